This design comes from an exercise in tuning for a short achievable clock period and few clock cycles on the open sky130 flow, not from production work.
RTL that was checked went through simulation tests only; none was proved equivalent to the original.
Runs are listed by start time; runs that overlapped did not see each other's results, and the first one shown may already differ from the original design.
The series may have gaps, and a smaller design here may also do less where the tests do not look.
No functional check of the RTL was part of runs 1 and 2.
Power and IR drop assume default switching activity.

==> design/flow/design.v <==
module anna_cpu (
    input  wire        clk,
    input  wire        rst,           
    input  wire        run_start,
    input  wire [15:0] run_budget,
    output reg         done,
    output reg  [1:0]  stop_reason,   
    output reg  [1:0]  fault_code,    
    output reg  [1:0]  status,        
    output reg  [15:0] pc,
    output reg  [31:0] cycles,
    output reg         mem_req,
    output reg         mem_we,
    output reg  [15:0] mem_addr,
    output reg  [15:0] mem_wdata,
    input  wire        mem_gnt,
    input  wire [15:0] mem_rdata,
    input  wire        in_valid,
    input  wire [15:0] in_data,
    output reg         in_pop,
    output reg         out_valid,
    output reg  [1:0]  out_kind,      
    output reg  [15:0] out_data
);
    localparam [1:0] ST_HALTED = 2'd0, ST_RUNNING = 2'd1, ST_PAUSED = 2'd2;
    localparam [1:0] SR_HALTED = 2'd0, SR_CYCLES = 2'd1, SR_FAULT = 2'd2;
    localparam [1:0] F_INPUT = 2'd1, F_OPCODE = 2'd2, F_DIVZERO = 2'd3;
    localparam [1:0] S_IDLE = 2'd0, S_RUN = 2'd1, S_END = 2'd2;
    localparam [1:0] K_FETCH = 2'd0, K_LOAD = 2'd1, K_STORE = 2'd2, K_STR = 2'd3;
    localparam [2:0] L_IDLE = 3'd0, L_MUL = 3'd1, L_ALIGN = 3'd2, L_STEP = 3'd3, L_FIN = 3'd4;
    integer i;
    reg [1:0]  st;
    reg [15:0] budget;
    reg [15:0] regs [1:7];
    reg [7:1]  pend;               
    reg [2:0]  q_v;
    reg [15:0] q_w [0:2];
    reg [15:0] q_a [0:2];          
    reg [15:0] q_n [0:2];          
    reg [15:0] fp;                 
    reg [1:0]  pkind;
    reg [2:0]  prd;
    reg        pep;
    reg        d_v;
    reg        d_we;
    reg [15:0] d_addr;
    reg [15:0] d_wdata;
    reg [2:0]  d_rd;
    reg        rv;
    reg [1:0]  rkind;
    reg [2:0]  rrd;
    reg        rep;
    reg [15:0] raddr;
    reg        st_chk;
    reg [15:0] st_addr;
    reg        s_act;
    reg        s_zero;
    reg        s_ep;
    reg [15:0] s_ptr;
    reg        inq_v;
    reg [15:0] inq_d;
    reg [1:0]  in_stale;
    reg [1:0]  e_reason;
    reg [1:0]  e_status;
    reg [1:0]  e_code;
    reg [2:0]  lu_st;
    reg        lu_mod;
    reg [2:0]  lu_rd;
    reg [15:0] lu_a;               
    reg [15:0] lu_b;               
    reg [15:0] lu_orig;            
    reg        lu_qneg, lu_rneg;
    reg [15:0] dv_r, dv_d, dv_q;
    reg [3:0]  dv_cnt;             
    wire [15:0] ir   = q_w[0];
    wire [15:0] ipc  = q_a[0];
    wire [15:0] ipc1 = q_n[0];
    wire        iv   = q_v[0] & (st == S_RUN);
    wire [3:0] op  = ir[15:12];
    wire [2:0] rd  = ir[11:9];
    wire [2:0] rs1 = ir[8:6];
    wire [2:0] rs2 = ir[5:3];
    wire [2:0] fn  = ir[2:0];
    wire [15:0] imm6 = {{10{ir[5]}}, ir[5:0]};
    wire [15:0] imm8 = {{8{ir[7]}}, ir[7:0]};
    wire [15:0] xrd  = (rd  == 3'd0) ? 16'd0 : regs[rd];
    wire [15:0] xrs1 = (rs1 == 3'd0) ? 16'd0 : regs[rs1];
    wire [15:0] xrs2 = (rs2 == 3'd0) ? 16'd0 : regs[rs2];
    wire is_math = (op == 4'd0);
    wire is_jalr = (op == 4'd1);
    wire is_in   = (op == 4'd2);
    wire is_addi = (op == 4'd3);
    wire is_shf  = (op == 4'd4);
    wire is_lw   = (op == 4'd5);
    wire is_sw   = (op == 4'd6);
    wire is_lli  = (op == 4'd7);
    wire is_lui  = (op == 4'd8);
    wire is_br   = (op >= 4'd9) && (op <= 4'd14);
    wire is_op15 = (op == 4'd15);
    wire is_sent = (ir == 16'hF000);
    wire is_inv  = is_op15 && (fn > 3'd2);
    wire is_halt = is_op15 && (fn <= 3'd2) && (rd == 3'd0);
    wire is_outs = is_op15 && (fn == 3'd1) && (rd != 3'd0);
    wire is_out  = is_op15 && (fn == 3'd0 || fn == 3'd2) && (rd != 3'd0);
    wire is_mul  = is_math && (fn == 3'd5);
    wire is_div  = is_math && (fn[2:1] == 2'b11);
    wire is_lu   = (is_mul || is_div) && (rd != 3'd0);
    wire use_rs1 = is_math || is_addi || is_shf || is_lw || is_sw || is_jalr;
    wire use_rs2 = is_math && (fn != 3'd4);
    wire [7:0] pmask = {pend, 1'b0};
    wire hz = pmask[rd] || (use_rs1 && pmask[rs1]) || (use_rs2 && pmask[rs2]);
    wire xrd_z = (xrd == 16'd0);
    reg br_taken;
    always @(*) begin
        case (op)
            4'd9:    br_taken = xrd_z;
            4'd10:   br_taken = !xrd_z;
            4'd11:   br_taken = !xrd[15] && !xrd_z;
            4'd12:   br_taken = !xrd[15];
            4'd13:   br_taken = xrd[15];
            4'd14:   br_taken = xrd[15] || xrd_z;
            default: br_taken = 1'b0;
        endcase
    end
    wire [15:0] br_tgt = ipc1 + imm8;
    wire [5:0] sh  = ir[5:0];
    wire [5:0] nsh = 6'd0 - ir[5:0];
    wire       sh_left = !sh[5] && (sh != 6'd0);
    wire [15:0] shl = sh[4] ? 16'd0 : (xrs1 << sh[3:0]);
    wire [15:0] shr = (nsh[5] || nsh[4]) ? 16'd0 : (xrs1 >> nsh[3:0]);
    wire [15:0] shf_res = sh_left ? shl : shr;
    reg         e_wr;
    reg  [2:0]  e_widx;
    reg  [15:0] e_wval;
    always @(*) begin
        e_wr   = 1'b0;
        e_widx = rd;
        e_wval = 16'd0;
        case (op)
            4'd0: begin
                e_wr = (fn <= 3'd4);
                case (fn)
                    3'd0:    e_wval = xrs1 + xrs2;
                    3'd1:    e_wval = xrs1 - xrs2;
                    3'd2:    e_wval = xrs1 & xrs2;
                    3'd3:    e_wval = xrs1 | xrs2;
                    default: e_wval = ~xrs1;
                endcase
            end
            4'd1: begin e_wr = 1'b1; e_widx = rs1; e_wval = ipc1; end
            4'd2: begin e_wr = 1'b1; e_wval = inq_d; end
            4'd3: begin e_wr = 1'b1; e_wval = xrs1 + imm6; end
            4'd4: begin e_wr = 1'b1; e_wval = shf_res; end
            4'd7: begin e_wr = 1'b1; e_wval = imm8; end
            4'd8: begin e_wr = 1'b1; e_wval = {ir[7:0], xrd[7:0]}; end
            default: ;
        endcase
    end
    wire [15:0] e_addr = xrs1 + imm6;
    wire smc_hit = st_chk && (
        (q_v[0] && q_a[0] == st_addr) || (q_v[1] && q_a[1] == st_addr) ||
        (q_v[2] && q_a[2] == st_addr) || (rv && rkind == K_FETCH && raddr == st_addr));
    wire kill = smc_hit && (st == S_RUN);
    wire e_memop = (is_lw && rd != 3'd0) || is_sw;
    wire stall = hz || (e_memop && d_v) || (is_lu && lu_st != L_IDLE) ||
                 (is_in && in_stale != 2'd0) || (is_outs && s_act && !s_zero);
    wire go = iv && !stall && !kill;
    wire f_sent  = go && is_sent;
    wire f_inv   = go && !is_sent && is_inv;
    wire f_dz    = go && is_div && (xrs2 == 16'd0);
    wire f_in    = go && is_in && !inq_v;
    wire s_start = go && is_outs && !s_act;
    wire commit  = go && !is_sent && !is_inv && !(is_div && xrs2 == 16'd0) &&
                   !(is_in && !inq_v) && !(is_outs && !s_act);
    wire c_last  = commit && (is_halt || budget == 16'd1);
    wire fin     = f_sent || f_inv || f_dz || f_in || c_last;
    wire e_mem_go = commit && e_memop;
    wire e_lu_go  = commit && is_lu;
    wire        taken  = is_br && br_taken && (ir[7:0] != 8'd0);
    wire        redir  = commit && (taken || is_jalr) && !c_last;
    wire [15:0] npc    = is_jalr ? xrd : (is_br && br_taken) ? br_tgt : is_halt ? ipc : ipc1;
    wire port_data = mem_req && (pkind == K_LOAD || pkind == K_STORE);
    wire drained = !e_mem_go && !e_lu_go && (pend == 7'd0) && (lu_st == L_IDLE) &&
                   !d_v && !port_data;
    function [3:0] clz16(input [15:0] v);
        integer k;
        reg found;
        begin
            clz16 = 4'd0;
            found = 1'b0;
            for (k = 15; k >= 0; k = k - 1) begin
                if (!found && v[k]) begin
                    clz16 = 4'd15 - k[3:0];
                    found = 1'b1;
                end
            end
        end
    endfunction
    wire [15:0] mul_res = lu_a * lu_b;
    wire [3:0]  lz_a = clz16(lu_a);
    wire [3:0]  lz_b = clz16(lu_b);
    wire [3:0]  al_p = lz_b - lz_a;
    wire        a_lt_b = (lu_a < lu_b);
    wire        g1  = (dv_r >= dv_d);
    wire [15:0] r1  = g1 ? dv_r - dv_d : dv_r;
    wire [15:0] d1  = {1'b0, dv_d[15:1]};
    wire        g2  = (r1 >= d1);
    wire [15:0] r2  = g2 ? r1 - d1 : r1;
    wire        two = (dv_cnt != 4'd0);
    reg         lu_we;
    reg  [15:0] lu_wval;
    always @(*) begin
        lu_we   = 1'b0;
        lu_wval = 16'd0;
        case (lu_st)
            L_MUL:   begin lu_we = 1'b1; lu_wval = mul_res; end
            L_ALIGN: begin lu_we = a_lt_b; lu_wval = lu_mod ? lu_orig : 16'd0; end
            L_FIN:   begin
                lu_we = 1'b1;
                if (lu_mod) lu_wval = lu_rneg ? (16'd0 - dv_r) : dv_r;
                else        lu_wval = lu_qneg ? (16'd0 - dv_q) : dv_q;
            end
            default: ;
        endcase
    end
    wire rv_f  = rv && (rkind == K_FETCH);
    wire [1:0] q_cnt = {1'b0, q_v[0]} + {1'b0, q_v[1]} + {1'b0, q_v[2]};
    wire deq   = commit;
    wire flush = kill || redir || fin || (st != S_RUN);
    wire [2:0] occ = flush ? 3'd0 : ({1'b0, q_cnt} + {2'b0, rv_f} - {2'b0, deq});
    wire p_fetch = mem_req && (pkind == K_FETCH);
    wire [15:0] redir_tgt = kill ? pc : npc;
    wire [15:0] fa_g1 = (kill || redir) ? redir_tgt : p_fetch ? fp + 16'd1 : fp;
    wire [15:0] fa_g0 = (kill || redir) ? redir_tgt : fp;
    wire fok_g1 = (occ + {2'b0, p_fetch && !flush}) <= 3'd2;
    wire fok_g0 = (occ <= 3'd2);
    wire str_ok = s_act && !s_zero;
    always @(posedge clk) begin
        if (rst) begin
            st          <= S_IDLE;
            pc          <= 16'd0;
            cycles      <= 32'd0;
            status      <= ST_HALTED;
            done        <= 1'b0;
            stop_reason <= SR_HALTED;
            fault_code  <= 2'd0;
            budget      <= 16'd0;
            for (i = 1; i < 8; i = i + 1) regs[i] <= 16'd0;
            pend        <= 7'd0;
            q_v         <= 3'd0;
            for (i = 0; i < 3; i = i + 1) begin
                q_w[i] <= 16'd0; q_a[i] <= 16'd0; q_n[i] <= 16'd0;
            end
            fp          <= 16'd0;
            mem_req     <= 1'b1;
            mem_we      <= 1'b0;
            mem_addr    <= 16'd0;
            mem_wdata   <= 16'd0;
            pkind       <= K_FETCH;
            prd         <= 3'd0;
            pep         <= 1'b0;
            d_v         <= 1'b0;
            d_we        <= 1'b0;
            d_addr      <= 16'd0;
            d_wdata     <= 16'd0;
            d_rd        <= 3'd0;
            rv          <= 1'b0;
            rkind       <= K_FETCH;
            rrd         <= 3'd0;
            rep         <= 1'b0;
            raddr       <= 16'd0;
            st_chk      <= 1'b0;
            st_addr     <= 16'd0;
            s_act       <= 1'b0;
            s_zero      <= 1'b0;
            s_ep        <= 1'b0;
            s_ptr       <= 16'd0;
            inq_v       <= 1'b0;
            inq_d       <= 16'd0;
            in_stale    <= 2'd2;
            e_reason    <= 2'd0;
            e_status    <= 2'd0;
            e_code      <= 2'd0;
            in_pop      <= 1'b0;
            out_valid   <= 1'b0;
            out_kind    <= 2'd0;
            out_data    <= 16'd0;
            lu_st       <= L_IDLE;
            lu_mod      <= 1'b0;
            lu_rd       <= 3'd0;
            lu_a        <= 16'd0;
            lu_b        <= 16'd0;
            lu_orig     <= 16'd0;
            lu_qneg     <= 1'b0;
            lu_rneg     <= 1'b0;
            dv_r        <= 16'd0;
            dv_d        <= 16'd0;
            dv_q        <= 16'd0;
            dv_cnt      <= 4'd0;
        end else begin
            done      <= 1'b0;
            in_pop    <= 1'b0;
            out_valid <= 1'b0;
            inq_v <= in_valid;
            inq_d <= in_data;
            if (in_stale != 2'd0) in_stale <= in_stale - 2'd1;
            rv <= 1'b0;
            if (rv && rkind == K_LOAD) begin
                regs[rrd] <= mem_rdata;
                pend[rrd] <= 1'b0;
            end
            if (rv && rkind == K_STR && rep == s_ep && s_act && !s_zero) begin
                out_valid <= 1'b1;
                out_kind  <= (mem_rdata == 16'd0) ? 2'd3 : 2'd2;
                out_data  <= mem_rdata;
                if (mem_rdata == 16'd0) s_zero <= 1'b1;
            end
            if (lu_we) begin
                regs[lu_rd] <= lu_wval;
                pend[lu_rd] <= 1'b0;
            end
            case (lu_st)
                L_MUL: lu_st <= L_IDLE;
                L_ALIGN: begin
                    if (a_lt_b) begin
                        lu_st <= L_IDLE;
                    end else begin
                        dv_r   <= lu_a;
                        dv_d   <= lu_b << al_p;
                        dv_q   <= 16'd0;
                        dv_cnt <= al_p;
                        lu_st  <= L_STEP;
                    end
                end
                L_STEP: begin
                    if (two) begin
                        dv_r <= r2;
                        dv_d <= {1'b0, d1[15:1]};
                        dv_q <= {dv_q[13:0], g1, g2};
                        if (dv_cnt == 4'd1) lu_st <= L_FIN;
                        else dv_cnt <= dv_cnt - 4'd2;
                    end else begin
                        dv_r <= r1;
                        dv_q <= {dv_q[14:0], g1};
                        lu_st <= L_FIN;
                    end
                end
                L_FIN: lu_st <= L_IDLE;
                default: ;
            endcase
            st_chk <= 1'b0;
            if (commit) begin
                pc     <= npc;
                cycles <= cycles + 32'd1;
                budget <= budget - 16'd1;
                if (e_wr && e_widx != 3'd0)
                    regs[e_widx] <= e_wval;
                if (is_in) begin
                    in_pop   <= 1'b1;
                    in_stale <= 2'd2;
                end
                if (is_out) begin
                    out_valid <= 1'b1;
                    out_kind  <= (fn == 3'd2) ? 2'd1 : 2'd0;
                    out_data  <= xrd;
                end
                if (is_outs) s_act <= 1'b0;
                if (e_mem_go && is_lw) pend[rd] <= 1'b1;
                if (e_mem_go && is_sw) begin
                    st_chk  <= 1'b1;
                    st_addr <= e_addr;
                end
                if (e_lu_go) begin
                    pend[rd] <= 1'b1;
                    lu_rd    <= rd;
                    lu_mod   <= fn[0];
                    if (is_mul) begin
                        lu_a  <= xrs1;
                        lu_b  <= xrs2;
                        lu_st <= L_MUL;
                    end else begin
                        lu_a    <= xrs1[15] ? (16'd0 - xrs1) : xrs1;
                        lu_b    <= xrs2[15] ? (16'd0 - xrs2) : xrs2;
                        lu_orig <= xrs1;
                        lu_qneg <= xrs1[15] ^ xrs2[15];
                        lu_rneg <= xrs1[15];
                        lu_st   <= L_ALIGN;
                    end
                end
            end
            if (s_start) begin
                s_act  <= 1'b1;
                s_zero <= 1'b0;
                s_ep   <= ~s_ep;
                s_ptr  <= xrd;
            end
            if (flush) begin
                q_v <= 3'd0;
            end else begin
                case ({deq, q_v})
                    4'b0_000: begin
                        q_v[0] <= rv_f;
                        q_w[0] <= mem_rdata; q_a[0] <= raddr; q_n[0] <= raddr + 16'd1;
                    end
                    4'b0_001: begin
                        q_v[1] <= rv_f;
                        q_w[1] <= mem_rdata; q_a[1] <= raddr; q_n[1] <= raddr + 16'd1;
                    end
                    4'b0_011: begin
                        q_v[2] <= rv_f;
                        q_w[2] <= mem_rdata; q_a[2] <= raddr; q_n[2] <= raddr + 16'd1;
                    end
                    4'b1_001: begin
                        q_v[0] <= rv_f;
                        q_w[0] <= mem_rdata; q_a[0] <= raddr; q_n[0] <= raddr + 16'd1;
                    end
                    4'b1_011: begin
                        q_v[0] <= 1'b1;
                        q_w[0] <= q_w[1]; q_a[0] <= q_a[1]; q_n[0] <= q_n[1];
                        q_v[1] <= rv_f;
                        q_w[1] <= mem_rdata; q_a[1] <= raddr; q_n[1] <= raddr + 16'd1;
                    end
                    4'b1_111: begin
                        q_w[0] <= q_w[1]; q_a[0] <= q_a[1]; q_n[0] <= q_n[1];
                        q_w[1] <= q_w[2]; q_a[1] <= q_a[2]; q_n[1] <= q_n[2];
                        q_v[2] <= rv_f;
                        q_w[2] <= mem_rdata; q_a[2] <= raddr; q_n[2] <= raddr + 16'd1;
                    end
                    default: ;    
                endcase
            end
            if (st == S_RUN) begin
                if (mem_gnt && mem_req && pkind != K_STORE &&
                    !(pkind == K_FETCH && flush)) begin
                    rv    <= 1'b1;
                    rkind <= pkind;
                    rrd   <= prd;
                    rep   <= pep;
                    raddr <= mem_addr;
                end
                fp <= mem_gnt ? fa_g1 : fa_g0;
                if (mem_gnt || !mem_req || p_fetch) begin
                    if (d_v) begin
                        mem_req <= 1'b1; mem_we <= d_we; mem_addr <= d_addr; mem_wdata <= d_wdata;
                        pkind <= d_we ? K_STORE : K_LOAD; prd <= d_rd;
                        d_v <= 1'b0;
                    end else if (e_mem_go) begin
                        mem_req <= 1'b1; mem_we <= is_sw; mem_addr <= e_addr; mem_wdata <= xrd;
                        pkind <= is_sw ? K_STORE : K_LOAD; prd <= rd;
                    end else if (str_ok) begin
                        mem_req <= 1'b1; mem_we <= 1'b0; mem_addr <= s_ptr;
                        pkind <= K_STR; pep <= s_ep;
                        s_ptr <= s_ptr + 16'd1;
                    end else if (mem_gnt ? fok_g1 : fok_g0) begin
                        mem_req <= 1'b1; mem_we <= 1'b0;
                        mem_addr <= mem_gnt ? fa_g1 : fa_g0;
                        pkind <= K_FETCH;
                    end else begin
                        mem_req <= 1'b0; mem_we <= 1'b0;
                        pkind <= K_FETCH;
                    end
                end else if (e_mem_go) begin
                    d_v <= 1'b1; d_we <= is_sw; d_addr <= e_addr; d_wdata <= xrd; d_rd <= rd;
                end
            end else if (st == S_END) begin
                if (mem_gnt && mem_req && pkind == K_LOAD) begin
                    rv    <= 1'b1;
                    rkind <= pkind;
                    rrd   <= prd;
                    raddr <= mem_addr;
                end
                if (mem_gnt || !mem_req || pkind == K_FETCH || pkind == K_STR) begin
                    if (d_v) begin
                        mem_req <= 1'b1; mem_we <= d_we; mem_addr <= d_addr; mem_wdata <= d_wdata;
                        pkind <= d_we ? K_STORE : K_LOAD; prd <= d_rd;
                        d_v <= 1'b0;
                    end else begin
                        mem_req <= 1'b0; mem_we <= 1'b0; pkind <= K_FETCH;
                    end
                end
            end
            case (st)
                S_IDLE: begin
                    mem_req  <= 1'b1;
                    mem_we   <= 1'b0;
                    pkind    <= K_FETCH;
                    mem_addr <= pc;
                    fp       <= pc;
                    if (run_start) begin
                        budget <= run_budget;
                        if (run_budget == 16'd0) begin
                            done        <= 1'b1;
                            stop_reason <= SR_CYCLES;
                            status      <= ST_PAUSED;
                            fault_code  <= 2'd0;
                        end else begin
                            st <= S_RUN;
                            if (mem_gnt) begin
                                rv       <= 1'b1;
                                rkind    <= K_FETCH;
                                raddr    <= pc;
                                mem_addr <= pc + 16'd1;
                                fp       <= pc + 16'd1;
                            end
                        end
                    end
                end
                S_RUN: begin
                    if (fin) begin
                        if (f_sent || c_last && is_halt) begin
                            e_reason <= SR_HALTED; e_status <= ST_HALTED; e_code <= 2'd0;
                        end else if (c_last) begin
                            e_reason <= SR_CYCLES; e_status <= ST_PAUSED; e_code <= 2'd0;
                        end else begin
                            e_reason <= SR_FAULT; e_status <= ST_RUNNING;
                            e_code <= f_inv ? F_OPCODE : f_dz ? F_DIVZERO : F_INPUT;
                        end
                        if (drained) begin
                            st          <= S_IDLE;
                            done        <= 1'b1;
                            mem_req     <= 1'b1;
                            mem_we      <= 1'b0;
                            pkind       <= K_FETCH;
                            mem_addr    <= commit ? npc : pc;
                            if (f_sent || c_last && is_halt) begin
                                stop_reason <= SR_HALTED; status <= ST_HALTED; fault_code <= 2'd0;
                            end else if (c_last) begin
                                stop_reason <= SR_CYCLES; status <= ST_PAUSED; fault_code <= 2'd0;
                            end else begin
                                stop_reason <= SR_FAULT; status <= ST_RUNNING;
                                fault_code  <= f_inv ? F_OPCODE : f_dz ? F_DIVZERO : F_INPUT;
                            end
                        end else begin
                            st <= S_END;
                        end
                    end
                end
                S_END: begin
                    if ((pend == 7'd0) && (lu_st == L_IDLE) && !d_v && !port_data) begin
                        st          <= S_IDLE;
                        done        <= 1'b1;
                        mem_req     <= 1'b1;
                        mem_we      <= 1'b0;
                        pkind       <= K_FETCH;
                        mem_addr    <= pc;
                        stop_reason <= e_reason;
                        status      <= e_status;
                        fault_code  <= e_code;
                    end
                end
                default: st <= S_IDLE;
            endcase
        end
    end
endmodule
==> design/flow/run.sh <==
#!/bin/bash
# synth_recipe.tcl (not shown) runs the flow's synth.tcl, then flattens the netlist and writes it again
# the make line also repeats each setting of config.mk as NAME=value (left out here)
make -C /OpenROAD-flow-scripts/flow DESIGN_CONFIG=/design/flow/config.mk WORK_HOME=/design/flow/orfs CLKGATE_MAP_FILE= SYNTH_SCRIPT=/design/flow/synth_recipe.tcl finish
==> design/flow/config.mk <==
export PLATFORM = sky130hd
export DESIGN_NAME = anna_cpu
export DESIGN_NICKNAME = anna_cpu
export VERILOG_FILES = /design/flow/design.v
export SDC_FILE = /design/flow/constraint.sdc
export NUM_CORES = 4
export LEC_CHECK = 0
export CAP_MARGIN = 20
export CORE_MARGIN = 2
export CORE_UTILIZATION = 40
export SLEW_MARGIN = 20
==> design/flow/constraint.sdc <==
create_clock -name core_clock -period 10.0 [get_ports {clk}]
set_input_delay 2.0000 -clock core_clock [delete_from_list [all_inputs] [get_ports {clk}]]
set_output_delay 2.0000 -clock core_clock [all_outputs]
set_load 0.01 [all_outputs]
==> results.yml, run 1 <==
run_status:
  status: "no timing/DRC/antenna violations"
grt:
  grt_overflow_total: 0
  grt_pass1_vias: 45345
  grt_pass1_wl_mm: 302.6
  grt_max_degree: 176
  grt_use_total_pct: 31.34
  antenna_found_initial: 7
critical_path:
  crit_type: "reg -> reg"
  end_kind: "flip-flop"
  cp.required_ns: 10.59
  arrival_ns: 8.07
  startpoint_type: "flip-flop"
  crit_top_cell: "ha_1"
  crit_path_max_fanout: 19
  max_stage_delay_ns: 1.08
  slowest_stage: "dfxtp_1"
yosys:
  ys_seq_area_share_pct: 29.17
  yosysTopAreaCellShare_pct: 21.48
  synth-compound-area-share_pct: 20.63
  ys_top_cells_by_area: "dfxtp_1, edfxtp_1, nand2_1"
  synthSimpleGateAreaFrac_pct: 20.86
  avgSynthCellArea_um2: 7.927
  synth.top_cells.by_count: "nand2_1, nor2_1, dfxtp_1, a21oi_1, clkbuf_1"
  synthesis.area_um2: 50040
  async_reset_ff_share_pct: 0
  synthCells: 6312
  synthAdderAreaFrac_pct: 8.722
  yosys_warnings: 4
  syn-num-nets: 6661
  synth-xor-area-share_pct: 5.654
  synth_top_cell_by_area: "dfxtp_1"
  synthFlopType: "dfxtp_1"
  synth.distinct_cells: 88
  synthMostInstantiatedCell: "nand2_1"
  yosys_register_bits: 665
  synth_comb_area_leader: "simple AND/OR/NAND/NOR gates"
  synth_edf_count: 128
  synth.mux.area_fraction_pct: 9.099
final_layout:
  syn_to_final_growth_pct: 11.93
  n_fill_cell: 12325
  nets: 6562
  final_area_um2: 56010
  finish.utilization_pct: 45.18
  instances_no_fill: 7917
  drive_above_1_share_pct: 8.413
route:
  antenna_left: 0
  drt_iter0_drc: 6341
  drt-pass1-iter-count: 6
  wl_per_cell_um: 26.13
  vias_per_cell: 6.211
  route.detailed.drc: 0
  vias: 49172
  wl_mm: 206.9
place:
  gp_congestion: 0.9959
  dp_slack_ns: 2.698
  postPlaceCellArea_um2: 53160
  io_buffers: 161
  placed_cells: 7765
  dp_hpwl_mm: 147.2
floorplan:
  die_w_um: 357.7
  chipHeight_um: 357.7
  start_util_pct: 40.37
  die_area_um2: 127900
  core_area_um2: 124000
  num_rows: 129
  ios: 162
timing:
  slew_violations: 0
  fin_ws_ns: 2.521
  setup-violations-final: 0
  max_clock_freq_ghz: 0.1337
  finalCritPeriodShare_pct: 74.79
  tightest_slew_ns: 1.238
  rsz0062_at_grt: "no"
  finClkSkew_ns: 0.04863
  slew_headroom_pct: 16.56
  finalHoldViolCount: 0
  period_needed_ns: 7.479
  tns_ns: 0
power_and_ir_drop:
  seqPwrFrac_pct: 31.5
  intPower_mw: 5.700
  power_leakage_nw: 21.06
  clock_power_share_pct: 33.5
  swShare_pct: 39.57
  power_density_nw_per_um2: 168.4
  combPwrFrac_pct: 35.0
  vdd_drop_max_mv: 0.1253
  p_sw_mw: 3.732
clock_tree:
  cts-buffers-inserted: 81
  post_cts_resized: 0
  cts_max_path_buffers: 3
  cts_setup_buffers: 0
  cts_hold_buf: 0
  path_clk_slew_ns: 0.07
  clock_sinks: 665
  cts_tree: "done"
  cts_max_level: 3
  clock_latency_ns: 0.70
  cts-root-buf: "clkbuf_16"
job:
  max_cap_viol_count: 0
worst_hold_path:
  hold_path_class: "reg -> reg"
==> state kept, by name, indices dropped and copies added, names as in the netlist, 32 cells and up, named ones only <==
signal	flops
cycles	32
q_w	48
q_a	48
q_n	48
regs	128
==> critical path: cells and delay by family, from the launching register on <==
| kind | cells | cell delay (ns) |
|---|---|---|
| flops | 1 | 1.08 |
| mux | 2 | 0.77 |
| simple gates | 10 | 2.15 |
| compound gates | 4 | 0.93 |
| fa+ha+maj | 6 | 1.93 |
| buf+inv | 5 | 0.49 |
==> cell usage in the layout (no fill, tap or decap), types with 20 or more instances in the layout <==
master	instances
nand2_1	877
nor2_1	777
dfxtp_1	533
a21oi_1	480
o21ai_0	253
inv_1	241
ha_1	208
a211oi_1	183
mux2i_1	177
xor2_1	172
buf_4	168
clkdlybuf4s50_1	160
nand3_1	155
xnor2_1	150
nor3_1	129
edfxtp_1	128
mux4_2	100
a311oi_1	95
fa_1	88
clkbuf_16	84
and2_1	75
o211ai_1	73
a31oi_1	72
a21o_1	69
nor4_1	61
or3_1	48
mux2_2	46
nor2b_1	44
and3_1	41
nand4_1	38
nand2b_1	31
a221oi_1	30
o21a_1	28
a22oi_1	26
o221ai_1	25
o31ai_1	24
o22ai_1	20
==> metal layers <==
layer,track usage [%],vias up,share of wire [%]
met5,0,-,0.0063
li1,-,22302,-
met3,6.982,451,11
met1,43.66,23784,42
met2,46.44,2633,42
met4,13.53,2,4.7
==> area by class of cell <==
type | instances | area (um2) | share of cell area [%]
diodes | 4 | 10.01 | 0.01787
clock buffers | 109 | 2336 | 4.171
clock inverters | 37 | 464.2 | 0.8288
inverters | 248 | 930.9 | 1.662
multi-input cells | 4885 | 32700 | 58.39
flip-flops and latches | 665 | 14600 | 26.06
well taps | 1637 | 2048 | 3.657
repair buffers | 332 | 2918 | 5.209
==> final timing paths <==
kind,cells after the start,from,to,slack (ns)
setup / recovery,27,flip-flop,mem_addr[10]$_SDFF_PP0_,2.52
hold / removal,2,q_n[1][3]$_SDFFE_PP0P_,q_n[1][3]$_SDFFE_PP0P_,0.45
setup reg to reg,27,flip-flop,mem_addr[10]$_SDFF_PP0_,2.52
hold reg to reg,2,q_n[1][3]$_SDFFE_PP0P_,q_n[1][3]$_SDFFE_PP0P_,0.45
==> kinds of logic (layout without fill, tap and decap cells) <==
family / count (synthesis) / count (layout)
flops: 665 / 665
mux: 324 / 324
fa+ha+maj: 296 / 296
xor+xnor: 323 / 323
simple gates: 2375 / 2375
other cells: 0 / 4
compound gates: 1567 / 1567
buf+inv: 762 / 726
==> power by group through the flow <==
stage               clock, mW  sequential, mW  combinational (mW)
finish                   3.16            2.97                3.30
floorplan                   0            2.93                1.96
detailed placement          0            3.02                3.13
global placement            0            3.02                3.14
global route             3.29            2.98                3.43
CTS                      3.19            2.97                3.15
==> per-stage QoR <==
| stage | hold slack (ns) | total power [mW] |
|---|---|---|
| 2_1_floorplan | 0.4222 | 4.890 |
| 3_3_place_gp | 0.4312 | 6.159 |
| 3_5_place_dp | 0.4410 | 6.158 |
| 4_1_cts | 0.4516 | 9.308 |
| 5_1_grt | 0.4706 | 9.697 |
| 6_report | 0.4500 | 9.432 |
==> inputs of run 2 (changes only) <==
--- a/design/flow/config.mk
+++ b/design/flow/config.mk
@@ -8,4 +8,6 @@
 export CAP_MARGIN = 20
 export CORE_MARGIN = 2
 export CORE_UTILIZATION = 40
+export SETUP_SLACK_MARGIN = 5
 export SLEW_MARGIN = 20
+export TNS_END_PERCENT = 100
==> results.yml, run 2 <==
yosys:
  ys_top_cells_by_area: "dfxtp_1, edfxtp_1, nand2_1"
  synthAdderAreaFrac_pct: 8.722
  synth.distinct_cells: 88
  syn-num-nets: 6661
  synthesis.area_um2: 50040
  avgSynthCellArea_um2: 7.927
  synthFlopType: "dfxtp_1"
  synth_comb_area_leader: "simple AND/OR/NAND/NOR gates"
  synth_edf_count: 128
  yosys_warnings: 4
  synth-compound-area-share_pct: 20.63
  synth-xor-area-share_pct: 5.654
  synthMostInstantiatedCell: "nand2_1"
  synthSimpleGateAreaFrac_pct: 20.86
  yosysTopAreaCellShare_pct: 21.48
  async_reset_ff_share_pct: 0
  yosys_register_bits: 665
  ys_seq_area_share_pct: 29.17
  synth.mux.area_fraction_pct: 9.099
  synth_top_cell_by_area: "dfxtp_1"
  synth.top_cells.by_count: "nand2_1, nor2_1, dfxtp_1, a21oi_1, clkbuf_1"
  synthCells: 6312
clock_tree:
  cts_max_level: 3
  cts_max_path_buffers: 3
  cts-root-buf: "clkbuf_16"
  cts-buffers-inserted: 82
  clock_latency_ns: 0.70
  clock_sinks: 665
  cts_tree: "done"
  cts_hold_buf: 0
  path_clk_slew_ns: 0.06
job:
  max_cap_viol_count: 0
route:
  wl_mm: 213.8
  drt-pass1-iter-count: 6
  drt_iter0_drc: 6474
  antenna_left: 0
  vias_per_cell: 6.185
  vias: 50076
  wl_per_cell_um: 26.41
  route.detailed.drc: 0
timing:
  finalHoldViolCount: 0
  rsz0062_at_grt: "yes"
  slew_headroom_pct: 19.38
  tightest_slew_ns: 1.205
  period_needed_ns: 5.870
  finalCritPeriodShare_pct: 58.70
  max_clock_freq_ghz: 0.1704
  setup-violations-final: 0
  slew_violations: 0
  finClkSkew_ns: 0.05397
  tns_ns: 0
final_layout:
  mostFrequentLayoutCells: "nand2_1, nor2_1, dfxtp_1"
  final_common_cell: "nand2_1"
  largest-register: "regs"
  largest_register_ffs: 128
  nets: 6743
  finish.utilization_pct: 48.44
  instances_no_fill: 8096
  drive_above_1_share_pct: 16.13
  syn_to_final_growth_pct: 20.01
  n_antenna_cell: 0
  n_fill_cell: 11865
critical_path:
  end_kind: "flip-flop"
  crit_top_cell: "buf_6"
  startpoint_type: "flip-flop"
  r2r_cells: 29
  crit_path_max_fanout: 6
  arrival_ns: 6.43
  max_stage_delay_ns: 0.53
  crit_type: "reg -> reg"
  r2r_setup_slack_ns: 4.13
  cp.required_ns: 10.56
  slowest_stage: "mux4_2"
  rr_endpoint: "mem_addr[5]$_SDFF_PP0_"
floorplan:
  num_rows: 129
  core_area_um2: 124000
  start_util_pct: 40.37
  die_area_um2: 127900
  ios: 162
  chipHeight_um: 357.7
  die_w_um: 357.7
worst_hold_path:
  hold_end: "q_n[1][13]$_SDFFE_PP0P_"
  min_from: "q_n[1][13]$_SDFFE_PP0P_"
  hold_path_class: "reg -> reg"
  min_path_cells: 2
grt:
  grt_max_degree: 102
  grt_pass1_vias: 46325
  antenna_found_initial: 7
  grt_overflow_total: 0
  grt_use_total_pct: 32.34
  grt_pass1_wl_mm: 312.2
power_and_ir_drop:
  power_density_nw_per_um2: 166.0
  vdd_drop_max_mv: 0.1324
  swShare_pct: 40.14
  combPwrFrac_pct: 37.6
  seqPwrFrac_pct: 29.8
  p_sw_mw: 4.001
  intPower_mw: 5.966
  clock_power_share_pct: 32.6
  power_leakage_nw: 22.59
place:
  io_buffers: 161
  placed_cells: 7770
  gp_congestion: 0.9869
  dp_hpwl_mm: 149.6
run_status:
  status: "no timing/DRC/antenna violations"
-- run 2: cell counts after synthesis --
No cell type changed its count.
-- run 2: metrics by stage --
| stage | instance area (um2) | hold WS, ns | power, mW | worst slack (ns) |
|---|---|---|---|---|
| 2_1_floorplan | 50830 | 0.4222 | 4.911 | 3.936 |
| 3_3_place_gp | 53610 | 0.4314 | 6.294 | 2.665 |
| 3_5_place_dp | 53650 | 0.4435 | 6.286 | 2.594 |
| 4_1_cts | 58980 | 0.4518 | 9.765 | 4.134 |
| 5_1_grt | 60050 | 0.4678 | 10.24 | 3.943 |
| 6_report | 60050 | 0.4488 | 9.966 | 4.130 |
-- run 2: worst max-delay path by stage --
| stage | start | end | cells past startpoint |
|---|---|---|---|
| 6_report | flip-flop | mem_addr[5]$_SDFF_PP0_ | 29 |
| 5_1_grt | q_w[0][9]$_SDFFE_PP0P_ | mem_addr[3]$_SDFF_PP0_ | 29 |
| 4_1_cts | flip-flop | mem_addr[13]$_SDFF_PP0_ | 29 |
| 3_5_place_dp | flip-flop | mem_addr[5]$_SDFF_PP0_ | 22 |
| 3_3_place_gp | q_w[0][0]$_SDFFE_PP0P_ | regs[2][0]$_DFFE_PP_ | 14 |
| 2_1_floorplan | q_w[0][1]$_SDFFE_PP0P_ | mem_addr[3]$_SDFF_PP0_ | 31 |
-- run 2: power by group through the flow --
stage / sequential, mW / combinational [mW] / clock (mW)
2_1_floorplan: 2.93 / 1.98 / 0
3_3_place_gp: 3.03 / 3.27 / 0
3_5_place_dp: 3.03 / 3.25 / 0
4_1_cts: 2.96 / 3.53 / 3.28
5_1_grt: 2.98 / 3.88 / 3.38
6_report: 2.97 / 3.75 / 3.25
-- run 2: cell type report --
type / count / area, um2 / share of cell area (%)
timing repair buffer: 510 / 4826 / 8.037
timing repair inverter: 1 / 8.758 / 0.01459
clock inverter: 44 / 610.6 / 1.017
sequential: 665 / 14710 / 24.50
multi-input combinational: 4886 / 34600 / 57.62
clock buffer: 105 / 2281 / 3.798
inverter: 248 / 963.4 / 1.604
tap: 1637 / 2048 / 3.411
-- run 2: routing by layer --
metal	up-vias	GRT usage, %	share of wire (%)
li1	22684	-	-
met1	24121	45.08	42
met2	2749	48.29	43
met3	514	7.089	11
met4	8	13.32	4.6
met5	-	0	0.025
-- run 2: cells by family after synthesis --
| kind of cell | count (synthesis) |
|---|---|
| AND/OR/NAND/NOR | 2375 |
| buffers and inverters | 762 |
| multiplexers | 324 |
| AO/OA/AOI/OAI | 1567 |
| flip-flops | 665 |
| XOR/XNOR | 323 |
| adder cells (fa/ha/maj) | 296 |
-- run 2: repair_timing --
action | in CTS | in global routing
endpoints found under the setup margin | 571 | 338
setup buffers | 124 | 46
gates resized for setup | 312 | 158
gates cloned | 5 | 0
pin swaps | 126 | 114
-- run 2: critical path, delay by kind of cell (launching register included) --
family	cells	cell delay (ns)
buffers and inverters	8	0.84
and+or+nand+nor	8	1.24
muxes	3	0.93
AOI/OAI and AO/OA	5	0.63
DFF	1	0.44
adders and majority gates	5	1.64
==> inputs of run 3 (changes only) <==
--- a/design/flow/design.v
+++ b/design/flow/design.v
@@ -27,17 +27,134 @@
     localparam [1:0] F_INPUT = 2'd1, F_OPCODE = 2'd2, F_DIVZERO = 2'd3;
     localparam [1:0] S_IDLE = 2'd0, S_RUN = 2'd1, S_END = 2'd2;
     localparam [1:0] K_FETCH = 2'd0, K_LOAD = 2'd1, K_STORE = 2'd2, K_STR = 2'd3;
-    localparam [2:0] L_IDLE = 3'd0, L_MUL = 3'd1, L_ALIGN = 3'd2, L_STEP = 3'd3, L_FIN = 3'd4;
-    integer i;
+    localparam [2:0] L_IDLE = 3'd0, L_MUL1 = 3'd1, L_MUL2 = 3'd2, L_ALIGN = 3'd3, L_STEP = 3'd4,
+                     L_FIN = 3'd5;
+    localparam NB = 4;                
+    integer i, j;
+    function [16:0] add16(input [15:0] x, input [15:0] y, input ci);
+        reg [15:0] g, p, g2, p2;
+        integer k, d;
+        begin
+            g = x & y;
+            p = x ^ y;
+            g[0] = g[0] | (p[0] & ci);
+            for (d = 1; d < 16; d = d * 2) begin
+                g2 = g;
+                p2 = p;
+                for (k = d; k < 16; k = k + 1) begin
+                    g2[k] = g[k] | (p[k] & g[k-d]);
+                    p2[k] = p[k] & p[k-d];
+                end
+                g = g2;
+                p = p2;
+            end
+            add16 = {g[15], (x ^ y) ^ {g[14:0], ci}};
+        end
+    endfunction
+    function [18:0] add18(input [17:0] x, input [17:0] y, input ci);
+        reg [17:0] g, p, g2, p2;
+        integer k, d;
+        begin
+            g = x & y;
+            p = x ^ y;
+            g[0] = g[0] | (p[0] & ci);
+            for (d = 1; d < 18; d = d * 2) begin
+                g2 = g;
+                p2 = p;
+                for (k = d; k < 18; k = k + 1) begin
+                    g2[k] = g[k] | (p[k] & g[k-d]);
+                    p2[k] = p[k] & p[k-d];
+                end
+                g = g2;
+                p = p2;
+            end
+            add18 = {g[17], (x ^ y) ^ {g[16:0], ci}};
+        end
+    endfunction
+    function [31:0] csa(input [15:0] x, input [15:0] y, input [15:0] z);
+        reg [15:0] c;
+        begin
+            c = (x & y) | (x & z) | (y & z);
+            csa = {c[14:0], 1'b0, x ^ y ^ z};
+        end
+    endfunction
+    function [63:0] mul4rows(input [15:0] a, input [15:0] b);
+        reg [255:0] r;
+        reg [175:0] t;
+        reg [127:0] u;
+        reg [95:0]  v;
+        integer k;
+        begin
+            for (k = 0; k < 16; k = k + 1)
+                r[16*k +: 16] = b[k] ? (a << k) : 16'd0;
+            for (k = 0; k < 5; k = k + 1)
+                t[32*k +: 32] = csa(r[48*k +: 16], r[48*k+16 +: 16], r[48*k+32 +: 16]);
+            t[160 +: 16] = r[240 +: 16];
+            for (k = 0; k < 3; k = k + 1)
+                u[32*k +: 32] = csa(t[48*k +: 16], t[48*k+16 +: 16], t[48*k+32 +: 16]);
+            u[96 +: 32] = t[144 +: 32];
+            for (k = 0; k < 2; k = k + 1)
+                v[32*k +: 32] = csa(u[48*k +: 16], u[48*k+16 +: 16], u[48*k+32 +: 16]);
+            v[64 +: 32] = u[96 +: 32];
+            for (k = 0; k < 2; k = k + 1)
+                mul4rows[32*k +: 32] = csa(v[48*k +: 16], v[48*k+16 +: 16], v[48*k+32 +: 16]);
+        end
+    endfunction
+    function [15:0] inc16(input [15:0] x);
+        reg [15:0] c, c2;
+        integer k, d;
+        begin
+            c = x;
+            for (d = 1; d < 16; d = d * 2) begin
+                c2 = c;
+                for (k = d; k < 16; k = k + 1) c2[k] = c[k] & c[k-d];
+                c = c2;
+            end
+            inc16 = x ^ {c[14:0], 1'b1};
+        end
+    endfunction
+    function [31:0] inc32(input [31:0] x);
+        reg [31:0] c, c2;
+        integer k, d;
+        begin
+            c = x;
+            for (d = 1; d < 32; d = d * 2) begin
+                c2 = c;
+                for (k = d; k < 32; k = k + 1) c2[k] = c[k] & c[k-d];
+                c = c2;
+            end
+            inc32 = x ^ {c[30:0], 1'b1};
+        end
+    endfunction
+    function [20:0] predec(input [15:0] w);
+        integer k;
+        begin
+            for (k = 1; k < 8; k = k + 1) begin
+                predec[k-1]    = (w[11:9] == k);
+                predec[7+k-1]  = (w[8:6]  == k);
+                predec[14+k-1] = (w[5:3]  == k);
+            end
+        end
+    endfunction
+    function [15:0] neg16(input [15:0] x);
+        neg16 = inc16(~x);
+    endfunction
     reg [1:0]  st;
     reg [15:0] budget;
+    reg        bud1;                  
     reg [15:0] regs [1:7];
-    reg [7:1]  pend;               
+    reg [7:1]  pend;                  
     reg [2:0]  q_v;
+    reg [2:0]  q_p;                   
     reg [15:0] q_w [0:2];
-    reg [15:0] q_a [0:2];          
-    reg [15:0] q_n [0:2];          
-    reg [15:0] fp;                 
+    reg [15:0] q_a [0:2];             
+    reg [15:0] q_n [0:2];             
+    reg [20:0] q_s [0:2];             
+    reg [15:0] fp;                    
+    reg [NB-1:0] bt_v;
+    reg [15:0]   bt_a [0:NB-1];
+    reg [15:0]   bt_t [0:NB-1];
+    reg [1:0]    bt_ptr;
     reg [1:0]  pkind;
     reg [2:0]  prd;
     reg        pep;
@@ -50,7 +167,9 @@
     reg [1:0]  rkind;
     reg [2:0]  rrd;
     reg        rep;
+    reg        rpt;
     reg [15:0] raddr;
+    reg [15:0] raddr1;
     reg        st_chk;
     reg [15:0] st_addr;
     reg        s_act;
@@ -66,15 +185,17 @@
     reg [2:0]  lu_st;
     reg        lu_mod;
     reg [2:0]  lu_rd;
-    reg [15:0] lu_a;               
-    reg [15:0] lu_b;               
-    reg [15:0] lu_orig;            
+    reg [15:0] lu_a;                  
+    reg [15:0] lu_b;                  
+    reg [15:0] lu_orig;               
     reg        lu_qneg, lu_rneg;
     reg [15:0] dv_r, dv_d, dv_q;
-    reg [3:0]  dv_cnt;             
+    reg [3:0]  dv_cnt;                
+    reg [63:0] m_rows;                
     wire [15:0] ir   = q_w[0];
     wire [15:0] ipc  = q_a[0];
     wire [15:0] ipc1 = q_n[0];
+    wire        ipt  = q_p[0];
     wire        iv   = q_v[0] & (st == S_RUN);
     wire [3:0] op  = ir[15:12];
     wire [2:0] rd  = ir[11:9];
@@ -83,9 +204,18 @@
     wire [2:0] fn  = ir[2:0];
     wire [15:0] imm6 = {{10{ir[5]}}, ir[5:0]};
     wire [15:0] imm8 = {{8{ir[7]}}, ir[7:0]};
-    wire [15:0] xrd  = (rd  == 3'd0) ? 16'd0 : regs[rd];
-    wire [15:0] xrs1 = (rs1 == 3'd0) ? 16'd0 : regs[rs1];
-    wire [15:0] xrs2 = (rs2 == 3'd0) ? 16'd0 : regs[rs2];
+    wire [6:0] oh_rd  = q_s[0][6:0];
+    wire [6:0] oh_rs1 = q_s[0][13:7];
+    wire [6:0] oh_rs2 = q_s[0][20:14];
+    reg  [15:0] xrd, xrs1, xrs2;
+    always @(*) begin
+        xrd = 16'd0; xrs1 = 16'd0; xrs2 = 16'd0;
+        for (j = 1; j < 8; j = j + 1) begin
+            xrd  = xrd  | ({16{oh_rd[j-1]}}  & regs[j]);
+            xrs1 = xrs1 | ({16{oh_rs1[j-1]}} & regs[j]);
+            xrs2 = xrs2 | ({16{oh_rs2[j-1]}} & regs[j]);
+        end
+    end
     wire is_math = (op == 4'd0);
     wire is_jalr = (op == 4'd1);
     wire is_in   = (op == 4'd2);
@@ -93,8 +223,6 @@
     wire is_shf  = (op == 4'd4);
     wire is_lw   = (op == 4'd5);
     wire is_sw   = (op == 4'd6);
-    wire is_lli  = (op == 4'd7);
-    wire is_lui  = (op == 4'd8);
     wire is_br   = (op >= 4'd9) && (op <= 4'd14);
     wire is_op15 = (op == 4'd15);
     wire is_sent = (ir == 16'hF000);
@@ -105,10 +233,13 @@
     wire is_mul  = is_math && (fn == 3'd5);
     wire is_div  = is_math && (fn[2:1] == 2'b11);
     wire is_lu   = (is_mul || is_div) && (rd != 3'd0);
+    wire e_memop = (is_lw && rd != 3'd0) || is_sw;
     wire use_rs1 = is_math || is_addi || is_shf || is_lw || is_sw || is_jalr;
     wire use_rs2 = is_math && (fn != 3'd4);
     wire [7:0] pmask = {pend, 1'b0};
-    wire hz = pmask[rd] || (use_rs1 && pmask[rs1]) || (use_rs2 && pmask[rs2]);
+    wire hz = (|(oh_rd & pend)) || (use_rs1 && (|(oh_rs1 & pend))) ||
+              (use_rs2 && (|(oh_rs2 & pend)));
+    wire [6:0] e_woh = is_jalr ? oh_rs1 : oh_rd;
     wire xrd_z = (xrd == 16'd0);
     reg br_taken;
     always @(*) begin
@@ -122,13 +253,16 @@
             default: br_taken = 1'b0;
         endcase
     end
-    wire [15:0] br_tgt = ipc1 + imm8;
+    wire [15:0] br_tgt = add16(ipc1, imm8, 1'b0);
     wire [5:0] sh  = ir[5:0];
     wire [5:0] nsh = 6'd0 - ir[5:0];
     wire       sh_left = !sh[5] && (sh != 6'd0);
     wire [15:0] shl = sh[4] ? 16'd0 : (xrs1 << sh[3:0]);
     wire [15:0] shr = (nsh[5] || nsh[4]) ? 16'd0 : (xrs1 >> nsh[3:0]);
     wire [15:0] shf_res = sh_left ? shl : shr;
+    wire [15:0] sum_rr  = add16(xrs1, xrs2, 1'b0);
+    wire [15:0] dif_rr  = add16(xrs1, ~xrs2, 1'b1);
+    wire [15:0] e_addr  = add16(xrs1, imm6, 1'b0);       
     reg         e_wr;
     reg  [2:0]  e_widx;
     reg  [15:0] e_wval;
@@ -140,8 +274,8 @@
             4'd0: begin
                 e_wr = (fn <= 3'd4);
                 case (fn)
-                    3'd0:    e_wval = xrs1 + xrs2;
-                    3'd1:    e_wval = xrs1 - xrs2;
+                    3'd0:    e_wval = sum_rr;
+                    3'd1:    e_wval = dif_rr;
                     3'd2:    e_wval = xrs1 & xrs2;
                     3'd3:    e_wval = xrs1 | xrs2;
                     default: e_wval = ~xrs1;
@@ -149,36 +283,37 @@
             end
             4'd1: begin e_wr = 1'b1; e_widx = rs1; e_wval = ipc1; end
             4'd2: begin e_wr = 1'b1; e_wval = inq_d; end
-            4'd3: begin e_wr = 1'b1; e_wval = xrs1 + imm6; end
+            4'd3: begin e_wr = 1'b1; e_wval = e_addr; end
             4'd4: begin e_wr = 1'b1; e_wval = shf_res; end
             4'd7: begin e_wr = 1'b1; e_wval = imm8; end
             4'd8: begin e_wr = 1'b1; e_wval = {ir[7:0], xrd[7:0]}; end
             default: ;
         endcase
     end
-    wire [15:0] e_addr = xrs1 + imm6;
     wire smc_hit = st_chk && (
         (q_v[0] && q_a[0] == st_addr) || (q_v[1] && q_a[1] == st_addr) ||
         (q_v[2] && q_a[2] == st_addr) || (rv && rkind == K_FETCH && raddr == st_addr));
     wire kill = smc_hit && (st == S_RUN);
-    wire e_memop = (is_lw && rd != 3'd0) || is_sw;
     wire stall = hz || (e_memop && d_v) || (is_lu && lu_st != L_IDLE) ||
                  (is_in && in_stale != 2'd0) || (is_outs && s_act && !s_zero);
     wire go = iv && !stall && !kill;
+    wire dz      = (xrs2 == 16'd0);
     wire f_sent  = go && is_sent;
     wire f_inv   = go && !is_sent && is_inv;
-    wire f_dz    = go && is_div && (xrs2 == 16'd0);
+    wire f_dz    = go && is_div && dz;
     wire f_in    = go && is_in && !inq_v;
     wire s_start = go && is_outs && !s_act;
-    wire commit  = go && !is_sent && !is_inv && !(is_div && xrs2 == 16'd0) &&
+    wire commit  = go && !is_sent && !is_inv && !(is_div && dz) &&
                    !(is_in && !inq_v) && !(is_outs && !s_act);
-    wire c_last  = commit && (is_halt || budget == 16'd1);
+    wire c_last  = commit && (is_halt || bud1);
     wire fin     = f_sent || f_inv || f_dz || f_in || c_last;
     wire e_mem_go = commit && e_memop;
     wire e_lu_go  = commit && is_lu;
     wire        taken  = is_br && br_taken && (ir[7:0] != 8'd0);
-    wire        redir  = commit && (taken || is_jalr) && !c_last;
+    wire        redir  = commit && !c_last && (is_jalr || (taken != ipt));
+    wire        bt_ins = commit && taken && !ipt;
     wire [15:0] npc    = is_jalr ? xrd : (is_br && br_taken) ? br_tgt : is_halt ? ipc : ipc1;
+    wire [15:0] redir_tgt = kill ? pc : is_jalr ? xrd : (is_br && !ipt) ? br_tgt : ipc1;
     wire port_data = mem_req && (pkind == K_LOAD || pkind == K_STORE);
     wire drained = !e_mem_go && !e_lu_go && (pend == 7'd0) && (lu_st == L_IDLE) &&
                    !d_v && !port_data;
@@ -196,45 +331,73 @@
             end
         end
     endfunction
-    wire [15:0] mul_res = lu_a * lu_b;
+    wire [63:0] m_rows_n = mul4rows(lu_a, lu_b);
+    wire [31:0] m_c1  = csa(m_rows[15:0], m_rows[31:16], m_rows[47:32]);
+    wire [31:0] m_c2  = csa(m_c1[15:0], m_c1[31:16], m_rows[63:48]);
+    wire [15:0] mul_res = add16(m_c2[15:0], m_c2[31:16], 1'b0);
     wire [3:0]  lz_a = clz16(lu_a);
     wire [3:0]  lz_b = clz16(lu_b);
     wire [3:0]  al_p = lz_b - lz_a;
-    wire        a_lt_b = (lu_a < lu_b);
-    wire        g1  = (dv_r >= dv_d);
-    wire [15:0] r1  = g1 ? dv_r - dv_d : dv_r;
-    wire [15:0] d1  = {1'b0, dv_d[15:1]};
-    wire        g2  = (r1 >= d1);
-    wire [15:0] r2  = g2 ? r1 - d1 : r1;
-    wire        two = (dv_cnt != 4'd0);
+    wire [16:0] ab_c = add16(lu_a, ~lu_b, 1'b1);
+    wire        a_lt_b = !ab_c[16];
+    wire [15:0] dv_h = {1'b0, dv_d[15:1]};
+    wire [16:0] s1   = add16(dv_r, ~dv_d, 1'b1);           
+    wire        g1   = s1[16];
+    wire [15:0] r1   = g1 ? s1[15:0] : dv_r;
+    wire [16:0] s2a  = add16(dv_r, ~dv_h, 1'b1);           
+    wire [17:0] t_x  = {2'b00, dv_r};
+    wire [17:0] t_y  = ~{2'b00, dv_d};
+    wire [17:0] t_z  = ~{2'b00, dv_h};
+    wire [17:0] t_s  = t_x ^ t_y ^ t_z;
+    wire [17:0] t_m  = (t_x & t_y) | (t_x & t_z) | (t_y & t_z);
+    wire [18:0] s2b  = add18(t_s, {t_m[16:0], 1'b1}, 1'b1);     
+    wire        g2   = g1 ? !s2b[17] : s2a[16];
+    wire [15:0] r2   = g1 ? (!s2b[17] ? s2b[15:0] : s1[15:0]) : (s2a[16] ? s2a[15:0] : dv_r);
+    wire        two  = (dv_cnt != 4'd0);
     reg         lu_we;
     reg  [15:0] lu_wval;
     always @(*) begin
         lu_we   = 1'b0;
         lu_wval = 16'd0;
         case (lu_st)
-            L_MUL:   begin lu_we = 1'b1; lu_wval = mul_res; end
+            L_MUL2:  begin lu_we = 1'b1; lu_wval = mul_res; end
             L_ALIGN: begin lu_we = a_lt_b; lu_wval = lu_mod ? lu_orig : 16'd0; end
             L_FIN:   begin
                 lu_we = 1'b1;
-                if (lu_mod) lu_wval = lu_rneg ? (16'd0 - dv_r) : dv_r;
-                else        lu_wval = lu_qneg ? (16'd0 - dv_q) : dv_q;
+                if (lu_mod) lu_wval = lu_rneg ? neg16(dv_r) : dv_r;
+                else        lu_wval = lu_qneg ? neg16(dv_q) : dv_q;
             end
             default: ;
         endcase
     end
-    wire rv_f  = rv && (rkind == K_FETCH);
-    wire [1:0] q_cnt = {1'b0, q_v[0]} + {1'b0, q_v[1]} + {1'b0, q_v[2]};
-    wire deq   = commit;
-    wire flush = kill || redir || fin || (st != S_RUN);
-    wire [2:0] occ = flush ? 3'd0 : ({1'b0, q_cnt} + {2'b0, rv_f} - {2'b0, deq});
+    wire rv_f    = rv && (rkind == K_FETCH);
     wire p_fetch = mem_req && (pkind == K_FETCH);
-    wire [15:0] redir_tgt = kill ? pc : npc;
-    wire [15:0] fa_g1 = (kill || redir) ? redir_tgt : p_fetch ? fp + 16'd1 : fp;
+    wire deq     = commit;
+    wire flush   = kill || redir || fin || (st != S_RUN);
+    wire [2:0] base_g1 = {2'b0, q_v[0]} + {2'b0, q_v[1]} + {2'b0, q_v[2]} +
+                         {2'b0, rv_f} + {2'b0, p_fetch};
+    wire [2:0] base_g0 = {2'b0, q_v[0]} + {2'b0, q_v[1]} + {2'b0, q_v[2]} + {2'b0, rv_f};
+    wire fok_g1 = flush || (base_g1 <= 3'd2) || (base_g1 == 3'd3 && deq);
+    wire fok_g0 = flush || (base_g0 <= 3'd2) || (base_g0 == 3'd3 && deq);
+    reg         bt_hit;
+    reg  [15:0] bt_tgt;
+    wire [15:0] fp1 = inc16(fp);
+    always @(*) begin
+        bt_hit = 1'b0;
+        bt_tgt = fp1;
+        for (j = 0; j < NB; j = j + 1)
+            if (bt_v[j] && bt_a[j] == fp) begin
+                bt_hit = 1'b1;
+                bt_tgt = bt_t[j];
+            end
+    end
+    wire [15:0] fa_g1 = (kill || redir) ? redir_tgt : p_fetch ? bt_tgt : fp;
     wire [15:0] fa_g0 = (kill || redir) ? redir_tgt : fp;
-    wire fok_g1 = (occ + {2'b0, p_fetch && !flush}) <= 3'd2;
-    wire fok_g0 = (occ <= 3'd2);
-    wire str_ok = s_act && !s_zero;
+    wire e_is_mem = iv && e_memop && !d_v;           
+    wire e_is_str = iv && is_outs && !s_act && !e_is_mem;
+    wire s_more   = s_act && !s_zero;
+    wire [15:0] str_a = e_is_str ? xrd : s_ptr;
+    wire port_free = mem_gnt || !mem_req || p_fetch;
     always @(posedge clk) begin
         if (rst) begin
             st          <= S_IDLE;
@@ -245,13 +408,20 @@
             stop_reason <= SR_HALTED;
             fault_code  <= 2'd0;
             budget      <= 16'd0;
+            bud1        <= 1'b0;
             for (i = 1; i < 8; i = i + 1) regs[i] <= 16'd0;
             pend        <= 7'd0;
             q_v         <= 3'd0;
+            q_p         <= 3'd0;
             for (i = 0; i < 3; i = i + 1) begin
-                q_w[i] <= 16'd0; q_a[i] <= 16'd0; q_n[i] <= 16'd0;
+                q_w[i] <= 16'd0; q_a[i] <= 16'd0; q_n[i] <= 16'd0; q_s[i] <= 21'd0;
             end
             fp          <= 16'd0;
+            bt_v        <= {NB{1'b0}};
+            bt_ptr      <= 2'd0;
+            for (i = 0; i < NB; i = i + 1) begin
+                bt_a[i] <= 16'd0; bt_t[i] <= 16'd0;
+            end
             mem_req     <= 1'b1;
             mem_we      <= 1'b0;
             mem_addr    <= 16'd0;
@@ -268,7 +438,9 @@
             rkind       <= K_FETCH;
             rrd         <= 3'd0;
             rep         <= 1'b0;
+            rpt         <= 1'b0;
             raddr       <= 16'd0;
+            raddr1      <= 16'd0;
             st_chk      <= 1'b0;
             st_addr     <= 16'd0;
             s_act       <= 1'b0;
@@ -286,6 +458,7 @@
             out_kind    <= 2'd0;
             out_data    <= 16'd0;
             lu_st       <= L_IDLE;
+            m_rows      <= 64'd0;
             lu_mod      <= 1'b0;
             lu_rd       <= 3'd0;
             lu_a        <= 16'd0;
@@ -304,26 +477,36 @@
             inq_v <= in_valid;
             inq_d <= in_data;
             if (in_stale != 2'd0) in_stale <= in_stale - 2'd1;
-            rv <= 1'b0;
-            if (rv && rkind == K_LOAD) begin
-                regs[rrd] <= mem_rdata;
-                pend[rrd] <= 1'b0;
+            for (i = 1; i < 8; i = i + 1) begin
+                if (rv && rkind == K_LOAD && rrd == i)
+                    regs[i] <= mem_rdata;
+                else if (lu_we && lu_rd == i)
+                    regs[i] <= lu_wval;
+                else if (commit && e_wr && e_woh[i-1])
+                    regs[i] <= e_wval;
             end
+            if (rv && rkind == K_LOAD) pend[rrd] <= 1'b0;
+            if (lu_we) pend[lu_rd] <= 1'b0;
+            rv <= 1'b0;
             if (rv && rkind == K_STR && rep == s_ep && s_act && !s_zero) begin
                 out_valid <= 1'b1;
                 out_kind  <= (mem_rdata == 16'd0) ? 2'd3 : 2'd2;
                 out_data  <= mem_rdata;
                 if (mem_rdata == 16'd0) s_zero <= 1'b1;
             end
-            if (lu_we) begin
-                regs[lu_rd] <= lu_wval;
-                pend[lu_rd] <= 1'b0;
-            end
             case (lu_st)
-                L_MUL: lu_st <= L_IDLE;
+                L_MUL1: begin
+                    m_rows <= m_rows_n;
+                    lu_st  <= L_MUL2;
+                end
+                L_MUL2: lu_st <= L_IDLE;
                 L_ALIGN: begin
                     if (a_lt_b) begin
                         lu_st <= L_IDLE;
+                    end else if (al_p == 4'd0) begin
+                        dv_r  <= ab_c[15:0];
+                        dv_q  <= 16'd1;
+                        lu_st <= L_FIN;
                     end else begin
                         dv_r   <= lu_a;
                         dv_d   <= lu_b << al_p;
@@ -335,7 +518,7 @@
                 L_STEP: begin
                     if (two) begin
                         dv_r <= r2;
-                        dv_d <= {1'b0, d1[15:1]};
+                        dv_d <= {2'b0, dv_d[15:2]};
                         dv_q <= {dv_q[13:0], g1, g2};
                         if (dv_cnt == 4'd1) lu_st <= L_FIN;
                         else dv_cnt <= dv_cnt - 4'd2;
@@ -351,10 +534,9 @@
             st_chk <= 1'b0;
             if (commit) begin
                 pc     <= npc;
-                cycles <= cycles + 32'd1;
-                budget <= budget - 16'd1;
-                if (e_wr && e_widx != 3'd0)
-                    regs[e_widx] <= e_wval;
+                cycles <= inc32(cycles);
+                budget <= add16(budget, 16'hFFFF, 1'b0);
+                bud1   <= (budget == 16'd2);
                 if (is_in) begin
                     in_pop   <= 1'b1;
                     in_stale <= 2'd2;
@@ -377,10 +559,10 @@
                     if (is_mul) begin
                         lu_a  <= xrs1;
                         lu_b  <= xrs2;
-                        lu_st <= L_MUL;
+                        lu_st <= L_MUL1;
                     end else begin
-                        lu_a    <= xrs1[15] ? (16'd0 - xrs1) : xrs1;
-                        lu_b    <= xrs2[15] ? (16'd0 - xrs2) : xrs2;
+                        lu_a    <= xrs1[15] ? neg16(xrs1) : xrs1;
+                        lu_b    <= xrs2[15] ? neg16(xrs2) : xrs2;
                         lu_orig <= xrs1;
                         lu_qneg <= xrs1[15] ^ xrs2[15];
                         lu_rneg <= xrs1[15];
@@ -394,37 +576,49 @@
                 s_ep   <= ~s_ep;
                 s_ptr  <= xrd;
             end
+            if (st != S_RUN) begin
+                bt_v <= {NB{1'b0}};
+            end else begin
+                for (i = 0; i < NB; i = i + 1)
+                    if (st_chk && bt_a[i] == st_addr) bt_v[i] <= 1'b0;
+                if (bt_ins) begin
+                    bt_v[bt_ptr] <= 1'b1;
+                    bt_a[bt_ptr] <= ipc;
+                    bt_t[bt_ptr] <= br_tgt;
+                    bt_ptr       <= bt_ptr + 2'd1;
+                end
+            end
             if (flush) begin
                 q_v <= 3'd0;
             end else begin
                 case ({deq, q_v})
                     4'b0_000: begin
                         q_v[0] <= rv_f;
-                        q_w[0] <= mem_rdata; q_a[0] <= raddr; q_n[0] <= raddr + 16'd1;
+                        q_w[0] <= mem_rdata; q_s[0] <= predec(mem_rdata); q_p[0] <= rpt; q_a[0] <= raddr; q_n[0] <= raddr1;
                     end
                     4'b0_001: begin
                         q_v[1] <= rv_f;
-                        q_w[1] <= mem_rdata; q_a[1] <= raddr; q_n[1] <= raddr + 16'd1;
+                        q_w[1] <= mem_rdata; q_s[1] <= predec(mem_rdata); q_p[1] <= rpt; q_a[1] <= raddr; q_n[1] <= raddr1;
                     end
                     4'b0_011: begin
                         q_v[2] <= rv_f;
-                        q_w[2] <= mem_rdata; q_a[2] <= raddr; q_n[2] <= raddr + 16'd1;
+                        q_w[2] <= mem_rdata; q_s[2] <= predec(mem_rdata); q_p[2] <= rpt; q_a[2] <= raddr; q_n[2] <= raddr1;
                     end
                     4'b1_001: begin
                         q_v[0] <= rv_f;
-                        q_w[0] <= mem_rdata; q_a[0] <= raddr; q_n[0] <= raddr + 16'd1;
+                        q_w[0] <= mem_rdata; q_s[0] <= predec(mem_rdata); q_p[0] <= rpt; q_a[0] <= raddr; q_n[0] <= raddr1;
                     end
                     4'b1_011: begin
                         q_v[0] <= 1'b1;
-                        q_w[0] <= q_w[1]; q_a[0] <= q_a[1]; q_n[0] <= q_n[1];
+                        q_w[0] <= q_w[1]; q_s[0] <= q_s[1]; q_p[0] <= q_p[1]; q_a[0] <= q_a[1]; q_n[0] <= q_n[1];
                         q_v[1] <= rv_f;
-                        q_w[1] <= mem_rdata; q_a[1] <= raddr; q_n[1] <= raddr + 16'd1;
+                        q_w[1] <= mem_rdata; q_s[1] <= predec(mem_rdata); q_p[1] <= rpt; q_a[1] <= raddr; q_n[1] <= raddr1;
                     end
                     4'b1_111: begin
-                        q_w[0] <= q_w[1]; q_a[0] <= q_a[1]; q_n[0] <= q_n[1];
-                        q_w[1] <= q_w[2]; q_a[1] <= q_a[2]; q_n[1] <= q_n[2];
+                        q_w[0] <= q_w[1]; q_s[0] <= q_s[1]; q_p[0] <= q_p[1]; q_a[0] <= q_a[1]; q_n[0] <= q_n[1];
+                        q_w[1] <= q_w[2]; q_s[1] <= q_s[2]; q_p[1] <= q_p[2]; q_a[1] <= q_a[2]; q_n[1] <= q_n[2];
                         q_v[2] <= rv_f;
-                        q_w[2] <= mem_rdata; q_a[2] <= raddr; q_n[2] <= raddr + 16'd1;
+                        q_w[2] <= mem_rdata; q_s[2] <= predec(mem_rdata); q_p[2] <= rpt; q_a[2] <= raddr; q_n[2] <= raddr1;
                     end
                     default: ;    
                 endcase
@@ -432,31 +626,31 @@
             if (st == S_RUN) begin
                 if (mem_gnt && mem_req && pkind != K_STORE &&
                     !(pkind == K_FETCH && flush)) begin
-                    rv    <= 1'b1;
-                    rkind <= pkind;
-                    rrd   <= prd;
-                    rep   <= pep;
-                    raddr <= mem_addr;
+                    rv     <= 1'b1;
+                    rkind  <= pkind;
+                    rrd    <= prd;
+                    rep    <= pep;
+                    rpt    <= bt_hit;
+                    raddr  <= mem_addr;
+                    raddr1 <= inc16(mem_addr);
                 end
                 fp <= mem_gnt ? fa_g1 : fa_g0;
-                if (mem_gnt || !mem_req || p_fetch) begin
+                if (port_free) begin
                     if (d_v) begin
                         mem_req <= 1'b1; mem_we <= d_we; mem_addr <= d_addr; mem_wdata <= d_wdata;
                         pkind <= d_we ? K_STORE : K_LOAD; prd <= d_rd;
                         d_v <= 1'b0;
-                    end else if (e_mem_go) begin
-                        mem_req <= 1'b1; mem_we <= is_sw; mem_addr <= e_addr; mem_wdata <= xrd;
+                    end else if (e_is_mem) begin
+                        mem_req <= e_mem_go; mem_we <= is_sw && e_mem_go;
+                        mem_addr <= e_addr; mem_wdata <= xrd;
                         pkind <= is_sw ? K_STORE : K_LOAD; prd <= rd;
-                    end else if (str_ok) begin
-                        mem_req <= 1'b1; mem_we <= 1'b0; mem_addr <= s_ptr;
-                        pkind <= K_STR; pep <= s_ep;
-                        s_ptr <= s_ptr + 16'd1;
-                    end else if (mem_gnt ? fok_g1 : fok_g0) begin
-                        mem_req <= 1'b1; mem_we <= 1'b0;
-                        mem_addr <= mem_gnt ? fa_g1 : fa_g0;
-                        pkind <= K_FETCH;
+                    end else if (e_is_str || s_more) begin
+                        mem_req <= e_is_str ? s_start : 1'b1; mem_we <= 1'b0; mem_addr <= str_a;
+                        pkind <= K_STR; pep <= e_is_str ? ~s_ep : s_ep;
+                        s_ptr <= inc16(str_a);
                     end else begin
-                        mem_req <= 1'b0; mem_we <= 1'b0;
+                        mem_req <= mem_gnt ? fok_g1 : fok_g0; mem_we <= 1'b0;
+                        mem_addr <= mem_gnt ? fa_g1 : fa_g0;
                         pkind <= K_FETCH;
                     end
                 end else if (e_mem_go) begin
@@ -488,6 +682,7 @@
                     fp       <= pc;
                     if (run_start) begin
                         budget <= run_budget;
+                        bud1   <= (run_budget == 16'd1);
                         if (run_budget == 16'd0) begin
                             done        <= 1'b1;
                             stop_reason <= SR_CYCLES;
@@ -495,12 +690,14 @@
                             fault_code  <= 2'd0;
                         end else begin
                             st <= S_RUN;
-                            if (mem_gnt) begin
+                            if (mem_gnt && mem_req && pkind == K_FETCH && mem_addr == pc) begin
                                 rv       <= 1'b1;
                                 rkind    <= K_FETCH;
+                                rpt      <= 1'b0;
                                 raddr    <= pc;
-                                mem_addr <= pc + 16'd1;
-                                fp       <= pc + 16'd1;
+                                raddr1   <= inc16(pc);
+                                mem_addr <= inc16(pc);
+                                fp       <= inc16(pc);
                             end
                         end
                     end
@@ -521,7 +718,7 @@
                             mem_req     <= 1'b1;
                             mem_we      <= 1'b0;
                             pkind       <= K_FETCH;
-                            mem_addr    <= commit ? npc : pc;
+                            mem_addr    <= (is_op15 || is_div || is_in) ? ipc : ipc1;
                             if (f_sent || c_last && is_halt) begin
                                 stop_reason <= SR_HALTED; status <= ST_HALTED; fault_code <= 2'd0;
                             end else if (c_last) begin
==> results.yml, run 3 <==
critical_path:
  cp.required_ns: 10.65
  worstPathCellList: "xor2_1, or4b_2, nor4_1, o31a_1, or4_4, buf_8, nand2_1, a21o_1, a21oi_4, buf_12, buf_6, nor2_1, a311oi_1"
  crit_path_max_fanout: 30
  slowest_stage: "dfxtp_1"
  arrival_ns: 5.67
  startpoint_type: "flip-flop"
  max_stage_delay_ns: 1.08
  end_kind: "flip-flop"
  crit_type: "reg -> reg"
grt:
  antenna_found_initial: 14
  grt_max_degree: 103
  grt_overflow_total: 0
  grt_pass1_wl_mm: 420.3
  grt_use_total_pct: 34.67
  grt_pass1_vias: 59721
route:
  vias_per_cell: 6.335
  wl_per_cell_um: 28.92
  antenna_left: 0
  vias: 64372
  route.detailed.drc: 0
  wl_mm: 293.9
  drt_iter0_drc: 8921
  drt-pass1-iter-count: 10
final_layout:
  mostFrequentLayoutCells: "nor2_1, nand2_1, dfxtp_1"
  largest-register: "regs"
  largest_register_ffs: 112
  final_common_cell: "nor2_1"
  drive_above_1_share_pct: 9.116
  syn_to_final_growth_pct: 13.45
  nets: 8426
  reg.largest.list: "regs x112, bt_a x64, bt_t x64"
timing:
  period_needed_ns: 5.018
  finalHoldViolCount: 0
  max_clock_freq_ghz: 0.1993
  slew_headroom_pct: 14.24
  tightest_slew_ns: 1.277
  finalCritPeriodShare_pct: 50.18
  setup-violations-final: 0
  fin_ws_ns: 4.982
  holdWs_ns: 0.4490
  tns_ns: 0
  rsz0062_at_grt: "yes"
  finClkSkew_ns: 0.06100
  slew_violations: 0
yosys:
  synth.distinct_cells: 102
  synthesis.area_um2: 63300
  synthMostInstantiatedCell: "nor2_1"
  async_reset_ff_share_pct: 0
  yosys_warnings: 6
  ys_seq_area_share_pct: 30.23
  yosys_register_bits: 892
  synthFlopType: "dfxtp_1"
  yosysTopAreaCellShare_pct: 24.16
  avgSynthCellArea_um2: 7.822
  ys_top_cells_by_area: "dfxtp_1, nor2_1, edfxtp_1"
  syn-num-nets: 8511
  synthCells: 8092
  synth.top_cells.by_count: "nor2_1, nand2_1, dfxtp_1, a21oi_1, clkbuf_1"
  synth_edf_count: 128
  synth_top_cell_by_area: "dfxtp_1"
floorplan:
  core_area_um2: 156800
  num_rows: 145
  start_util_pct: 40.38
  ios: 162
  die_area_um2: 161400
  chipHeight_um: 401.8
  die_w_um: 401.8
place:
  io_buffers: 161
  dp_hpwl_mm: 207.6
  gp_congestion: 1.027
  dp_slack_ns: 3.442
clock_tree:
  clock_latency_ns: 0.77
  cts_max_level: 3
  cts_tree: "done"
  cts_hold_buf: 0
  path_clk_slew_ns: 0.07
  clock_sinks: 892
  cts-root-buf: "clkbuf_16"
  cts-buffers-inserted: 106
  cts_max_path_buffers: 3
job:
  max_cap_viol_count: 0
power_and_ir_drop:
  seqPwrFrac_pct: 41.1
  power_density_nw_per_um2: 131.1
  vdd_drop_max_mv: 0.1438
  power_leakage_nw: 26.14
  combPwrFrac_pct: 15.0
  intPower_mw: 6.507
  clock_power_share_pct: 43.9
  p_sw_mw: 2.905
  swShare_pct: 30.87
run_status:
  status: "no timing/DRC/antenna violations"
worst_hold_path:
  hold_path_class: "reg -> reg"
run 3: changes by cell type in the layout (fill, tap and decap cells not counted), moves of 103 or more:
cell	previous run	this run
and2_1	67	170
dfxtp_1	493	752
nor2_1	749	1081
nand2_1	857	990
a22oi_1	26	143
xnor2_1	139	320
a21oi_1	450	615
run 3: worst paths after layout:
path,start,to,slack [ns],cells after the start
min reg2reg,q_n[2][3]$_SDFFE_PP0P_,q_n[1][3]$_SDFFE_PP0P_,0.45,2
max reg2reg,q_a[0][0]$_SDFFE_PP0P_,q_s[0][15]$_SDFFE_PP0P_,4.98,13
min,q_n[2][3]$_SDFFE_PP0P_,q_n[1][3]$_SDFFE_PP0P_,0.45,2
max,q_a[0][0]$_SDFFE_PP0P_,q_s[0][15]$_SDFFE_PP0P_,4.98,13
run 3: routing by layer:
metal | GRT usage (%) | vias up | share of wire [%]
met5 | 0 | - | 0.025
met4 | 19.60 | 10 | 6.6
met3 | 7.730 | 830 | 11
met2 | 51.33 | 3762 | 42
met1 | 46.45 | 31116 | 41
li1 | - | 28654 | -
run 3: cells by family (layout without fill, tap and decap cells):
| family | Yosys count | count (layout) | synth area share (%) |
|---|---|---|---|
| DFF | 892 | 892 | 30.23 |
| and+or+nand+nor | 3134 | 3141 | 22.48 |
| xor gates and xnor gates | 517 | 518 | 7.153 |
| muxes | 182 | 182 | 3.489 |
| AOI/OAI and AO/OA | 2086 | 2086 | 22.22 |
| buffers and inverters | 915 | 911 | 5.896 |
| other | 0 | 8 | 0 |
| adders and majority gates | 366 | 366 | 8.527 |
run 3: layout make-up:
type                       count  area [um2]
clock inverter                57       620.6
fill                       15611       84930
tap                         2058        2575
multi-input combinational   6293       41290
inverter                     271        1041
sequential                   892       19170
timing repair buffer         443        4040
antenna                        8       20.02
clock buffer                 140        3060
run 3: repair_timing:
action | in CTS | in global routing
gates cloned | 7 | 8
setup endpoints to repair | 742 | 581
pin swaps | 10 | 24
setup buffers | 22 | 29
gates resized for setup | 90 | 88
run 3: critical path, delay by kind of cell (launching register included):
family,cells,cell delay (ns)
compound gates,4,1.26
xor+xnor,1,0.17
buf+inv,3,0.76
flops,1,1.08
simple gates,5,1.60
run 3: through the flow:
step                area (um2)  utilization (%)  cells  power [mW]
detailed placement       66680            42.54   9890       5.200
global route             71800            45.81  10156       9.633
floorplan                63310                -   8092       4.622
finish                   71820            45.82  10162       9.412
CTS                      71010            45.30  10116       9.344
global placement         66640            42.52   9889       5.191
run 3: power groups by stage:
stage | combinational (mW) | clock [mW] | sequential (mW)
5_1_grt | 1.46 | 4.31 | 3.86
6_report | 1.41 | 4.13 | 3.87
3_5_place_dp | 1.27 | 0 | 3.93
2_1_floorplan | 0.782 | 0 | 3.84
3_3_place_gp | 1.26 | 0 | 3.93
4_1_cts | 1.31 | 4.18 | 3.85
Testbench counts for the RTL of run 3, summed over its fixed seeds: cycles 139,980.
==> inputs of run 4 (changes only) <==
--- a/design/flow/design.v
+++ b/design/flow/design.v
@@ -30,6 +30,8 @@
     localparam [2:0] L_IDLE = 3'd0, L_MUL1 = 3'd1, L_MUL2 = 3'd2, L_ALIGN = 3'd3, L_STEP = 3'd4,
                      L_FIN = 3'd5;
     localparam NB = 4;                
+    localparam QD = 5;                
+    localparam NC = 16;               
     integer i, j;
     function [16:0] add16(input [15:0] x, input [15:0] y, input ci);
         reg [15:0] g, p, g2, p2;
@@ -126,7 +128,7 @@
             inc32 = x ^ {c[30:0], 1'b1};
         end
     endfunction
-    function [20:0] predec(input [15:0] w);
+    function [21:0] predec(input [15:0] w);
         integer k;
         begin
             for (k = 1; k < 8; k = k + 1) begin
@@ -134,8 +136,12 @@
                 predec[7+k-1]  = (w[8:6]  == k);
                 predec[14+k-1] = (w[5:3]  == k);
             end
+            predec[21] = (w[5:3] == 3'd0);
         end
     endfunction
+    function integer nxk(input integer k, input integer d);
+        nxk = (k + d < QD) ? k + d : QD - 1;
+    endfunction
     function [15:0] neg16(input [15:0] x);
         neg16 = inc16(~x);
     endfunction
@@ -144,17 +150,24 @@
     reg        bud1;                  
     reg [15:0] regs [1:7];
     reg [7:1]  pend;                  
-    reg [2:0]  q_v;
-    reg [2:0]  q_p;                   
-    reg [15:0] q_w [0:2];
-    reg [15:0] q_a [0:2];             
-    reg [15:0] q_n [0:2];             
-    reg [20:0] q_s [0:2];             
+    reg [6:0]  regz;                  
+    reg [6:0]  wr_last;               
+    reg [QD-1:0] q_v;
+    reg [QD-1:0] q_p;                 
+    reg [15:0] q_w [0:QD-1];
+    reg [15:0] q_a [0:QD-1];          
+    reg [15:0] q_n [0:QD-1];          
+    reg [21:0] q_s [0:QD-1];          
     reg [15:0] fp;                    
     reg [NB-1:0] bt_v;
     reg [15:0]   bt_a [0:NB-1];
     reg [15:0]   bt_t [0:NB-1];
     reg [1:0]    bt_ptr;
+    reg [NC-1:0] c_v;
+    reg [15:0]   c_a [0:NC-1];
+    reg [15:0]   c_d [0:NC-1];
+    reg [21:0]   c_s [0:NC-1];        
+    reg [3:0]    c_ptr;
     reg [1:0]  pkind;
     reg [2:0]  prd;
     reg        pep;
@@ -260,44 +273,66 @@
     wire [15:0] shl = sh[4] ? 16'd0 : (xrs1 << sh[3:0]);
     wire [15:0] shr = (nsh[5] || nsh[4]) ? 16'd0 : (xrs1 >> nsh[3:0]);
     wire [15:0] shf_res = sh_left ? shl : shr;
-    wire [15:0] sum_rr  = add16(xrs1, xrs2, 1'b0);
-    wire [15:0] dif_rr  = add16(xrs1, ~xrs2, 1'b1);
-    wire [15:0] e_addr  = add16(xrs1, imm6, 1'b0);       
+    wire        a_sub   = is_math && (fn == 3'd1);
+    wire [15:0] a_b     = is_math ? (a_sub ? ~xrs2 : xrs2) : imm6;
+    wire [15:0] e_sum   = add16(xrs1, a_b, a_sub);
+    wire [15:0] e_addr  = e_sum;
+    wire        e_arith = (is_math && fn[2:1] == 2'b00) || is_addi;
     reg         e_wr;
     reg  [2:0]  e_widx;
     reg  [15:0] e_wval;
+    reg  [15:0] e_oval;               
     always @(*) begin
         e_wr   = 1'b0;
         e_widx = rd;
-        e_wval = 16'd0;
+        e_oval = 16'd0;
         case (op)
             4'd0: begin
                 e_wr = (fn <= 3'd4);
                 case (fn)
-                    3'd0:    e_wval = sum_rr;
-                    3'd1:    e_wval = dif_rr;
-                    3'd2:    e_wval = xrs1 & xrs2;
-                    3'd3:    e_wval = xrs1 | xrs2;
-                    default: e_wval = ~xrs1;
+                    3'd2:    e_oval = xrs1 & xrs2;
+                    3'd3:    e_oval = xrs1 | xrs2;
+                    default: e_oval = ~xrs1;
                 endcase
             end
-            4'd1: begin e_wr = 1'b1; e_widx = rs1; e_wval = ipc1; end
-            4'd2: begin e_wr = 1'b1; e_wval = inq_d; end
-            4'd3: begin e_wr = 1'b1; e_wval = e_addr; end
-            4'd4: begin e_wr = 1'b1; e_wval = shf_res; end
-            4'd7: begin e_wr = 1'b1; e_wval = imm8; end
-            4'd8: begin e_wr = 1'b1; e_wval = {ir[7:0], xrd[7:0]}; end
+            4'd1: begin e_wr = 1'b1; e_widx = rs1; e_oval = ipc1; end
+            4'd2: begin e_wr = 1'b1; e_oval = inq_d; end
+            4'd3: begin e_wr = 1'b1; end
+            4'd4: begin e_wr = 1'b1; e_oval = shf_res; end
+            4'd7: begin e_wr = 1'b1; e_oval = imm8; end
+            4'd8: begin e_wr = 1'b1; e_oval = {ir[7:0], xrd[7:0]}; end
             default: ;
         endcase
+        e_wval = e_arith ? e_sum : e_oval;
+    end
+    reg         ch_fp, ch_ra;
+    reg  [15:0] cd_fp;
+    reg  [21:0] cs_fp;
+    reg  [NC-1:0] cm_fp;
+    always @(*) begin
+        ch_fp = 1'b0; ch_ra = 1'b0; cd_fp = 16'd0; cs_fp = 22'd0;
+        for (j = 0; j < NC; j = j + 1) begin
+            cm_fp[j] = c_v[j] && (c_a[j] == fp);
+            ch_fp = ch_fp | cm_fp[j];
+            cd_fp = cd_fp | ({16{cm_fp[j]}} & c_d[j]);
+            cs_fp = cs_fp | ({22{cm_fp[j]}} & c_s[j]);
+            ch_ra = ch_ra | (c_v[j] && (c_a[j] == raddr));
+        end
+    end
+    reg smc_q;
+    always @(*) begin
+        smc_q = 1'b0;
+        for (j = 0; j < QD; j = j + 1)
+            if (q_v[j] && q_a[j] == st_addr) smc_q = 1'b1;
     end
-    wire smc_hit = st_chk && (
-        (q_v[0] && q_a[0] == st_addr) || (q_v[1] && q_a[1] == st_addr) ||
-        (q_v[2] && q_a[2] == st_addr) || (rv && rkind == K_FETCH && raddr == st_addr));
+    wire smc_hit = st_chk && (smc_q || (rv && rkind == K_FETCH && raddr == st_addr) ||
+                              (ch_fp && fp == st_addr));
     wire kill = smc_hit && (st == S_RUN);
-    wire stall = hz || (e_memop && d_v) || (is_lu && lu_st != L_IDLE) ||
+    wire dz_stale = |(oh_rs2 & wr_last);
+    wire stall = hz || (is_div && dz_stale) || (e_memop && d_v) || (is_lu && lu_st != L_IDLE) ||
                  (is_in && in_stale != 2'd0) || (is_outs && s_act && !s_zero);
     wire go = iv && !stall && !kill;
-    wire dz      = (xrs2 == 16'd0);
+    wire dz      = q_s[0][21] || (|(oh_rs2 & regz));
     wire f_sent  = go && is_sent;
     wire f_inv   = go && !is_sent && is_inv;
     wire f_dz    = go && is_div && dz;
@@ -340,20 +375,47 @@
     wire [3:0]  al_p = lz_b - lz_a;
     wire [16:0] ab_c = add16(lu_a, ~lu_b, 1'b1);
     wire        a_lt_b = !ab_c[16];
+    wire [15:0] ba_d   = add16(lu_b, ~lu_a, 1'b1);
+    wire        al_one = (al_p == 4'd0);           
+    function [18:0] sub3(input [15:0] r, input [15:0] t1, input [15:0] t2, input [15:0] t3);
+        reg [17:0] x, y, z, w, sa, ca, sb, cb;
+        begin
+            x = {2'b00, r};
+            y = ~{2'b00, t1};
+            z = ~{2'b00, t2};
+            w = ~{2'b00, t3};
+            sa = x ^ y ^ z;
+            ca = {((x & y) | (x & z) | (y & z)), 1'b1} ;    
+            sb = sa ^ ca ^ w;
+            cb = {((sa & ca) | (sa & w) | (ca & w)), 1'b1};  
+            sub3 = add18(sb, cb, 1'b1);                       
+        end
+    endfunction
     wire [15:0] dv_h = {1'b0, dv_d[15:1]};
-    wire [16:0] s1   = add16(dv_r, ~dv_d, 1'b1);           
-    wire        g1   = s1[16];
-    wire [15:0] r1   = g1 ? s1[15:0] : dv_r;
-    wire [16:0] s2a  = add16(dv_r, ~dv_h, 1'b1);           
-    wire [17:0] t_x  = {2'b00, dv_r};
-    wire [17:0] t_y  = ~{2'b00, dv_d};
-    wire [17:0] t_z  = ~{2'b00, dv_h};
-    wire [17:0] t_s  = t_x ^ t_y ^ t_z;
-    wire [17:0] t_m  = (t_x & t_y) | (t_x & t_z) | (t_y & t_z);
-    wire [18:0] s2b  = add18(t_s, {t_m[16:0], 1'b1}, 1'b1);     
-    wire        g2   = g1 ? !s2b[17] : s2a[16];
-    wire [15:0] r2   = g1 ? (!s2b[17] ? s2b[15:0] : s1[15:0]) : (s2a[16] ? s2a[15:0] : dv_r);
-    wire        two  = (dv_cnt != 4'd0);
+    wire [15:0] dv_f = {2'b00, dv_d[15:2]};
+    reg  [18:0] dsub [1:7];
+    always @(*) begin
+        dsub[1] = sub3(dv_r, dv_f, 16'd0, 16'd0);
+        dsub[2] = sub3(dv_r, dv_h, 16'd0, 16'd0);
+        dsub[3] = sub3(dv_r, dv_h, dv_f, 16'd0);
+        dsub[4] = sub3(dv_r, dv_d, 16'd0, 16'd0);
+        dsub[5] = sub3(dv_r, dv_d, dv_f, 16'd0);
+        dsub[6] = sub3(dv_r, dv_d, dv_h, 16'd0);
+        dsub[7] = sub3(dv_r, dv_d, dv_h, dv_f);
+    end
+    wire        rem1 = (dv_cnt == 4'd0);
+    wire        rem2 = (dv_cnt == 4'd1);
+    reg  [2:0]  dk;
+    reg  [15:0] dr;
+    always @(*) begin
+        dk = 3'd0;
+        dr = dv_r;
+        for (j = 1; j < 8; j = j + 1)
+            if (!dsub[j][17] && (rem1 ? (j == 4) : rem2 ? (j[0] == 1'b0) : 1'b1)) begin
+                dk = j;
+                dr = dsub[j][15:0];
+            end
+    end
     reg         lu_we;
     reg  [15:0] lu_wval;
     always @(*) begin
@@ -361,7 +423,12 @@
         lu_wval = 16'd0;
         case (lu_st)
             L_MUL2:  begin lu_we = 1'b1; lu_wval = mul_res; end
-            L_ALIGN: begin lu_we = a_lt_b; lu_wval = lu_mod ? lu_orig : 16'd0; end
+            L_ALIGN: begin
+                lu_we = a_lt_b || al_one;
+                if (a_lt_b) lu_wval = lu_mod ? lu_orig : 16'd0;
+                else if (lu_mod) lu_wval = lu_rneg ? ba_d : ab_c[15:0];
+                else lu_wval = lu_qneg ? 16'hFFFF : 16'd1;
+            end
             L_FIN:   begin
                 lu_we = 1'b1;
                 if (lu_mod) lu_wval = lu_rneg ? neg16(dv_r) : dv_r;
@@ -372,13 +439,28 @@
     end
     wire rv_f    = rv && (rkind == K_FETCH);
     wire p_fetch = mem_req && (pkind == K_FETCH);
-    wire deq     = commit;
-    wire flush   = kill || redir || fin || (st != S_RUN);
-    wire [2:0] base_g1 = {2'b0, q_v[0]} + {2'b0, q_v[1]} + {2'b0, q_v[2]} +
-                         {2'b0, rv_f} + {2'b0, p_fetch};
-    wire [2:0] base_g0 = {2'b0, q_v[0]} + {2'b0, q_v[1]} + {2'b0, q_v[2]} + {2'b0, rv_f};
-    wire fok_g1 = flush || (base_g1 <= 3'd2) || (base_g1 == 3'd3 && deq);
-    wire fok_g0 = flush || (base_g0 <= 3'd2) || (base_g0 == 3'd3 && deq);
+    reg [3:0] q_cnt;
+    always @(*) begin
+        q_cnt = 4'd0;
+        for (j = 0; j < QD; j = j + 1) q_cnt = q_cnt + {3'b0, q_v[j]};
+    end
+    wire [15:0] sk_t = (is_br && !ipt) ? br_tgt : ipc1;
+    wire sk_r  = rv_f && (raddr == sk_t);
+    wire sk_f  = (fp == sk_t);
+    wire skip  = redir && !is_jalr && !kill && (sk_r || sk_f);
+    wire deq   = commit;
+    wire flush = kill || (redir && !skip) || fin || (st != S_RUN);
+    wire       arr1   = rv_f && !(skip && !sk_r);
+    wire [3:0] n_cd  = q_cnt + {3'b0, rv_f};
+    wire c_room = ch_fp && (n_cd <= QD - 1);
+    wire cdir = c_room && !flush;
+    wire [3:0] base_g1 = q_cnt + {3'b0, rv_f} + {3'b0, p_fetch || c_room};
+    wire [3:0] base_g0 = q_cnt + {3'b0, rv_f} + {3'b0, c_room};
+    wire fok_g1 = (base_g1 <= QD - 1);
+    wire fok_g0 = (base_g0 <= QD - 1);
+    wire [QD-1:0] q_sh = skip ? {QD{1'b0}} : deq ? {1'b0, q_v[QD-1:1]} : q_v;
+    wire [QD-1:0] q_put  = q_sh ^ {q_sh[QD-2:0], 1'b1};
+    wire [QD-1:0] q_put2 = {q_put[QD-2:0], 1'b0};
     reg         bt_hit;
     reg  [15:0] bt_tgt;
     wire [15:0] fp1 = inc16(fp);
@@ -391,8 +473,10 @@
                 bt_tgt = bt_t[j];
             end
     end
-    wire [15:0] fa_g1 = (kill || redir) ? redir_tgt : p_fetch ? bt_tgt : fp;
-    wire [15:0] fa_g0 = (kill || redir) ? redir_tgt : fp;
+    wire        restart = kill || (redir && !skip);
+    wire [15:0] fa_g1 = restart ? redir_tgt : (p_fetch || cdir) ? bt_tgt : fp;
+    wire [15:0] fa_g0 = restart ? redir_tgt : cdir ? bt_tgt : fp;
+    wire [15:0] fp1_n = inc16(fp);
     wire e_is_mem = iv && e_memop && !d_v;           
     wire e_is_str = iv && is_outs && !s_act && !e_is_mem;
     wire s_more   = s_act && !s_zero;
@@ -411,10 +495,12 @@
             bud1        <= 1'b0;
             for (i = 1; i < 8; i = i + 1) regs[i] <= 16'd0;
             pend        <= 7'd0;
-            q_v         <= 3'd0;
-            q_p         <= 3'd0;
-            for (i = 0; i < 3; i = i + 1) begin
-                q_w[i] <= 16'd0; q_a[i] <= 16'd0; q_n[i] <= 16'd0; q_s[i] <= 21'd0;
+            regz        <= 7'h7f;
+            wr_last     <= 7'd0;
+            q_v         <= {QD{1'b0}};
+            q_p         <= {QD{1'b0}};
+            for (i = 0; i < QD; i = i + 1) begin
+                q_w[i] <= 16'd0; q_a[i] <= 16'd0; q_n[i] <= 16'd0; q_s[i] <= 22'd0;
             end
             fp          <= 16'd0;
             bt_v        <= {NB{1'b0}};
@@ -439,6 +525,11 @@
             rrd         <= 3'd0;
             rep         <= 1'b0;
             rpt         <= 1'b0;
+            c_v         <= {NC{1'b0}};
+            c_ptr       <= 4'd0;
+            for (i = 0; i < NC; i = i + 1) begin
+                c_a[i] <= 16'd0; c_d[i] <= 16'd0; c_s[i] <= 22'd0;
+            end
             raddr       <= 16'd0;
             raddr1      <= 16'd0;
             st_chk      <= 1'b0;
@@ -478,12 +569,18 @@
             inq_d <= in_data;
             if (in_stale != 2'd0) in_stale <= in_stale - 2'd1;
             for (i = 1; i < 8; i = i + 1) begin
-                if (rv && rkind == K_LOAD && rrd == i)
+                if (commit && e_wr && e_woh[i-1] && op == 4'd7)
+                    regz[i-1] <= (ir[7:0] == 8'd0);
+                else
+                    regz[i-1] <= (regs[i] == 16'd0);
+                wr_last[i-1] <= (rv && rkind == K_LOAD && rrd == i) || (lu_we && lu_rd == i) ||
+                                (commit && e_wr && e_woh[i-1] && op != 4'd7);
+                if (commit && e_wr && e_woh[i-1])
+                    regs[i] <= e_wval;
+                else if (rv && rkind == K_LOAD && rrd == i)
                     regs[i] <= mem_rdata;
                 else if (lu_we && lu_rd == i)
                     regs[i] <= lu_wval;
-                else if (commit && e_wr && e_woh[i-1])
-                    regs[i] <= e_wval;
             end
             if (rv && rkind == K_LOAD) pend[rrd] <= 1'b0;
             if (lu_we) pend[lu_rd] <= 1'b0;
@@ -503,10 +600,8 @@
                 L_ALIGN: begin
                     if (a_lt_b) begin
                         lu_st <= L_IDLE;
-                    end else if (al_p == 4'd0) begin
-                        dv_r  <= ab_c[15:0];
-                        dv_q  <= 16'd1;
-                        lu_st <= L_FIN;
+                    end else if (al_one) begin
+                        lu_st <= L_IDLE;
                     end else begin
                         dv_r   <= lu_a;
                         dv_d   <= lu_b << al_p;
@@ -516,16 +611,18 @@
                     end
                 end
                 L_STEP: begin
-                    if (two) begin
-                        dv_r <= r2;
-                        dv_d <= {2'b0, dv_d[15:2]};
-                        dv_q <= {dv_q[13:0], g1, g2};
-                        if (dv_cnt == 4'd1) lu_st <= L_FIN;
-                        else dv_cnt <= dv_cnt - 4'd2;
-                    end else begin
-                        dv_r <= r1;
-                        dv_q <= {dv_q[14:0], g1};
+                    dv_r <= dr;
+                    if (rem1) begin
+                        dv_q  <= {dv_q[14:0], dk[2]};
+                        lu_st <= L_FIN;
+                    end else if (rem2) begin
+                        dv_q  <= {dv_q[13:0], dk[2:1]};
                         lu_st <= L_FIN;
+                    end else begin
+                        dv_q <= {dv_q[12:0], dk};
+                        dv_d <= {3'b000, dv_d[15:3]};
+                        if (dv_cnt == 4'd2) lu_st <= L_FIN;
+                        else dv_cnt <= dv_cnt - 4'd3;
                     end
                 end
                 L_FIN: lu_st <= L_IDLE;
@@ -589,43 +686,45 @@
                 end
             end
             if (flush) begin
-                q_v <= 3'd0;
+                q_v <= {QD{1'b0}};
             end else begin
-                case ({deq, q_v})
-                    4'b0_000: begin
-                        q_v[0] <= rv_f;
-                        q_w[0] <= mem_rdata; q_s[0] <= predec(mem_rdata); q_p[0] <= rpt; q_a[0] <= raddr; q_n[0] <= raddr1;
-                    end
-                    4'b0_001: begin
-                        q_v[1] <= rv_f;
-                        q_w[1] <= mem_rdata; q_s[1] <= predec(mem_rdata); q_p[1] <= rpt; q_a[1] <= raddr; q_n[1] <= raddr1;
-                    end
-                    4'b0_011: begin
-                        q_v[2] <= rv_f;
-                        q_w[2] <= mem_rdata; q_s[2] <= predec(mem_rdata); q_p[2] <= rpt; q_a[2] <= raddr; q_n[2] <= raddr1;
-                    end
-                    4'b1_001: begin
-                        q_v[0] <= rv_f;
-                        q_w[0] <= mem_rdata; q_s[0] <= predec(mem_rdata); q_p[0] <= rpt; q_a[0] <= raddr; q_n[0] <= raddr1;
-                    end
-                    4'b1_011: begin
-                        q_v[0] <= 1'b1;
-                        q_w[0] <= q_w[1]; q_s[0] <= q_s[1]; q_p[0] <= q_p[1]; q_a[0] <= q_a[1]; q_n[0] <= q_n[1];
-                        q_v[1] <= rv_f;
-                        q_w[1] <= mem_rdata; q_s[1] <= predec(mem_rdata); q_p[1] <= rpt; q_a[1] <= raddr; q_n[1] <= raddr1;
-                    end
-                    4'b1_111: begin
-                        q_w[0] <= q_w[1]; q_s[0] <= q_s[1]; q_p[0] <= q_p[1]; q_a[0] <= q_a[1]; q_n[0] <= q_n[1];
-                        q_w[1] <= q_w[2]; q_s[1] <= q_s[2]; q_p[1] <= q_p[2]; q_a[1] <= q_a[2]; q_n[1] <= q_n[2];
-                        q_v[2] <= rv_f;
-                        q_w[2] <= mem_rdata; q_s[2] <= predec(mem_rdata); q_p[2] <= rpt; q_a[2] <= raddr; q_n[2] <= raddr1;
+                for (i = 0; i < QD; i = i + 1) begin
+                    if (q_sh[i]) begin
+                        if (deq) begin
+                            q_w[i] <= q_w[nxk(i, 1)]; q_s[i] <= q_s[nxk(i, 1)];
+                            q_p[i] <= q_p[nxk(i, 1)];
+                            q_a[i] <= q_a[nxk(i, 1)]; q_n[i] <= q_n[nxk(i, 1)];
+                        end
+                        q_v[i] <= 1'b1;
+                    end else if (q_put[i] && arr1) begin
+                        q_w[i] <= mem_rdata; q_s[i] <= predec(mem_rdata); q_p[i] <= rpt;
+                        q_a[i] <= raddr; q_n[i] <= raddr1;
+                        q_v[i] <= 1'b1;
+                    end else if ((q_put[i] && !arr1) || (q_put2[i] && arr1)) begin
+                        q_w[i] <= cd_fp; q_s[i] <= cs_fp; q_p[i] <= bt_hit;
+                        q_a[i] <= fp; q_n[i] <= fp1_n;
+                        q_v[i] <= cdir;
+                    end else begin
+                        q_v[i] <= 1'b0;
                     end
-                    default: ;    
-                endcase
+                end
+            end
+            if (st != S_RUN) begin
+                c_v <= {NC{1'b0}};
+            end else begin
+                for (i = 0; i < NC; i = i + 1)
+                    if (st_chk && c_a[i] == st_addr) c_v[i] <= 1'b0;
+                if (rv_f && !kill && !ch_ra) begin
+                    c_v[c_ptr] <= 1'b1;
+                    c_a[c_ptr] <= raddr;
+                    c_d[c_ptr] <= mem_rdata;
+                    c_s[c_ptr] <= predec(mem_rdata);
+                    c_ptr      <= c_ptr + 4'd1;
+                end
             end
             if (st == S_RUN) begin
                 if (mem_gnt && mem_req && pkind != K_STORE &&
-                    !(pkind == K_FETCH && flush)) begin
+                    !(pkind == K_FETCH && (flush || cdir))) begin
                     rv     <= 1'b1;
                     rkind  <= pkind;
                     rrd    <= prd;
@@ -642,7 +741,7 @@
                         d_v <= 1'b0;
                     end else if (e_is_mem) begin
                         mem_req <= e_mem_go; mem_we <= is_sw && e_mem_go;
-                        mem_addr <= e_addr; mem_wdata <= xrd;
+                        mem_wdata <= xrd;        
                         pkind <= is_sw ? K_STORE : K_LOAD; prd <= rd;
                     end else if (e_is_str || s_more) begin
                         mem_req <= e_is_str ? s_start : 1'b1; mem_we <= 1'b0; mem_addr <= str_a;
@@ -747,6 +846,8 @@
                 end
                 default: st <= S_IDLE;
             endcase
+            if (st == S_RUN && port_free && !d_v && e_is_mem && e_mem_go)
+                mem_addr <= e_addr;
         end
     end
 endmodule
==> results.yml, run 4 <==
route:
  route.detailed.drc: 0
  antenna_left: 0
  wl_per_cell_um: 31.72
  wl_mm: 593.9
  vias_per_cell: 6.549
  vias: 122598
  drt-pass1-iter-count: 13
  drt_iter0_drc: 20472
clock_tree:
  cts_max_path_buffers: 4
  path_clk_slew_ns: 0.06
  cts_max_level: 4
  clock_sinks: 1937
  cts_tree: "done"
  cts-buffers-inserted: 221
  cts-root-buf: "clkbuf_16"
  cts_hold_buf: 0
  clock_latency_ns: 0.97
place:
  dp_slack_ns: 2.792
  gp_congestion: 1.054
  dp_hpwl_mm: 373.5
  io_buffers: 161
  postPlaceCellArea_um2: 131800
yosys:
  syn-num-nets: 15014
  synth-compound-area-share_pct: 18.62
  synth-xor-area-share_pct: 9.879
  synthSimpleGateAreaFrac_pct: 18.25
  synthCells: 14375
  ys_seq_area_share_pct: 38.58
  synth_edf_count: 992
  synthMostInstantiatedCell: "nor2_1"
  avgSynthCellArea_um2: 8.782
  synthAdderAreaFrac_pct: 6.706
  synthFlopType: "edfxtp_1"
  synth.mux.area_fraction_pct: 2.224
  synth.top_cells.by_count: "nor2_1, nand2_1, xnor2_1, edfxtp_1, clkbuf_1"
  yosysTopAreaCellShare_pct: 23.60
  synth_comb_area_leader: "compound AO/OA/AOI/OAI gates"
  async_reset_ff_share_pct: 0
  synth_top_cell_by_area: "edfxtp_1"
  yosys_warnings: 7
  synth.distinct_cells: 116
  ys_top_cells_by_area: "edfxtp_1, dfxtp_1, xnor2_1"
  synthesis.area_um2: 126200
  yosys_register_bits: 1937
worst_hold_path:
  min_path_cells: 2
  min_from: "q_s[2][7]$_SDFFE_PP0P_"
  hold_path_class: "reg -> reg"
  hold_end: "q_s[1][7]$_SDFFE_PP0P_"
critical_path:
  cp.required_ns: 10.69
  rr_endpoint: "regs[5][6]$_SDFFE_PP0P_"
  r2r-start: "lu_b[12]$_SDFFE_PP0P_"
  slowest_stage: "or4b_4"
  startpoint_type: "flip-flop"
  arrival_ns: 5.83
  r2r_cells: 25
  crit_type: "reg -> reg"
  crit_path_max_fanout: 8
  end_kind: "flip-flop"
  r2r_setup_slack_ns: 4.85
  max_stage_delay_ns: 0.60
power_and_ir_drop:
  power_density_nw_per_um2: 138.9
  vdd_drop_max_mv: 0.1434
  combPwrFrac_pct: 15.6
  power_leakage_nw: 54.55
  swShare_pct: 30.32
  seqPwrFrac_pct: 43.1
  intPower_mw: 14.35
  p_total_mw: 20.60
  clock_power_share_pct: 41.3
  p_sw_mw: 6.246
grt:
  grt_max_degree: 152
  antenna_found_initial: 35
  grt_use_total_pct: 34.90
  grt_overflow_total: 0
  grt_pass1_wl_mm: 819.3
  grt_pass1_vias: 111603
final_layout:
  final_common_cell: "nor2_1"
  final_area_um2: 148300
  drive_above_1_share_pct: 13.63
  syn_to_final_growth_pct: 17.46
  nets: 15003
  reg.largest.list: "c_s x352, c_a x256, c_d x256"
  mostFrequentLayoutCells: "nor2_1, edfxtp_1, xnor2_1, nand2_1, a21oi_1"
  largest_register_ffs: 352
  n_fill_cell: 29797
  largest-register: "c_s"
timing:
  finalCritPeriodShare_pct: 51.45
  slew_headroom_pct: 7.103
  finalHoldViolCount: 0
  period_needed_ns: 5.145
  tightest_slew_ns: 1.393
  setup-violations-final: 0
  rsz0062_at_grt: "yes"
  max_clock_freq_ghz: 0.1944
  fin_ws_ns: 4.855
  finClkSkew_ns: 0.1280
  tns_ns: 0
  slew_violations: 0
  holdWs_ns: 0.4352
floorplan:
  die_area_um2: 320100
  num_rows: 206
  ios: 162
  core_area_um2: 314500
  die_w_um: 565.8
  chipHeight_um: 565.8
  start_util_pct: 40.15
run_status:
  status: "no timing/DRC/antenna violations"
job:
  max_cap_viol_count: 0
run 4: worst max-delay path by stage:
| stage | from | endpoint | slack, ns | cells past startpoint |
|---|---|---|---|---|
| 4_1_cts | q_w[0][6]$_SDFFE_PP0P_ | q_w[2][13]$_SDFFE_PP0P_ | 4.93 | 18 |
| 3_5_place_dp | fp[14]$_SDFFE_PP0P_ | bt_a[2][4]$_SDFFCE_PN0P_ | 2.79 | 14 |
| 5_1_grt | lu_b[12]$_SDFFE_PP0P_ | regs[3][1]$_SDFFE_PP0P_ | 4.74 | 24 |
| 3_3_place_gp | fp[14]$_SDFFE_PP0P_ | q_w[0][7]$_SDFFE_PP0P_ | 2.96 | 14 |
| 2_1_floorplan | q_w[0][1]$_SDFFE_PP0P_ | regs[1][14]$_SDFFE_PP0P_ | 5.00 | 25 |
| 6_report | lu_b[12]$_SDFFE_PP0P_ | regs[5][6]$_SDFFE_PP0P_ | 4.85 | 25 |
run 4: metrics by stage:
| stage | utilization (%) | cells |
|---|---|---|
| 2_1_floorplan | - | 14375 |
| 3_3_place_gp | 41.90 | 17839 |
| 3_5_place_dp | 41.92 | 17842 |
| 4_1_cts | 45.64 | 18451 |
| 5_1_grt | 47.15 | 18706 |
| 6_report | 47.16 | 18720 |
run 4: logic make-up (layout without fill, tap and decap cells):
logic type	after synthesis	count (layout)
AO/OA/AOI/OAI	3488	3497
other	0	16
adder cells (fa/ha/maj)	586	586
multiplexers	270	270
buffers and inverters	1827	1960
AND/OR/NAND/NOR	4852	4879
flip-flops	1937	1937
XOR/XNOR	1415	1415
run 4: critical path, delay by kind of cell, from the launching register on:
family / cells / cell delay [ns]
xor gates and xnor gates: 1 / 0.26
and+or+nand+nor: 11 / 2.77
AOI/OAI and AO/OA: 8 / 0.88
buffers and inverters: 4 / 0.48
DFF: 1 / 0.36
adders and majority gates: 1 / 0.21
run 4: final cells by class:
type,count,area (um2),area share (%)
flip-flops and latches,1937,48980,33.03
repair buffers,993,10190,6.869
clock buffers,291,6090,4.107
multi-input cells,10647,74340,50.13
inverters,564,2188,1.476
diodes,16,40.04,0.02700
well taps,4160,5205,3.510
clock inverters,112,1262,0.8514
run 4: repair_timing:
action,4_1_cts,5_1_grt
gates cloned,40,33
pin swaps,87,209
setup endpoints to repair,2582,1226
setup buffers,166,217
gates resized for setup,559,490
run 4: power by group through the flow:
stage | Sequential (mW) | Clock [mW] | Combinational (mW)
finish | 8.89 | 8.51 | 3.21
detailed placement | 9.06 | 0 | 2.71
CTS | 8.87 | 8.51 | 2.92
floorplan | 8.83 | 0 | 1.74
global route | 8.88 | 8.80 | 3.27
global placement | 9.06 | 0 | 2.71
run 4: metal layers:
layer | GRT usage [%] | vias up | wire length (um)
met3 | 10.96 | 2204 | 83940
met2 | 50.91 | 9130 | 243900
li1 | - | 51900 | -
met1 | 45.96 | 59342 | 225800
met5 | 0.8631 | - | 746
met4 | 18.24 | 22 | 39470
Testbench counts for the RTL of run 4, summed over its fixed seeds: cycles 128,383.

port drivers added, routing unchanged:
No port has a modelled driver above. Below, the same layouts with a new extraction and two added sets of constraints.
Step 1 (the two cells are an assumption about what drives the block):
set clk [get_ports {clk}]
set_driving_cell -lib_cell sky130_fd_sc_hd__clkbuf_16 $clk
set_driving_cell -lib_cell sky130_fd_sc_hd__buf_2 [delete_from_list [all_inputs] $clk]
Step 2 moves the port delays by t, midway between the first and last clock arrival at a register: inputs arrive t later, outputs are due t later. That takes back most of the time a late clock gives input paths.
a / b / c = ideal / step 1 / step 2; a / b = the first two.
run | t (ns) | setup WS [ns] | hold slack, ns | worst setup path at the end | worst slew at a driven data input, ns
run 1 | 0.746 | 2.521 / 2.521 / 2.521 | 0.450 / 0.450 / 0.450 | register to register | 0.13
run 2 | 0.753 | 4.130 / 4.130 / 4.130 | 0.449 / 0.449 / 0.449 | register to register | 0.05
run 3 | 0.825 | 4.982 / 4.982 / 4.293 | 0.449 / 0.449 / 0.449 | input to register | 0.10
run 4 | 1.004 | 4.855 / 4.855 / 4.121 | 0.435 / 0.435 / 0.435 | input to register | 0.17
After both steps every run listed still meets setup and hold. The setup slack of run 4, which loses most, moves by 0.000 ns with the drivers and by -0.734 ns with both steps.
